From an optimization exercise on the open Yosys and OpenROAD flow, aimed at a short achievable clock period and few clock cycles; shortcuts taken in it are not production practice.
Function was checked by simulation only, so behaviour that the tests miss may differ from the original.
Order is by start time. A run may have started before the one above it ended, and the first run may already hold edits.
Some runs may be left out. An edit can pass the tests and still lose a function that they never use.
Power is estimated from default activity; no workload was simulated.

<file path="design.v">
module pm2_cpu (
    input  wire        clk,
    input  wire        rst,           
    output reg         mem_req,
    output reg         mem_we,
    output reg         mem_word,
    output reg  [31:0] mem_addr,
    output reg  [31:0] mem_wdata,
    input  wire [31:0] mem_rdata,
    input  wire        mem_ready,
    output wire        halted
);
    localparam [7:0] OP_JMP  = 8'h08, OP_BEQ = 8'h10, OP_BNE = 8'h11,
                     OP_ADD  = 8'h58, OP_SUB = 8'h59, OP_MUL = 8'h5A,
                     OP_DIV  = 8'h5B, OP_AND = 8'h5C, OP_OR  = 8'h5D,
                     OP_XOR  = 8'h5E, OP_NOT = 8'h5F, OP_CMP = 8'h60,
                     OP_LD   = 8'h80, OP_LDB = 8'h81, OP_ST  = 8'h82,
                     OP_STB  = 8'h83, OP_LDC = 8'h90, OP_HALT = 8'hFF;
    localparam integer CAP = 12;           
    reg [8*CAP-1:0] q;         
    reg [3:0]  vcnt;           
    reg [31:0] ip;             
    reg [31:0] faddr;          
    reg        halt_r;
    reg        zf;
    reg [31:0] g [0:15];
    reg [1:0]  mst;
    reg [31:0] ma, mb;
    reg [31:0] mp0, mp1;
    reg [2:0]  dst;
    reg [31:0] da, dd;
    reg [33:0] dd3;
    reg [5:0]  dsh;
    reg        dlt;
    reg [31:0] dr, dq;
    reg [4:0]  dcnt;
    assign halted = halt_r;
    wire [7:0] op = q[7:0];
    wire [7:0] b1 = q[15:8];
    wire [7:0] b2 = q[23:16];
    wire [7:0] b3 = q[31:24];
    wire [7:0] b4 = q[39:32];
    wire [7:0] b5 = q[47:40];
    wire [31:0] imm = {b2, b3, b4, b5};
    wire [31:0] tgt = {b1, b2, b3, b4};
    wire is_alu  = (op == OP_ADD) || (op == OP_SUB) || (op == OP_AND) ||
                   (op == OP_OR)  || (op == OP_XOR);
    wire is_not  = (op == OP_NOT);
    wire is_mul  = (op == OP_MUL);
    wire is_div  = (op == OP_DIV);
    wire is_cmp  = (op == OP_CMP);
    wire is_ldc  = (op == OP_LDC);
    wire is_ld   = (op == OP_LD) || (op == OP_LDB);
    wire is_st   = (op == OP_ST) || (op == OP_STB);
    wire is_jmp  = (op == OP_JMP);
    wire is_bcc  = (op == OP_BEQ) || (op == OP_BNE);
    wire is_halt = (op == OP_HALT);
    wire is_rrr  = is_alu || is_mul || is_div;
    wire is_rr   = is_not || is_cmp;
    wire is_ri   = is_ldc || is_ld || is_st;
    wire [3:0] width = is_rrr ? 4'd4 : is_rr ? 4'd3 : is_ri ? 4'd6 :
                       (is_jmp || is_bcc) ? 4'd5 : 4'd1;
    wire b1_ok = (b1[7:4] == 4'd0);
    wire b2_ok = (b2[7:4] == 4'd0);
    wire b3_ok = (b3[7:4] == 4'd0);
    wire regs_ok = is_rrr ? (b1_ok && b2_ok && b3_ok) :
                   is_rr  ? (b1_ok && b2_ok) : b1_ok;
    wire head = (vcnt >= width) && !halt_r;
    wire [31:0] rs1 = g[b2[3:0]];
    wire [31:0] rs2 = g[b3[3:0]];
    wire [31:0] ra  = g[b1[3:0]];
    reg [31:0] alu;
    always @(*) begin
        case (op[2:0])
            3'd0:    alu = rs1 + rs2;       
            3'd1:    alu = rs1 - rs2;       
            3'd4:    alu = rs1 & rs2;       
            3'd5:    alu = rs1 | rs2;       
            3'd6:    alu = rs1 ^ rs2;       
            default: alu = ~rs1;            
        endcase
    end
    wire taken = (is_jmp && tgt[31:24] == 8'd0) ||
                 (op == OP_BEQ && zf) || (op == OP_BNE && !zf);
    wire do_halt = head && (is_halt || (is_jmp && tgt[31:24] != 8'd0));
    wire do_mem    = head && is_ri && !is_ldc && regs_ok;
    wire do_redir  = head && taken;
    wire do_fetch  = !halt_r && !do_mem && (do_redir || vcnt <= CAP - 4);
    always @(*) begin
        mem_req   = do_mem || do_fetch;
        mem_we    = do_mem && is_st;
        mem_word  = do_mem ? !op[0] : 1'b1;
        mem_addr  = do_mem ? imm : do_redir ? tgt : faddr;
        mem_wdata = ra;
    end
    wire [31:0] mprod = mp0 + {mp1[15:0], 16'd0};
    wire mul_last = (mst == 2'd2);
    function [5:0] clz32;
        input [31:0] x;
        integer k;
        begin
            clz32 = 6'd32;
            for (k = 0; k < 32; k = k + 1)
                if (x[k]) clz32 = 6'd31 - k[5:0];
        end
    endfunction
    wire [5:0] dn  = clz32(dd) - clz32(da) + 6'd1;       
    wire [5:0] dns = dn + {5'd0, dn[0]};                 
    wire [33:0] dx  = {dr, dq[31:30]};
    wire [34:0] dt1 = {1'b0, dx} - {3'b0, dd};
    wire [34:0] dt2 = {1'b0, dx} - {2'b0, dd, 1'b0};
    wire [34:0] dt3 = {1'b0, dx} - {1'b0, dd3};
    reg  [31:0] dr_n;
    reg  [1:0]  dbits;
    always @(*) begin
        if (!dt3[34])      begin dr_n = dt3[31:0]; dbits = 2'd3; end
        else if (!dt2[34]) begin dr_n = dt2[31:0]; dbits = 2'd2; end
        else if (!dt1[34]) begin dr_n = dt1[31:0]; dbits = 2'd1; end
        else               begin dr_n = dx[31:0];  dbits = 2'd0; end
    end
    wire div_last = (dst == 3'd3) && (dcnt == 5'd0);
    wire rs2_zero = (rs2 == 32'd0);
    wire retire = head && (
        (is_ri && !is_ldc && regs_ok) ? mem_ready :
        (is_mul && regs_ok)           ? mul_last :
        (is_div && regs_ok)           ? (dst == 3'd0 ? rs2_zero : div_last) :
        1'b1);
    wire [3:0] shift = (retire && !taken) ? width : 4'd0;
    wire [3:0] rem   = vcnt - shift;
    wire [8*CAP-1:0] qsh = q >> {shift, 3'b000};
    wire fetch_x = do_fetch && mem_ready;
    wire [31:0] st_off = imm - ip;
    wire st_near = (st_off[31:5] == 27'd0) || (st_off[31:2] == 30'h3FFF_FFFF);
    reg [8*CAP-1:0] q_n;
    integer p;
    always @(*) begin
        for (p = 0; p < CAP; p = p + 1) begin
            if (p < rem)
                q_n[8*p +: 8] = qsh[8*p +: 8];
            else if (p == rem)
                q_n[8*p +: 8] = mem_rdata[31:24];
            else if (p == rem + 1)
                q_n[8*p +: 8] = mem_rdata[23:16];
            else if (p == rem + 2)
                q_n[8*p +: 8] = mem_rdata[15:8];
            else
                q_n[8*p +: 8] = mem_rdata[7:0];
        end
    end
    reg        g_we;
    reg [31:0] g_wd;
    always @(*) begin
        g_we = 1'b0;
        g_wd = alu;
        if (head && regs_ok) begin
            if (is_alu || is_not) begin
                g_we = 1'b1; g_wd = alu;
            end else if (is_ldc) begin
                g_we = 1'b1; g_wd = imm;
            end else if (is_ld) begin
                g_we = mem_ready;
                g_wd = op[0] ? {24'd0, mem_rdata[7:0]} : mem_rdata;
            end else if (is_mul) begin
                g_we = mul_last; g_wd = mprod;
            end else if (is_div) begin
                g_we = div_last; g_wd = dq;
            end
        end
    end
    integer i;
    always @(posedge clk) begin
        if (rst) begin
            vcnt   <= 4'd0;
            ip     <= 32'd0;
            faddr  <= 32'd0;
            halt_r <= 1'b0;
            zf     <= 1'b0;
            mst    <= 2'd0;
            dst    <= 3'd0;
            for (i = 0; i < 16; i = i + 1)
                g[i] <= 32'd0;
        end else begin
            if (do_redir) begin
                ip <= tgt;
                q[31:0] <= {mem_rdata[7:0], mem_rdata[15:8], mem_rdata[23:16], mem_rdata[31:24]};
                vcnt  <= mem_ready ? 4'd4 : 4'd0;
                faddr <= tgt + (mem_ready ? 32'd4 : 32'd0);
            end else begin
                q <= q_n;
                if (retire)
                    ip <= ip + {28'd0, width};
                if (retire && is_st && regs_ok && st_near) begin
                    vcnt  <= 4'd0;
                    faddr <= ip + 32'd6;
                end else begin
                    vcnt <= rem + (fetch_x ? 4'd4 : 4'd0);
                    if (fetch_x)
                        faddr <= faddr + 32'd4;
                end
            end
            if (do_halt)
                halt_r <= 1'b1;
            if (g_we)
                g[b1[3:0]] <= g_wd;
            if (head && regs_ok) begin
                if (is_alu || is_not)
                    zf <= (alu == 32'd0);
                else if (is_cmp)
                    zf <= (ra == rs1);
                else if (is_mul && mul_last)
                    zf <= (mprod == 32'd0);
                else if (is_div && div_last)
                    zf <= (dq == 32'd0);
            end
            if (head && is_mul && regs_ok) begin
                mst <= mul_last ? 2'd0 : mst + 2'd1;
            end
            case (dst)
                3'd0: if (head && is_div && regs_ok && !rs2_zero) dst <= 3'd1;
                3'd1: dst <= 3'd2;
                3'd2: dst <= 3'd3;
                default: if (dcnt == 5'd0) dst <= 3'd0;
            endcase
        end
        ma  <= rs1;
        mb  <= rs2;
        mp0 <= ma * mb[15:0];
        mp1 <= {16'd0, ma[15:0] * mb[31:16]};
        if (dst == 3'd0) begin
            da  <= rs1;
            dd  <= rs2;
        end
        if (dst == 3'd1) begin
            dd3 <= {2'b0, dd} + {1'b0, dd, 1'b0};
            dlt <= (da < dd);
            dsh <= dns;
        end
        if (dst == 3'd2) begin
            dr   <= dlt ? 32'd0 : (da >> dsh);
            dq   <= dlt ? 32'd0 : (da << (6'd32 - dsh));
            dcnt <= dlt ? 5'd0 : dsh[5:1];
        end
        if (dst == 3'd3 && dcnt != 5'd0) begin
            dr   <= dr_n;
            dq   <= {dq[29:0], dbits};
            dcnt <= dcnt - 5'd1;
        end
    end
endmodule
</file>
<file path="run.sh">
#!/bin/bash
# synth_recipe.tcl (not shown) runs the flow's synth.tcl, then flattens the netlist and writes it again
# the make line also repeats each setting of config.mk as NAME=value (left out here)
make -C /OpenROAD-flow-scripts/flow DESIGN_CONFIG=/design/flow/config.mk WORK_HOME=/design/flow/orfs CLKGATE_MAP_FILE= SYNTH_SCRIPT=/design/flow/synth_recipe.tcl finish
</file>
<file path="config.mk">
export PLATFORM = sky130hd
export DESIGN_NAME = pm2_cpu
export DESIGN_NICKNAME = pm2_cpu
export VERILOG_FILES = /design/flow/design.v
export SDC_FILE = /design/flow/constraint.sdc
export NUM_CORES = 4
export LEC_CHECK = 0
export CAP_MARGIN = 20
export CORE_MARGIN = 2
export CORE_UTILIZATION = 40
export SLEW_MARGIN = 20
</file>
<file path="constraint.sdc">
create_clock -name core_clock -period 12.0 [get_ports {clk}]
set_input_delay 2.4000 -clock core_clock [delete_from_list [all_inputs] [get_ports {clk}]]
set_output_delay 2.4000 -clock core_clock [all_outputs]
set_load 0.01 [all_outputs]
</file>
==> flow_metrics.tcl, run 1 <==
set metrics [dict create \
    outcome "timing/DRC/antenna clean" \
    postCtsSetupRepairBufs 0 \
    gp_congestion 0.988 \
    holdWs_ps 495 \
    period_needed_ps 10450 \
    worstPathMaxFanout 44 \
    synth_edf_count 781 \
    htree_levels 3 \
    pin_count 103 \
    holdPathEnd "faddr[0]" \
    clk_latency_ps 850 \
    synth_compound_area_frac 0.135 \
    dp_hpwl_um 247000 \
    overflow 0 \
    synth_top_area_share 0.262 \
    synth_commonest_cells "nand2_1, nor2_1, edfxtp_1" \
    ys.flop_type "edfxtp_1" \
    drt_first_pass_iters 9 \
    cts_hold_buffers 0 \
    synthMuxAreaShare 0.156 \
    synthSimpleGateAreaFrac 0.154 \
    drt_wl_total_um 363000 \
    fin_nets 9955 \
    synthCells 9273 \
    placed_area_um2 93800 \
    finalCritPeriodShare 0.871 \
    synth_comb_area_leader "multiplexers" \
    reg2reg_slack_ps 1550 \
    synth_xor_area_frac 0.0390 \
    via_per_inst 6.42 \
    ys_seq_area_frac 0.306 \
    synth_largest_area_cell "edfxtp_1" \
    ys_types 107 \
    hold_class "reg2reg" \
    fmax_mhz 95.7 \
    place_ws_ps 1860 \
    std_cell_rows 173 \
    synth.net_count 10200 \
    setup-violations-final 0 \
    worstPathArrival_ps 11090 \
    fin_area_um2 97600 \
    cts-root-buf "clkbuf_16" \
    crit_path_start_kind "flip-flop" \
    cts_tree "done" \
    cts_buffers 109 \
    grt_max_degree 99 \
    rsz0062_at_grt "false" \
    max_slew.worst_pin.slew_ps 1180 \
    cts_resized 0 \
    clockBufferDepth 3 \
    path_clk_slew_ps 60 \
    r2r_cells 22 \
    drv_cap 0 \
    hold_viol 0 \
    grt_antenna_before_repair 19 \
    ys_warn_count 1 \
    grt_util_all_layers 0.309 \
    vias 78100 \
    fin_setup_tns_ps 0 \
    min-delay-start "faddr[0]" \
    worstPathRequired_ps 12640 \
    async_reset_ff_frac 0 \
    crit_type "reg2reg" \
    drcViolationCount 0 \
    fp.dieH_um 477 \
    die_area_um2 227000 \
    whs_path_depth 2 \
    syn_avg_cell_area_um2 9.65 \
    antenna_left 0 \
    portBuffers 102 \
    initial_core_util 0.402 \
    synth_fa_ha_area_frac 0.151 \
    final_layout_size_suffix_gt1_frac 0.118 \
    max_slew_margin 0.206 \
    synthTopCellsByArea "edfxtp_1, mux4_2, fa_1, ha_1, dfxtp_1" \
    maxSlewViolCount 0 \
    die_x_um 477 \
    synthMostInstantiatedCell "nand2_1" \
    grt_pass1_wl_um 522000 \
    grt_pass1_vias 75900 \
    crit_path_end_kind "flip-flop" \
    dr.first_iter.drc_count 10400 \
    core-area_um2 222000 \
    synth_seq_cells 979 \
    wl_per_cell_um 29.9 \
    cts_sinks 979 \
    setup_slack_ps 1550 \
    netlist_area_um2 89500 \
    clock-skew-final_ps 115 \
    area_growth_pct 9.05 \
]
worst max-delay path, cell delays in order, from the launching register on:
cell and delay [ps]:
dfxtp_4 840, buf_12 350, nand2b_1 260, a21oi_1 90, a2111oi_0 940, nand3b_1 260, a211oi_1 850, nand4bb_4 370
a21oi_4 280, nand3_4 660, inv_6 810, ha_1 320, fa_1 820, inv_1 490, ha_1 430, xnor2_1 630
nand3b_1 570, mux2_2 450, nand2_1 70, o211ai_1 100, o221ai_1 130, a21oi_1 140, mux2_2 330
stage by stage:
step | util | cells
3_3_place_gp | 0.422 | 11900
4_1_cts | 0.439 | 12100
2_1_floorplan | - | 9273
5_1_grt | 0.439 | 12100
3_5_place_dp | 0.422 | 11900
6_report | 0.439 | 12200
cell usage in the layout (no fill, tap or decap), types with 65 or more instances in the layout:
cell	synthesis	routed
nor2b_1	86	85
a21o_1	114	114
xor2_1	113	112
a31oi_1	77	77
and2_1	196	195
ha_1	452	450
dfxtp_1	198	182
o22ai_1	88	88
nand4_1	65	65
nand2_1	1009	976
nor2_1	996	986
clkdlybuf4s50_1	0	96
buf_4	11	239
o21ai_0	369	368
xnor2_1	285	282
a21oi_1	548	545
edfxtp_1	781	781
mux4_2	475	475
a211oi_1	157	157
clkbuf_16	0	112
fa_1	393	393
nand3_1	160	160
nor3_1	166	163
inv_1	675	673
mux2i_1	288	288
flip-flops by register name, indices dropped and copies added (netlist names), named ones only:
signal  flops
dd3        34
q          96
dd         32
mb         32
mp0        32
dq         32
dcnt        5
dsh         5
halt_r      1
g         512
zf          1
vcnt        4
dlt         1
da         32
faddr      32
mp1        16
ip         32
dst         2
dr         32
ma         32
mst         2
layout make-up:
class / count / area (um^2)
fillers: 21200 / 125000
multi-input cells: 6956 / 57200
flip-flops and latches: 979 / 27500
well taps: 2975 / 3720
clock buffers: 138 / 2990
repair buffers: 348 / 2930
inverters: 681 / 2560
clock inverters: 61 / 707
diodes: 13 / 32.5
how the worst max path moves through the flow:
stage                end  slack (ps)  depth (start not counted)
2_1_floorplan  flip-flop        4060                         26
3_3_place_gp   flip-flop        2040                         20
3_5_place_dp   flip-flop        1860                         20
4_1_cts        flip-flop        1840                         20
5_1_grt        flip-flop        1110                         26
6_report       flip-flop        1550                         22
per-layer routing:
layer,global-route usage,wire length (um),vias to the layer above,part of all wire
met5,0,37,-,0.00010
met4,0.174,24200,6,0.067
met3,0.0921,47500,1148,0.13
met2,0.456,154000,5390,0.42
met1,0.405,137000,38500,0.38
li1,-,-,33000,-
cell families (layout without fill, tap and decap cells):
kind of cell,after synthesis,count (layout)
AOI/OAI and AO/OA,1881,1881
xor gates and xnor gates,398,398
adders and majority gates,845,845
buffers and inverters,1338,1228
DFF,979,979
muxes,800,800
other,0,13
and+or+nand+nor,3032,3032
Testbench counts, summed over its fixed seeds: cycles 44,900.
Power of run 1 is left out: the tool's default activity adds up to more than one toggle a clock period on the data nets, which glitch-free logic cannot reach.
==> run 2: changes to the inputs <==
==> design.v (replaced) <==
module pm2_cpu (
    input  wire        clk,
    input  wire        rst,           
    output reg         mem_req,
    output reg         mem_we,
    output reg         mem_word,
    output reg  [31:0] mem_addr,
    output reg  [31:0] mem_wdata,
    input  wire [31:0] mem_rdata,
    input  wire        mem_ready,
    output wire        halted
);
    localparam [7:0] OP_JMP  = 8'h08, OP_BEQ = 8'h10, OP_BNE = 8'h11,
                     OP_ADD  = 8'h58, OP_SUB = 8'h59, OP_MUL = 8'h5A,
                     OP_DIV  = 8'h5B, OP_AND = 8'h5C, OP_OR  = 8'h5D,
                     OP_XOR  = 8'h5E, OP_NOT = 8'h5F, OP_CMP = 8'h60,
                     OP_LD   = 8'h80, OP_LDB = 8'h81, OP_ST  = 8'h82,
                     OP_STB  = 8'h83, OP_LDC = 8'h90, OP_HALT = 8'hFF;
    localparam integer CAP = 14;           
    reg [8*CAP-1:0] q;         
    reg [CAP-1:0]   qv;        
    reg [31:0] ip;             
    reg [31:0] faddr;          
    reg        halt_r;
    reg        zf;
    reg [31:0] g [0:15];
    reg d_add, d_sub, d_and, d_or, d_xor, d_not, d_mul, d_div, d_cmp;
    reg d_ldc, d_ld, d_ldb, d_st, d_stb, d_jmp, d_beq, d_bne, d_halt;
    reg d_rrr, d_rr;
    reg w1, w3, w4, w5, w6;                 
    reg b1ok, b2ok, b3ok;                   
    reg tgt_lo;                             
    reg [1:0]  mst;
    reg [31:0] ma, mb;
    reg [31:0] mp0, mp1, mp2, mp3;
    reg [1:0]  dst;
    reg [31:0] da, dd;
    reg [33:0] dd3;
    reg [5:0]  dsh;
    reg        dlt, dz;
    reg [31:0] dr, dq;
    reg [4:0]  dcnt;
    assign halted = halt_r;
    wire [7:0] b1 = q[15:8];
    wire [7:0] b2 = q[23:16];
    wire [7:0] b3 = q[31:24];
    wire [7:0] b4 = q[39:32];
    wire [7:0] b5 = q[47:40];
    wire [31:0] imm = {b2, b3, b4, b5};
    wire [31:0] tgt = {b1, b2, b3, b4};
    wire regs_ok = b1ok && (!(d_rrr || d_rr) || b2ok) && (!d_rrr || b3ok);
    wire complete = (w1 && qv[0]) || (w3 && qv[2]) || (w4 && qv[3]) ||
                    (w5 && qv[4]) || (w6 && qv[5]);
    wire [31:0] rs1 = g[b2[3:0]];
    wire [31:0] rs2 = g[b3[3:0]];
    wire [31:0] ra  = g[b1[3:0]];
    wire [31:0] r_add = rs1 + rs2;
    wire [31:0] r_sub = rs1 - rs2;
    wire [31:0] r_and = rs1 & rs2;
    wire [31:0] r_or  = rs1 | rs2;
    wire [31:0] r_xor = rs1 ^ rs2;
    wire [31:0] r_not = ~rs1;
    wire [31:0] alu = ({32{d_add}} & r_add) | ({32{d_sub}} & r_sub) |
                      ({32{d_and}} & r_and) | ({32{d_or}}  & r_or)  |
                      ({32{d_xor}} & r_xor) | ({32{d_not}} & r_not);
    wire z_add = (r_xor == {r_or[30:0], 1'b0});
    wire z_sub = (rs1 == rs2);
    wire z_log = (((d_and ? r_and : 32'd0) | (d_or ? r_or : 32'd0) |
                   (d_xor ? r_xor : 32'd0) | (d_not ? r_not : 32'd0)) == 32'd0);
    wire z_alu = d_add ? z_add : d_sub ? z_sub : z_log;
    wire is_alu = d_add || d_sub || d_and || d_or || d_xor || d_not;
    wire taken   = (d_jmp && tgt_lo) || (d_beq && zf) || (d_bne && !zf);
    wire is_mem  = d_ld || d_ldb || d_st || d_stb;
    wire is_st   = d_st || d_stb;
    wire do_mem   = complete && is_mem && regs_ok;
    wire do_redir = complete && taken;
    wire room     = !qv[CAP-4];
    wire do_fetch = !halt_r && !do_mem && (do_redir || room);
    always @(*) begin
        mem_req   = do_mem || do_fetch;
        mem_we    = do_mem && is_st;
        mem_word  = !(do_mem && (d_ldb || d_stb));
        mem_addr  = do_mem ? imm : do_redir ? tgt : faddr;
        mem_wdata = ra;
    end
    wire [31:0] mprod = mp0 + {mp1[23:0], 8'd0} + {mp2[15:0], 16'd0} + {mp3[7:0], 24'd0};
    wire mul_go   = complete && d_mul && regs_ok;
    wire mul_last = (mst == 2'd2);
    function [5:0] clz32;
        input [31:0] x;
        integer k;
        begin
            clz32 = 6'd32;
            for (k = 0; k < 32; k = k + 1)
                if (x[k]) clz32 = 6'd31 - k[5:0];
        end
    endfunction
    wire [5:0] dn  = clz32(dd) - clz32(da) + 6'd1;       
    wire [5:0] dns = dn + {5'd0, dn[0]};                 
    wire [33:0] dx  = {dr, dq[31:30]};
    wire [34:0] dt1 = {1'b0, dx} - {3'b0, dd};
    wire [34:0] dt2 = {1'b0, dx} - {2'b0, dd, 1'b0};
    wire [34:0] dt3 = {1'b0, dx} - {1'b0, dd3};
    reg  [31:0] dr_n;
    reg  [1:0]  dbits;
    always @(*) begin
        if (!dt3[34])      begin dr_n = dt3[31:0]; dbits = 2'd3; end
        else if (!dt2[34]) begin dr_n = dt2[31:0]; dbits = 2'd2; end
        else if (!dt1[34]) begin dr_n = dt1[31:0]; dbits = 2'd1; end
        else               begin dr_n = dx[31:0];  dbits = 2'd0; end
    end
    wire div_go   = complete && d_div && regs_ok;
    wire div_wr   = (dst == 2'd3) && (dcnt == 5'd0);
    wire div_last = div_wr || ((dst == 2'd2) && dz);
    wire retire = complete && (
        (is_mem && regs_ok)  ? mem_ready :
        (d_mul && regs_ok)   ? mul_last :
        (d_div && regs_ok)   ? div_last :
        1'b1);
    wire fetch_x = do_fetch && mem_ready;
    wire [CAP:0] cnt_oh;           
    genvar j;
    generate
        for (j = 0; j <= CAP; j = j + 1) begin : g_oh
            if (j == 0)        assign cnt_oh[j] = !qv[0];
            else if (j == CAP) assign cnt_oh[j] = qv[CAP-1];
            else               assign cnt_oh[j] = qv[j-1] && !qv[j];
        end
    endgenerate
    reg [8*CAP-1:0] fq;
    reg [CAP-1:0]   fv;
    integer p, k;
    always @(*) begin
        for (p = 0; p < CAP; p = p + 1) begin
            fq[8*p +: 8] = qv[p] ? q[8*p +: 8] : 8'd0;
            fv[p] = qv[p];
            for (k = 0; k < 4; k = k + 1) begin
                if (p - k >= 0) begin
                    if (cnt_oh[p-k])
                        fq[8*p +: 8] = fq[8*p +: 8] | mem_rdata[31-8*k -: 8];
                    if (cnt_oh[p-k] && fetch_x)
                        fv[p] = 1'b1;
                end
            end
        end
    end
    wire s1 = retire && w1, s3 = retire && w3, s4 = retire && w4,
         s5 = retire && w5, s6 = retire && w6, s0 = !retire;
    reg [8*CAP-1:0] nq;
    reg [CAP-1:0]   nv;
    always @(*) begin
        for (p = 0; p < CAP; p = p + 1) begin
            nq[8*p +: 8] = ({8{s0}} & fq[8*p +: 8]) |
                           ({8{s1 && p+1 < CAP}} & fq[8*((p+1) % CAP) +: 8]) |
                           ({8{s3 && p+3 < CAP}} & fq[8*((p+3) % CAP) +: 8]) |
                           ({8{s4 && p+4 < CAP}} & fq[8*((p+4) % CAP) +: 8]) |
                           ({8{s5 && p+5 < CAP}} & fq[8*((p+5) % CAP) +: 8]) |
                           ({8{s6 && p+6 < CAP}} & fq[8*((p+6) % CAP) +: 8]);
            nv[p] = (s0 && fv[p]) ||
                    (s1 && p+1 < CAP && fv[(p+1) % CAP]) ||
                    (s3 && p+3 < CAP && fv[(p+3) % CAP]) ||
                    (s4 && p+4 < CAP && fv[(p+4) % CAP]) ||
                    (s5 && p+5 < CAP && fv[(p+5) % CAP]) ||
                    (s6 && p+6 < CAP && fv[(p+6) % CAP]);
        end
    end
    wire [8*CAP-1:0] rq = {{(8*CAP-32){1'b0}},
                           mem_rdata[7:0], mem_rdata[15:8], mem_rdata[23:16], mem_rdata[31:24]};
    wire [31:0] st_off = imm - ip;
    wire st_near = (st_off[31:5] == 27'd0) || (st_off[31:2] == 30'h3FFF_FFFF);
    wire flush = (complete && is_st && regs_ok && st_near && mem_ready) ||
                 (complete && (d_halt || (d_jmp && !tgt_lo)));
    wire [8*CAP-1:0] q_n  = do_redir ? rq : nq;
    wire [CAP-1:0]   qv_n = do_redir ? {{(CAP-4){1'b0}}, {4{mem_ready}}} :
                            flush ? {CAP{1'b0}} : nv;
    wire [7:0] op_n = q_n[7:0];
    wire n_add = (op_n == OP_ADD), n_sub = (op_n == OP_SUB), n_mul = (op_n == OP_MUL),
         n_div = (op_n == OP_DIV), n_and = (op_n == OP_AND), n_or  = (op_n == OP_OR),
         n_xor = (op_n == OP_XOR), n_not = (op_n == OP_NOT), n_cmp = (op_n == OP_CMP),
         n_ldc = (op_n == OP_LDC), n_ld  = (op_n == OP_LD),  n_ldb = (op_n == OP_LDB),
         n_st  = (op_n == OP_ST),  n_stb = (op_n == OP_STB), n_jmp = (op_n == OP_JMP),
         n_beq = (op_n == OP_BEQ), n_bne = (op_n == OP_BNE), n_halt = (op_n == OP_HALT);
    wire n_rrr = n_add || n_sub || n_mul || n_div || n_and || n_or || n_xor;
    wire n_rr  = n_not || n_cmp;
    wire n_ri  = n_ldc || n_ld || n_ldb || n_st || n_stb;
    wire n_t   = n_jmp || n_beq || n_bne;
    wire g_we = complete && regs_ok &&
                (is_alu || d_ldc || ((d_ld || d_ldb) && mem_ready) ||
                 (d_mul && mul_last) || div_wr);
    wire [31:0] g_other = d_ldc ? imm :
                          d_ld  ? mem_rdata :
                          d_ldb ? {24'd0, mem_rdata[7:0]} :
                          d_mul ? mprod : dq;
    wire [31:0] g_wd = is_alu ? alu : g_other;
    integer i;
    always @(posedge clk) begin
        if (rst) begin
            qv     <= {CAP{1'b0}};
            ip     <= 32'd0;
            faddr  <= 32'd0;
            halt_r <= 1'b0;
            zf     <= 1'b0;
            mst    <= 2'd0;
            dst    <= 2'd0;
            for (i = 0; i < 16; i = i + 1)
                g[i] <= 32'd0;
        end else begin
            qv <= qv_n;
            if (do_redir) begin
                ip    <= tgt;
                faddr <= tgt + (mem_ready ? 32'd4 : 32'd0);
            end else begin
                if (retire)
                    ip <= ip + {29'd0, w4 || w5 || w6, w6 || w3, w1 || w3 || w5};
                if (flush)
                    faddr <= ip + 32'd6;
                else if (fetch_x)
                    faddr <= faddr + 32'd4;
            end
            if (complete && (d_halt || (d_jmp && !tgt_lo)))
                halt_r <= 1'b1;
            if (g_we)
                g[b1[3:0]] <= g_wd;
            if (complete && regs_ok) begin
                if (is_alu)
                    zf <= z_alu;
                else if (d_cmp)
                    zf <= (ra == rs1);
                else if (d_mul && mul_last)
                    zf <= (mprod == 32'd0);
                else if (div_wr)
                    zf <= (dq == 32'd0);
            end
            if (mul_go)
                mst <= mul_last ? 2'd0 : mst + 2'd1;
            case (dst)
                2'd0: if (div_go) dst <= 2'd1;
                2'd1: dst <= 2'd2;
                2'd2: dst <= dz ? 2'd0 : 2'd3;
                default: if (dcnt == 5'd0) dst <= 2'd0;
            endcase
        end
        q <= q_n;
        d_add <= n_add; d_sub <= n_sub; d_mul <= n_mul; d_div <= n_div;
        d_and <= n_and; d_or  <= n_or;  d_xor <= n_xor; d_not <= n_not;
        d_cmp <= n_cmp; d_ldc <= n_ldc; d_ld  <= n_ld;  d_ldb <= n_ldb;
        d_st  <= n_st;  d_stb <= n_stb; d_jmp <= n_jmp; d_beq <= n_beq;
        d_bne <= n_bne; d_halt <= n_halt;
        d_rrr <= n_rrr; d_rr <= n_rr;
        w1 <= !(n_rrr || n_rr || n_ri || n_t);
        w3 <= n_rr; w4 <= n_rrr; w5 <= n_t; w6 <= n_ri;
        b1ok <= (q_n[15:12] == 4'd0);
        b2ok <= (q_n[23:20] == 4'd0);
        b3ok <= (q_n[31:28] == 4'd0);
        tgt_lo <= (q_n[15:8] == 8'd0);
        ma  <= rs1;
        mb  <= rs2;
        mp0 <= ma * {24'd0, mb[7:0]};
        mp1 <= ma * {24'd0, mb[15:8]};
        mp2 <= ma * {24'd0, mb[23:16]};
        mp3 <= ma * {24'd0, mb[31:24]};
        if (dst == 2'd0) begin
            da  <= rs1;
            dd  <= rs2;
        end
        if (dst == 2'd1) begin
            dd3 <= {2'b0, dd} + {1'b0, dd, 1'b0};
            dz  <= (dd == 32'd0);
            dlt <= (da < dd);
            dsh <= dns;
        end
        if (dst == 2'd2) begin
            dr   <= dlt ? 32'd0 : (da >> dsh);
            dq   <= dlt ? 32'd0 : (da << (6'd32 - dsh));
            dcnt <= dlt ? 5'd0 : dsh[5:1];
        end
        if (dst == 2'd3 && dcnt != 5'd0) begin
            dr   <= dr_n;
            dq   <= {dq[29:0], dbits};
            dcnt <= dcnt - 5'd1;
        end
    end
endmodule
--- a/config.mk
+++ b/config.mk
@@ -8,4 +8,5 @@
 export CAP_MARGIN = 20
 export CORE_MARGIN = 2
 export CORE_UTILIZATION = 40
+export SETUP_SLACK_MARGIN = 5
 export SLEW_MARGIN = 20
==> run 2 against run 1 <==
Effect of this change: hold slack worse by 13 ps; non-clock buffer count down 31; critical path depth down 17; global-route usage down 1.7 points; cell area up 0.45%; fmax up 52%; register-to-register slack better by 3700 ps; largest cell class unchanged; area after synthesis about the same; sequential share of layout area up 0.42 points; count of clock-buffer cells in the layout up 10.
==> flow_metrics.tcl, run 2 <==
set metrics [dict create \
    outcome "timing/DRC/antenna clean" \
    rsz0062_at_grt "true" \
    crit_buf_inv 3 \
    area_growth_pct 9.62 \
    path_clk_slew_ps 60 \
    fp.dieH_um 477 \
    clockBufferDepth 3 \
    antenna_left 0 \
    drt_wl_total_um 342000 \
    core-area_um2 222000 \
    worstPathRequired_ps 9600 \
    worstSetupStartpoint "q[9]" \
    dp_hpwl_um 239000 \
    path_common_cell "mux4_2" \
    grt_util_all_layers 0.293 \
    critPathSlowestCell "buf_4" \
    final_cell_mix "nor2_1, nand2_1, edfxtp_1" \
    drv_cap 0 \
    pin_count 103 \
    cts_tree "done" \
    period_needed_ps 6900 \
    crit-reg2reg-launch "q[25]" \
    via_per_inst 6.38 \
    max_slew.worst_pin.slew_ps 1190 \
    holdPathEnd "halt_r" \
    cts_buffers 118 \
    worstPathMaxFanout 69 \
    cts_hold_buffers 0 \
    final_layout_size_suffix_gt1_frac 0.119 \
    instances_no_fill 12000 \
    max_slew_margin 0.196 \
    ys_types 94 \
    ys.flop_type "edfxtp_1" \
    crit_path_end_kind "output pin" \
    synth_top_area_share 0.230 \
    worstPathArrival_ps 4500 \
    synthCells 9195 \
    synth_largest_area_cell "edfxtp_1" \
    synth_edf_count 686 \
    fin_setup_tns_ps 0 \
    grt_antenna_before_repair 11 \
    fin_area_um2 98000 \
    drt_first_pass_iters 10 \
    ys_warn_count 1 \
    initial_core_util 0.402 \
    gp_congestion 0.980 \
    drcViolationCount 0 \
    finalCritPeriodShare 0.575 \
    fmax_mhz 145 \
    path_cells "buf_4 > buf_6 > mux4_2 > mux4_2 > clkdlybuf4s50_1" \
    largest_register_ff_count 512 \
    wl_per_cell_um 28.4 \
    synth_seq_cells 1053 \
    whs_path_depth 2 \
    die_area_um2 227000 \
    reg2reg_slack_ps 5210 \
    crit_type "reg2out" \
    die_x_um 477 \
    placed_cells 11800 \
    clk_latency_ps 830 \
    grt_pass1_wl_um 504000 \
    overflow 0 \
    synth.net_count 10100 \
    cts-root-buf "clkbuf_16" \
    vias 76800 \
    fin_nets 9830 \
    dr.first_iter.drc_count 9942 \
    hold_class "reg2reg" \
    netlist_area_um2 89400 \
    crit_path_start_kind "flip-flop" \
    placed_area_um2 93400 \
    hold_viol 0 \
    reg2reg_to "g[1][29]" \
    min-delay-start "halt_r" \
    max_stage_delay_ps 880 \
    htree_levels 3 \
    grt_max_degree 125 \
    final_common_cell "nor2_1" \
    grt_pass1_vias 75700 \
    synthTopCellsByArea "edfxtp_1, mux4_2, dfxtp_1, fa_1, ha_1" \
    maxSlewViolCount 0 \
    holdWs_ps 482 \
    clock-skew-final_ps 63.5 \
    std_cell_rows 173 \
    synth_commonest_cells "nor2_1, nand2_1, edfxtp_1" \
    portBuffers 102 \
    async_reset_ff_frac 0 \
    critical-path-top-delay-family "buffers and inverters" \
    setup-violations-final 0 \
    r2r_cells 18 \
    cp.depth 5 \
    cts_sinks 1053 \
    ys_seq_area_frac 0.313 \
    syn_avg_cell_area_um2 9.72 \
    synthMostInstantiatedCell "nor2_1" \
]
[run 2: worst max path at each step]
stage / slack (ps) / to
2_1_floorplan: 5620 / g[0][30]
3_5_place_dp: 4360 / g[5][27]
5_1_grt: 4990 / g[1][29]
6_report: 5100 / mem_wdata[25]
3_3_place_gp: 4360 / g[13][27]
4_1_cts: 5000 / g[1][29]
[run 2: timing repair]
item	4_1_cts	5_1_grt
hold endpoints to repair	0	0
endpoints found under the setup margin	176	140
pin swaps	0	2
gates cloned	1	0
gates resized for setup	8	10
setup buffers	1	4
[run 2: layer usage]
layer | share of wire | vias to the layer above | track usage
met5 | 0.00020 | - | 0
li1 | - | 33100 | -
met3 | 0.10 | 922 | 0.0612
met1 | 0.38 | 38400 | 0.377
met2 | 0.46 | 4339 | 0.468
met4 | 0.055 | 10 | 0.145
[run 2: area by class of cell]
cell class                      instances  area [um^2]
Timing Repair Buffer                  317         2850
Tap cell                             2975         3720
Antenna cell                           12         30.0
Clock buffer                          148         3260
Sequential cell                      1053        28000
Inverter                              587         2200
Clock inverter                         74         1010
Fill cell                           21200       124000
Multi-Input combinational cell       6871        56900
[run 2: logic make-up after synthesis]
kind of cell | Yosys count | share of synthesized area
simple gates | 2993 | 0.153
buf+inv | 1271 | 0.0544
compound gates | 1986 | 0.151
fa+ha+maj | 847 | 0.149
xor+xnor | 448 | 0.0439
flops | 1053 | 0.313
mux | 597 | 0.136
[run 2: per-stage QoR]
step | worst slack (ps) | utilization
finish | 5100 | 0.441
detailed placement | 4360 | 0.420
global route | 4990 | 0.441
global placement | 4360 | 0.420
CTS | 5000 | 0.440
floorplan | 5620 | -
[run 2: tightest hold or removal path: stages (launching register included)]
cell,delay (ps)
dfxtp_1,320
inv_1,50
a21oi_1,60
Testbench counts for the RTL of run 2, summed over its fixed seeds: cycles 44,255.
Power of run 2 is not shown: the default activity estimate is doubtful for this run.
==> run 3: changes to the inputs <==
==> design.v (replaced) <==
module pm2_cpu (
    input  wire        clk,
    input  wire        rst,           
    output reg         mem_req,
    output reg         mem_we,
    output reg         mem_word,
    output reg  [31:0] mem_addr,
    output reg  [31:0] mem_wdata,
    input  wire [31:0] mem_rdata,
    input  wire        mem_ready,
    output wire        halted
);
    localparam [7:0] OP_JMP  = 8'h08, OP_BEQ = 8'h10, OP_BNE = 8'h11,
                     OP_ADD  = 8'h58, OP_SUB = 8'h59, OP_MUL = 8'h5A,
                     OP_DIV  = 8'h5B, OP_AND = 8'h5C, OP_OR  = 8'h5D,
                     OP_XOR  = 8'h5E, OP_NOT = 8'h5F, OP_CMP = 8'h60,
                     OP_LD   = 8'h80, OP_LDB = 8'h81, OP_ST  = 8'h82,
                     OP_STB  = 8'h83, OP_LDC = 8'h90, OP_HALT = 8'hFF;
    localparam integer CAP   = 16;         
    localparam integer LB    = 128;        
    localparam integer AHEAD = 20;         
    localparam integer D_ADD = 0, D_SUB = 1, D_AND = 2, D_OR = 3, D_XOR = 4,
                       D_NOT = 5, D_MUL = 6, D_DIV = 7, D_CMP = 8, D_LDC = 9,
                       D_LD = 10, D_LDB = 11, D_ST = 12, D_STB = 13, D_JMP = 14,
                       D_BEQ = 15, D_BNE = 16, D_HALT = 17, D_RRR = 18, D_RR = 19,
                       D_RI = 20, D_W1 = 21, D_W3 = 22, D_W4 = 23, D_W5 = 24,
                       D_W6 = 25, DW = 26;
    function [DW-1:0] dec;
        input [7:0] op;
        reg rrr, rr, ri, t;
        begin
            dec = {DW{1'b0}};
            dec[D_ADD]  = (op == OP_ADD);
            dec[D_SUB]  = (op == OP_SUB);
            dec[D_AND]  = (op == OP_AND);
            dec[D_OR]   = (op == OP_OR);
            dec[D_XOR]  = (op == OP_XOR);
            dec[D_NOT]  = (op == OP_NOT);
            dec[D_MUL]  = (op == OP_MUL);
            dec[D_DIV]  = (op == OP_DIV);
            dec[D_CMP]  = (op == OP_CMP);
            dec[D_LDC]  = (op == OP_LDC);
            dec[D_LD]   = (op == OP_LD);
            dec[D_LDB]  = (op == OP_LDB);
            dec[D_ST]   = (op == OP_ST);
            dec[D_STB]  = (op == OP_STB);
            dec[D_JMP]  = (op == OP_JMP);
            dec[D_BEQ]  = (op == OP_BEQ);
            dec[D_BNE]  = (op == OP_BNE);
            dec[D_HALT] = (op == OP_HALT);
            rrr = (op[7:3] == 5'b01011);                     
            rrr = rrr && (op != OP_NOT);
            rr  = (op == OP_NOT) || (op == OP_CMP);
            ri  = (op == OP_LDC) || (op[7:2] == 6'b100000);   
            t   = (op == OP_JMP) || (op == OP_BEQ) || (op == OP_BNE);
            dec[D_RRR] = rrr;
            dec[D_RR]  = rr;
            dec[D_RI]  = ri;
            dec[D_W1]  = !(rrr || rr || ri || t);
            dec[D_W3]  = rr;
            dec[D_W4]  = rrr;
            dec[D_W5]  = t;
            dec[D_W6]  = ri;
        end
    endfunction
    reg [8*CAP-1:0] q;         
    reg [CAP-1:0]   qv;        
    reg [31:0] ip;             
    reg [31:0] faddr;          
    reg [63:0] lb [0:15];      
    reg [31:0] hi;             
    reg [7:0]  wc;
    reg [23:0] hm1, hp1;       
    reg [7:0]  bav;            
    reg [3:0]  rb;             
    reg [63:0] rr0, rr1, rr2;  
    reg        rvld;
    reg        halt_r;
    reg        zf;
    reg        sb_v;           
    reg        sb_word;
    reg [31:0] sb_addr, sb_data;
    reg [31:0] g [0:15];
    reg        wb_v;           
    reg [15:0] wb_oh;
    reg [31:0] wb_val;
    reg [DW-1:0] d;
    reg b1ok, b2ok, b3ok;                   
    reg tgt_lo;                             
    reg ld_ok;                              
    reg ldb_ok;                             
    reg [15:0] oh1, oh2, oh3;               
    reg        dbusy;
    reg [3:0]  ddest;          
    reg        dzown;          
    reg        ma_v, mb_v, mc_v;
    reg [3:0]  ma_d, mb_d, mc_d;
    reg        ma_z, mb_z, mc_z;
    reg [31:0] ma, mb;
    reg [31:0] mpp [0:4];      
    reg [31:0] mprod;
    reg [1:0]  dst;
    reg [31:0] da, dd;
    reg [5:0]  da_z, dd_z;     
    reg [35:0] dm3, dm5, dm7, dm9, dm11, dm13, dm15;     
    wire [35:0] dm [1:15];     
    reg [5:0]  dsh;
    reg        dlt, dz;
    reg [31:0] dr, dq;
    reg [3:0]  dcnt;
    assign halted = halt_r;
    wire d_add = d[D_ADD], d_sub = d[D_SUB], d_and = d[D_AND], d_or = d[D_OR],
         d_xor = d[D_XOR], d_not = d[D_NOT], d_mul = d[D_MUL], d_div = d[D_DIV],
         d_cmp = d[D_CMP], d_ldc = d[D_LDC], d_ld = d[D_LD], d_ldb = d[D_LDB],
         d_st = d[D_ST], d_stb = d[D_STB], d_jmp = d[D_JMP], d_beq = d[D_BEQ],
         d_bne = d[D_BNE], d_halt = d[D_HALT], d_rrr = d[D_RRR], d_rr = d[D_RR],
         d_ri = d[D_RI], w1 = d[D_W1], w3 = d[D_W3], w4 = d[D_W4], w5 = d[D_W5],
         w6 = d[D_W6];
    wire [7:0] b1 = q[15:8];
    wire [7:0] b2 = q[23:16];
    wire [7:0] b3 = q[31:24];
    wire [7:0] b4 = q[39:32];
    wire [7:0] b5 = q[47:40];
    wire [31:0] imm = {b2, b3, b4, b5};
    wire [31:0] tgt = {b1, b2, b3, b4};
    wire regs_ok = b1ok && (!(d_rrr || d_rr) || b2ok) && (!d_rrr || b3ok);
    wire complete = (w1 && qv[0]) || (w3 && qv[2]) || (w4 && qv[3]) ||
                    (w5 && qv[4]) || (w6 && qv[5]);
    wire taken   = (d_jmp && tgt_lo) || (d_beq && zf) || (d_bne && !zf);
    wire is_mem  = d_ld || d_ldb || d_st || d_stb;
    wire is_st   = d_st || d_stb;
    wire is_alu  = d_add || d_sub || d_and || d_or || d_xor || d_not;
    wire m_hz = (ma_v && (((d_rrr || d_rr || d_ri) && oh1[ma_d]) ||
                          ((d_rrr || d_rr) && oh2[ma_d]) || (d_rrr && oh3[ma_d]))) ||
                (mb_v && (((d_rrr || d_rr || d_ri) && oh1[mb_d]) ||
                          ((d_rrr || d_rr) && oh2[mb_d]) || (d_rrr && oh3[mb_d]))) ||
                (mc_v && (((d_rrr || d_rr || d_ri) && oh1[mc_d]) ||
                          ((d_rrr || d_rr) && oh2[mc_d]) || (d_rrr && oh3[mc_d])));
    wire mz = ma_z || mb_z || mc_z;
    wire mbusy = ma_v || mb_v || mc_v;
    wire d_hz = dbusy && (
        ((d_rrr || d_rr || d_ri) && oh1[ddest]) ||
        ((d_rrr || d_rr) && oh2[ddest]) ||
        (d_rrr && oh3[ddest]) || d_div);
    wire hazard = m_hz || d_hz ||
        ((d_beq || d_bne) && (mz || dzown)) ||
        ((mbusy || dbusy || sb_v) && (d_halt || (d_jmp && !tgt_lo))) ||
        (sb_v && (d_ld || d_ldb || taken));
    wire go = complete && !hazard;
    reg [31:0] g1, g2, g3;
    integer r;
    always @(*) begin
        g1 = 32'd0; g2 = 32'd0; g3 = 32'd0;
        for (r = 0; r < 16; r = r + 1) begin
            g2 = g2 | ({32{oh2[r]}} & g[r]);
            g3 = g3 | ({32{oh3[r]}} & g[r]);
            g1 = g1 | ({32{oh1[r]}} & g[r]);
        end
    end
    wire fw1 = wb_v && ((wb_oh & oh1) != 16'd0);
    wire fw2 = wb_v && ((wb_oh & oh2) != 16'd0);
    wire fw3 = wb_v && ((wb_oh & oh3) != 16'd0);
    wire [31:0] rs1 = fw2 ? wb_val : g2;
    wire [31:0] rs2 = fw3 ? wb_val : g3;
    wire [31:0] ra  = fw1 ? wb_val : g1;
    wire [31:0] r_add = rs1 + rs2;
    wire [31:0] r_sub = rs1 - rs2;
    wire [31:0] r_and = rs1 & rs2;
    wire [31:0] r_or  = rs1 | rs2;
    wire [31:0] r_xor = rs1 ^ rs2;
    wire [31:0] r_not = ~rs1;
    wire [31:0] alu = ({32{d_add}} & r_add) | ({32{d_sub}} & r_sub) |
                      ({32{d_and}} & r_and) | ({32{d_or}}  & r_or)  |
                      ({32{d_xor}} & r_xor) | ({32{d_not}} & r_not);
    wire z_add = (r_xor == {r_or[30:0], 1'b0});
    wire z_sub = (rs1 == rs2);
    wire z_log = (((d_and ? r_and : 32'd0) | (d_or ? r_or : 32'd0) |
                   (d_xor ? r_xor : 32'd0) | (d_not ? r_not : 32'd0)) == 32'd0);
    wire z_alu = d_add ? z_add : d_sub ? z_sub : z_log;
    wire want_f  = (bav < AHEAD);
    wire hd_bus  = (ld_ok && qv[5]) || (taken && qv[4]);    
    wire [31:0] hd_addr = ld_ok ? imm : tgt;
    always @(*) begin
        mem_req   = !halt_r && (sb_v || hd_bus || want_f);
        mem_we    = sb_v;
        mem_word  = sb_v ? sb_word : !(ldb_ok && qv[5]);
        mem_addr  = sb_v ? sb_addr : hd_bus ? hd_addr : hi;
        mem_wdata = sb_data;
    end
    wire do_fetch = !halt_r && !sb_v && !hd_bus && want_f;
    wire do_st    = go && is_st && regs_ok;
    wire m_go = go && regs_ok && d_mul;    
    wire d_go = go && regs_ok && d_div;
    function [63:0] csa;           
        input [31:0] x, y, z;
        reg [31:0] cy;
        begin
            cy = (x & y) | (x & z) | (y & z);
            csa = {cy[30:0], 1'b0, x ^ y ^ z};
        end
    endfunction
    reg [31:0] pr [0:31];
    reg [31:0] l1 [0:21];
    reg [31:0] l2 [0:14];
    reg [31:0] l3 [0:9];
    reg [31:0] l4 [0:6];
    reg [31:0] l5 [0:4];
    reg [31:0] m2 [0:3];
    reg [31:0] m3 [0:2];
    reg [63:0] t;
    integer u;
    always @(*) begin
        for (u = 0; u < 32; u = u + 1)
            pr[u] = mb[u] ? (ma << u) : 32'd0;
        for (u = 0; u < 10; u = u + 1) begin
            t = csa(pr[3*u], pr[3*u+1], pr[3*u+2]);
            l1[2*u] = t[31:0]; l1[2*u+1] = t[63:32];
        end
        l1[20] = pr[30]; l1[21] = pr[31];
        for (u = 0; u < 7; u = u + 1) begin
            t = csa(l1[3*u], l1[3*u+1], l1[3*u+2]);
            l2[2*u] = t[31:0]; l2[2*u+1] = t[63:32];
        end
        l2[14] = l1[21];
        for (u = 0; u < 5; u = u + 1) begin
            t = csa(l2[3*u], l2[3*u+1], l2[3*u+2]);
            l3[2*u] = t[31:0]; l3[2*u+1] = t[63:32];
        end
        for (u = 0; u < 3; u = u + 1) begin
            t = csa(l3[3*u], l3[3*u+1], l3[3*u+2]);
            l4[2*u] = t[31:0]; l4[2*u+1] = t[63:32];
        end
        l4[6] = l3[9];
        t = csa(l4[0], l4[1], l4[2]);    l5[0] = t[31:0]; l5[1] = t[63:32];
        t = csa(l4[3], l4[4], l4[5]);    l5[2] = t[31:0]; l5[3] = t[63:32];
        l5[4] = l4[6];
        t = csa(mpp[0], mpp[1], mpp[2]); m2[0] = t[31:0]; m2[1] = t[63:32];
        m2[2] = mpp[3]; m2[3] = mpp[4];
        t = csa(m2[0], m2[1], m2[2]);    m3[0] = t[31:0]; m3[1] = t[63:32];
        m3[2] = m2[3];
        t = csa(m3[0], m3[1], m3[2]);
    end
    wire [31:0] msum = t[31:0] + t[63:32];
    wire mul_wr = mc_v;
    function [5:0] clz32;              
        input [31:0] x;
        reg [15:0] x1;
        reg [7:0]  x2;
        reg [3:0]  x3;
        reg [1:0]  x4;
        reg z16, z8, z4, z2, z1;
        begin
            z16 = (x[31:16] == 16'd0); x1 = z16 ? x[15:0] : x[31:16];
            z8  = (x1[15:8] == 8'd0);  x2 = z8  ? x1[7:0] : x1[15:8];
            z4  = (x2[7:4] == 4'd0);   x3 = z4  ? x2[3:0] : x2[7:4];
            z2  = (x3[3:2] == 2'd0);   x4 = z2  ? x3[1:0] : x3[3:2];
            z1  = !x4[1];
            clz32 = (x == 32'd0) ? 6'd32 : {1'b0, z16, z8, z4, z2, z1};
        end
    endfunction
    wire [5:0] dn  = dd_z - da_z + 6'd1;                 
    wire [5:0] dns = dn + 6'd3;                          
    wire [35:0] d1 = {4'd0, dd};
    assign dm[1] = d1;           assign dm[2] = d1 << 1;       assign dm[3] = dm3;
    assign dm[4] = d1 << 2;      assign dm[5] = dm5;           assign dm[6] = dm3 << 1;
    assign dm[7] = dm7;          assign dm[8] = d1 << 3;       assign dm[9] = dm9;
    assign dm[10] = dm5 << 1;    assign dm[11] = dm11;         assign dm[12] = dm3 << 2;
    assign dm[13] = dm13;        assign dm[14] = dm7 << 1;     assign dm[15] = dm15;
    wire [35:0] dx = {dr, dq[31:28]};
    reg  [36:0] dt [1:15];
    reg  [31:0] dr_n;
    reg  [3:0]  dbits;
    integer e;
    always @(*) begin
        for (e = 1; e < 16; e = e + 1)
            dt[e] = {1'b0, dx} - {1'b0, dm[e]};
        dr_n  = dx[31:0];
        dbits = 4'd0;
        for (e = 1; e < 16; e = e + 1)
            if (!dt[e][36]) begin dr_n = dt[e][31:0]; dbits = e[3:0]; end
    end
    wire div_wr   = dbusy && (dst == 2'd3) && (dcnt == 4'd0);
    wire div_end  = div_wr || (dbusy && (dst == 2'd2) && dz);
    wire [CAP:0] cnt_oh;           
    genvar j, rv;
    generate
        for (j = 0; j <= CAP; j = j + 1) begin : g_oh
            if (j == 0)        assign cnt_oh[j] = !qv[0];
            else if (j == CAP) assign cnt_oh[j] = qv[CAP-1];
            else               assign cnt_oh[j] = qv[j-1] && !qv[j];
        end
    endgenerate
    wire         rsel = faddr[3] ^ rb[0];           
    wire [127:0] pair = rsel ? {rr2, rr1} : {rr1, rr0};
    wire [63:0]  lbr  = pair >> {faddr[2:0], 3'b000};
    wire [7:0]   lbv;              
    generate
        for (j = 0; j < 8; j = j + 1) begin : g_lbv
            assign lbv[j] = rvld && (bav > j);
        end
    endgenerate
    reg [8*CAP-1:0] fq;
    reg [CAP-1:0]   fv;
    reg [3:0]       napp;          
    integer p, k;
    always @(*) begin
        napp = 4'd0;
        for (p = 0; p < CAP; p = p + 1) begin
            fq[8*p +: 8] = qv[p] ? q[8*p +: 8] : 8'd0;
            fv[p] = qv[p];
            for (k = 0; k < 8; k = k + 1) begin
                if (p - k >= 0) begin
                    if (cnt_oh[p-k])
                        fq[8*p +: 8] = fq[8*p +: 8] | lbr[8*k +: 8];
                    if (cnt_oh[p-k] && lbv[k])
                        fv[p] = 1'b1;
                end
            end
        end
        for (p = 0; p <= CAP; p = p + 1)
            for (k = 0; k < 8; k = k + 1)
                if (cnt_oh[p] && lbv[k] && p + k < CAP)
                    napp = k + 1;
    end
    wire st_near = (imm[31:8] == hi[31:8]) || (imm[31:8] == hm1) || (imm[31:8] == hp1);
    wire halt_now = go && (d_halt || (d_jmp && !tgt_lo));
    wire [8:0]  t_d8  = {1'b0, hi[7:0]} - {1'b0, tgt[7:0]};
    wire [7:0]  t_off = t_d8[7:0];
    wire t_hit = (t_d8[8] ? (tgt[31:8] == hm1) : (tgt[31:8] == hi[31:8])) &&
                 (t_off >= 8'd4) && (t_off <= wc);
    wire t_hit8 = t_hit && (t_off >= 8'd8);
    wire [31:0] tgt4 = tgt + 32'd4;
    wire [31:0] tgt8 = tgt + 32'd8;
    wire [31:0] ip6  = ip + 32'd6;
    wire [31:0] hi4  = hi + 32'd4;
    wire tk_spec = taken && qv[4];
    wire [3:0] tr0 = tgt4[6:3];
    wire [3:0] fr0 = tk_spec ? tr0 : faddr[6:3], fr1 = fr0 + 4'd1, fr2 = fr0 + 4'd2;
    wire [63:0] frow0 = lb[fr0], frow1 = lb[fr1], frow2 = lb[fr2];
    wire [127:0] tpair = {frow1, frow0};
    wire [31:0] tb4 = tpair >> {tgt4[2:0], 3'b000};    
    reg [63:0] fb0, fb1, fb2;      
    reg [7:0]  fm0, fm1, fm2;      
    reg [6:0]  ba;
    integer c, b;
    always @(*) begin
        for (c = 0; c < 8; c = c + 1) begin
            fm0[c] = 1'b0; fm1[c] = 1'b0; fm2[c] = 1'b0;
            fb0[8*c +: 8] = mem_rdata[31:24];
            fb1[8*c +: 8] = mem_rdata[31:24];
            fb2[8*c +: 8] = mem_rdata[31:24];
            for (b = 0; b < 4; b = b + 1) begin
                ba = hi[6:0] + b;
                if (ba == {fr0, c[2:0]}) begin fm0[c] = 1'b1; fb0[8*c +: 8] = mem_rdata[31-8*b -: 8]; end
                if (ba == {fr1, c[2:0]}) begin fm1[c] = 1'b1; fb1[8*c +: 8] = mem_rdata[31-8*b -: 8]; end
                if (ba == {fr2, c[2:0]}) begin fm2[c] = 1'b1; fb2[8*c +: 8] = mem_rdata[31-8*b -: 8]; end
            end
        end
    end
    wire [2:0] wstep = {w4 || w5 || w6, w6 || w3, w1 || w3 || w5};
    generate
        for (rv = 0; rv < 1; rv = rv + 1) begin : ns
            wire rdy = mem_ready;
            wire retire = go && (is_mem && regs_ok ? (rdy || (is_st && !sb_v)) :
                                 taken ? rdy : 1'b1);
            wire redir  = go && taken && rdy;
            wire fx     = do_fetch && rdy;
            wire flush  = (retire && is_st && regs_ok && st_near) || halt_now;
            wire s1 = retire && w1, s3 = retire && w3, s4 = retire && w4,
                 s5 = retire && w5, s6 = retire && w6, s0 = !retire;
            reg [8*CAP-1:0] nq;
            reg [CAP-1:0]   nv;
            integer pp;
            always @(*) begin
                for (pp = 0; pp < CAP; pp = pp + 1) begin
                    nq[8*pp +: 8] = ({8{s0}} & fq[8*pp +: 8]) |
                                    ({8{s1 && pp+1 < CAP}} & fq[8*((pp+1) % CAP) +: 8]) |
                                    ({8{s3 && pp+3 < CAP}} & fq[8*((pp+3) % CAP) +: 8]) |
                                    ({8{s4 && pp+4 < CAP}} & fq[8*((pp+4) % CAP) +: 8]) |
                                    ({8{s5 && pp+5 < CAP}} & fq[8*((pp+5) % CAP) +: 8]) |
                                    ({8{s6 && pp+6 < CAP}} & fq[8*((pp+6) % CAP) +: 8]);
                    nv[pp] = (s0 && fv[pp]) ||
                             (s1 && pp+1 < CAP && fv[(pp+1) % CAP]) ||
                             (s3 && pp+3 < CAP && fv[(pp+3) % CAP]) ||
                             (s4 && pp+4 < CAP && fv[(pp+4) % CAP]) ||
                             (s5 && pp+5 < CAP && fv[(pp+5) % CAP]) ||
                             (s6 && pp+6 < CAP && fv[(pp+6) % CAP]);
                end
            end
            wire [8*CAP-1:0] q_n = redir ?
                {{(8*CAP-64){1'b0}}, tb4, mem_rdata[7:0], mem_rdata[15:8], mem_rdata[23:16], mem_rdata[31:24]} : nq;
            wire [CAP-1:0] qv_n = redir ? {{(CAP-8){1'b0}}, {4{t_hit8}}, 4'b1111} :
                                  flush ? {CAP{1'b0}} : nv;
            wire [DW-1:0] d_n = redir ? dec(mem_rdata[31:24]) : dec(nq[7:0]);
            wire [31:0] ip_n    = redir ? tgt : retire ? ip + {29'd0, wstep} : ip;
            wire [31:0] faddr_n = redir ? (t_hit8 ? tgt8 : tgt4) : flush ? ip + 32'd6 : faddr + {28'd0, napp};
            wire [7:0]  bav_n   = redir ? (t_hit8 ? t_off - 8'd8 : t_hit ? t_off - 8'd4 : 8'd0) :
                                  flush ? 8'd0 :
                                  bav - {4'd0, napp} + (fx ? 8'd4 : 8'd0);
            wire [31:0] hi_n    = redir ? (t_hit ? hi : tgt4) :
                                  flush ? ip + 32'd6 : fx ? hi + 32'd4 : hi;
            wire [23:0] hm1_n   = redir ? (t_hit ? hm1 : tgt4[31:8] - 24'd1) :
                                  flush ? ip6[31:8] - 24'd1 : fx ? hi4[31:8] - 24'd1 : hm1;
            wire [23:0] hp1_n   = redir ? (t_hit ? hp1 : tgt4[31:8] + 24'd1) :
                                  flush ? ip6[31:8] + 24'd1 : fx ? hi4[31:8] + 24'd1 : hp1;
            wire [7:0]  wc_n    = redir ? (t_hit ? wc : 8'd4) :
                                  flush ? 8'd0 :
                                  fx ? ((wc > LB - 8) ? LB - 4 : wc + 8'd4) : wc;
            wire        sb_v_n  = (retire && do_st) ? 1'b1 : rdy ? 1'b0 : sb_v;
            wire        st_take = retire && do_st;
            wire        h_wr    = go && regs_ok && (is_alu || d_ldc || ((d_ld || d_ldb) && rdy));
            wire [3:0]  rb_n    = flush ? faddr_n[6:3] : fr0;
            wire        rvld_n  = redir || !tk_spec;
            wire [63:0] rr0_n   = merge(frow0, fb0, fm0);
            wire [63:0] rr1_n   = merge(frow1, fb1, fm1);
            wire [63:0] rr2_n   = merge(frow2, fb2, fm2);
        end
    endgenerate
    function [63:0] merge;
        input [63:0] old, nw;
        input [7:0]  m;
        integer e;
        begin
            for (e = 0; e < 8; e = e + 1)
                merge[8*e +: 8] = m[e] ? nw[8*e +: 8] : old[8*e +: 8];
        end
    endfunction
    wire [31:0] h_other = d_ldc ? imm :
                          d_ld  ? mem_rdata : {24'd0, mem_rdata[7:0]};
    wire [31:0] h_wd = is_alu ? alu : h_other;
    wire h_z = go && regs_ok && (is_alu || d_cmp);       
    wire h_wr = ns[0].h_wr;
    wire fetch_x = do_fetch && mem_ready;
    wire [8*CAP-1:0] q_n = ns[0].q_n;
    integer i;
    always @(posedge clk) begin
        if (rst) begin
            qv     <= {CAP{1'b0}};
            ip     <= 32'd0;
            faddr  <= 32'd0;
            hi     <= 32'd0;
            hm1    <= 24'hFF_FFFF;
            hp1    <= 24'd1;
            wc     <= 8'd0;
            bav    <= 8'd0;
            rb     <= 4'd0;
            rvld   <= 1'b0;
            halt_r <= 1'b0;
            zf     <= 1'b0;
            sb_v   <= 1'b0;
            wb_v   <= 1'b0;
            dbusy  <= 1'b0;
            dzown  <= 1'b0;
            ma_v   <= 1'b0;
            mb_v   <= 1'b0;
            mc_v   <= 1'b0;
            ma_z   <= 1'b0;
            mb_z   <= 1'b0;
            mc_z   <= 1'b0;
            dst    <= 2'd0;
            for (i = 0; i < 16; i = i + 1)
                g[i] <= 32'd0;
        end else begin
            qv    <= ns[0].qv_n;
            ip    <= ns[0].ip_n;
            faddr <= ns[0].faddr_n;
            bav   <= ns[0].bav_n;
            hi    <= ns[0].hi_n;
            hm1   <= ns[0].hm1_n;
            hp1   <= ns[0].hp1_n;
            wc    <= ns[0].wc_n;
            rb    <= ns[0].rb_n;
            rvld  <= ns[0].rvld_n;
            sb_v  <= ns[0].sb_v_n;
            if (halt_now)
                halt_r <= 1'b1;
            wb_v <= h_wr;
            for (i = 0; i < 16; i = i + 1) begin
                if (wb_v && wb_oh[i])
                    g[i] <= wb_val;
                else if (mul_wr && mc_d == i)
                    g[i] <= mprod;
                else if (div_wr && ddest == i)
                    g[i] <= dq;
            end
            if (h_z)
                zf <= d_cmp ? (ra == rs1) : z_alu;
            else if (mul_wr && mc_z)
                zf <= (mprod == 32'd0);
            else if (div_wr && dzown)
                zf <= (dq == 32'd0);
            ma_v <= m_go;
            mb_v <= ma_v;
            mc_v <= mb_v;
            if (d_go) begin
                dbusy <= 1'b1;
                dst   <= 2'd1;
            end else begin
                if (div_end)
                    dbusy <= 1'b0;
                case (dst)
                    2'd0: ;
                    2'd1: dst <= 2'd2;
                    2'd2: dst <= dz ? 2'd0 : 2'd3;
                    default: if (dcnt == 4'd0) dst <= 2'd0;
                endcase
            end
            if (m_go) begin
                ma_z <= 1'b1; mb_z <= 1'b0; mc_z <= 1'b0; dzown <= 1'b0;
            end else if (d_go && rs2 != 32'd0) begin
                ma_z <= 1'b0; mb_z <= 1'b0; mc_z <= 1'b0; dzown <= 1'b1;
            end else begin
                ma_z <= 1'b0;
                mb_z <= ma_z && !h_z;
                mc_z <= mb_z && !h_z;
                if (h_z || div_end) dzown <= 1'b0;
            end
        end
        wb_oh  <= oh1;
        wb_val <= h_wd;
        if (ns[0].st_take) begin
            sb_addr <= imm;
            sb_word <= d_st;
            sb_data <= d_st ? ra : {24'd0, ra[7:0]};
        end
        for (i = 0; i < 4; i = i + 1)
            lb[(hi[6:0] + i) >> 3][8*((hi[2:0] + i) % 8) +: 8] <= mem_rdata[31-8*i -: 8];
        rr0 <= ns[0].rr0_n;
        rr1 <= ns[0].rr1_n;
        rr2 <= ns[0].rr2_n;
        q <= q_n;
        d <= ns[0].d_n;
        b1ok   <= (q_n[15:12] == 4'd0);
        b2ok   <= (q_n[23:20] == 4'd0);
        b3ok   <= (q_n[31:28] == 4'd0);
        tgt_lo <= (q_n[15:8] == 8'd0);
        ld_ok  <= (ns[0].d_n[D_LD] || ns[0].d_n[D_LDB]) && (q_n[15:12] == 4'd0);
        ldb_ok <= ns[0].d_n[D_LDB] && (q_n[15:12] == 4'd0);
        oh1 <= 16'd1 << q_n[11:8];
        oh2 <= 16'd1 << q_n[19:16];
        oh3 <= 16'd1 << q_n[27:24];
        if (m_go) begin
            ma_d <= b1[3:0];
            ma <= rs1;
            mb <= rs2;
        end
        mb_d <= ma_d;
        mc_d <= mb_d;
        if (d_go) begin
            ddest <= b1[3:0];
            da <= rs1;
            dd <= rs2;
            da_z <= clz32(rs1);
            dd_z <= clz32(rs2);
        end
        for (i = 0; i < 5; i = i + 1)
            mpp[i] <= l5[i];
        mprod <= msum;
        if (dst == 2'd1) begin
            dm3  <= d1 + (d1 << 1);
            dm5  <= d1 + (d1 << 2);
            dm7  <= (d1 << 3) - d1;
            dm9  <= (d1 << 3) + d1;
            dm15 <= (d1 << 4) - d1;
            dz  <= (dd == 32'd0);
            dlt <= (da < dd);
            dsh <= {dns[5:2], 2'b00};
        end
        if (dst == 2'd2) begin
            dm11 <= (d1 << 3) + dm3;
            dm13 <= (d1 << 4) - dm3;
            dr   <= dlt ? 32'd0 : (da >> dsh);
            dq   <= dlt ? 32'd0 : (da << (6'd32 - dsh));
            dcnt <= dlt ? 4'd0 : dsh[5:2];
        end
        if (dst == 2'd3 && dcnt != 4'd0) begin
            dr   <= dr_n;
            dq   <= {dq[27:0], dbits};
            dcnt <= dcnt - 4'd1;
        end
    end
endmodule
==> flow/run.sh (new file) <==
#!/bin/bash
set -euo pipefail
bash standard.sh SETUP_SLACK_MARGIN=8 TNS_END_PERCENT=5 finish > make.log 2>&1
==> standard.sh (new file) <==
#!/bin/bash
# synth_recipe.tcl (not shown) runs the flow's synth.tcl, then flattens the netlist and writes it again
# the make line also repeats each setting of config.mk as NAME=value (left out here)
make -C /OpenROAD-flow-scripts/flow DESIGN_CONFIG=/design/flow/config.mk WORK_HOME=/design/flow/orfs CLKGATE_MAP_FILE= SYNTH_SCRIPT=/design/flow/synth_recipe.tcl "${@:-finish}"
--- a/config.mk
+++ b/config.mk
@@ -6,7 +6,8 @@
 export NUM_CORES = 4
 export LEC_CHECK = 0
 export CAP_MARGIN = 20
+export CELL_PAD_IN_SITES_DETAIL_PLACEMENT = 1
+export CELL_PAD_IN_SITES_GLOBAL_PLACEMENT = 1
 export CORE_MARGIN = 2
 export CORE_UTILIZATION = 40
-export SETUP_SLACK_MARGIN = 5
 export SLEW_MARGIN = 20
removed: run.sh
==> run 3 against run 2 <==
Effect of this change: non-clock buffer count rose by 1802; still clean on timing, DRC and antenna; cell area grew to 3.0 times the previous value; first-iteration DRC count grew to 4.2 times the previous value; final cell count grew to 3.3 times the previous value; register-to-register slack improved by 510 ps; routed wire length rose to 4.8 times the previous value.
==> flow_metrics.tcl, run 3 <==
set metrics [dict create \
    drcViolationCount 0 \
    grt_util_all_layers 0.489 \
    synthCells 30900 \
    synthSimpleGateAreaFrac 0.168 \
    ys_types 91 \
    syn_avg_cell_area_um2 8.18 \
    synthMuxAreaShare 0.112 \
    worstSetupStartpoint "oh3[0]" \
    hold_viol 0 \
    drt_first_pass_iters 14 \
    cts-root-buf "clkbuf_16" \
    path_clk_slew_ps 60 \
    clock-skew-final_ps 143 \
    crit_path_start_kind "flip-flop" \
    placed_area_um2 263000 \
    portBuffers 102 \
    fmax_mhz 159 \
    ir_worst_vdd_uv 194 \
    area_growth_pct 17.1 \
    max_slew_margin 0.0931 \
    synth_commonest_cells "nand2_1, o21ai_0, nor2_1" \
    dr.first_iter.drc_count 41600 \
    synthTopCellsByArea "edfxtp_1, dfxtp_1, nand2_1, mux2i_1, o21ai_0" \
    synth_top_area_share 0.184 \
    synth_edf_count 1551 \
    maxSlewViolCount 0 \
    crit_path_end_kind "flip-flop" \
    finalCritPeriodShare 0.523 \
    r2r_cells 31 \
    die_x_um 799 \
    initial_core_util 0.401 \
    ys_seq_area_frac 0.282 \
    dp_hpwl_um 1100000 \
    crit-reg2reg-launch "oh3[0]" \
    outcome "timing/DRC/antenna clean" \
    pin_count 103 \
    clockBufferDepth 4 \
    worstPathRequired_ps 13020 \
    grt_antenna_before_repair 157 \
    via_per_inst 7.18 \
    synth_seq_cells 2789 \
    period_needed_ps 6280 \
    fillers 72600 \
    critPathSlowestCell "nand4_1" \
    reg2reg_slack_ps 5720 \
    ys_warn_count 12 \
    max_stage_delay_ps 860 \
    setup-violations-final 0 \
    final_cell_mix "nand2_1, o21ai_0, nor2_1" \
    grt_max_degree 158 \
    synth_compound_area_frac 0.258 \
    critical-path-top-delay-family "compound AO/OA/AOI/OAI gates" \
    overflow 0 \
    rsz0062_at_grt "true" \
    largest_register_ff_count 1024 \
    crit_type "reg2reg" \
    synth.net_count 32400 \
    fin_setup_tns_ps 0 \
    cp.depth 31 \
    power_density_nw_per_um2 202 \
    htree_levels 5 \
    std_cell_rows 292 \
    vias 282000 \
    max_slew.worst_pin.slew_ps 1360 \
    cts_buffers 373 \
    synth_comb_area_leader "compound AO/OA/AOI/OAI gates" \
    final_common_cell "nand2_1" \
    async_reset_ff_frac 0 \
    worstPathArrival_ps 7300 \
    drt_wl_total_um 1630000 \
    clk_latency_ps 1140 \
    worstPathMaxFanout 5 \
    utilization 0.469 \
    core-area_um2 631000 \
    synth_largest_area_cell "edfxtp_1" \
    cts_hold_buffers 0 \
    cts_tree "done" \
    path_common_cell "buf_6" \
    grt_pass1_wl_um 2220000 \
    fp.dieH_um 799 \
    crit_buf_inv 16 \
    cts_sinks 2789 \
    reg2reg_to "wb_val[16]" \
    synth_xor_area_frac 0.0357 \
    hold_class "reg2reg" \
    ys.flop_type "edfxtp_1" \
    final_layout_size_suffix_gt1_frac 0.151 \
    fin_area_um2 296000 \
    grt_pass1_vias 268000 \
    gp_congestion 1.03 \
    wl_per_cell_um 41.5 \
    synthMostInstantiatedCell "nand2_1" \
    leakagePower_nw 112 \
    antenna_left 0 \
    critPathCapture "wb_val[16]" \
    die_area_um2 639000 \
    drv_cap 0 \
    fin_nets 32100 \
    netlist_area_um2 253000 \
    synth_fa_ha_area_frac 0.0866 \
]
run 3: cell types whose count changed after synthesis, moves of 397 or more:
cell / delta
edfxtp_1: +865
inv_1: +397
nor2_1: +1510
nand2_1: +3447
ha_1: +571
o211ai_1: +1566
a221oi_1: +432
o21ai_0: +2437
a211oi_1: +790
mux2i_1: +1417
nand3_1: +482
clkbuf_1: +1936
a21oi_1: +1206
dfxtp_1: +871
run 3: worst reg2reg max path, delay by kind of cell, from the launching register on:
family                     cells  cell delay (ps)
adders and majority gates      2              580
DFF                            1              380
AOI/OAI and AO/OA              9             2180
muxes                          1              510
buffers and inverters         16             1490
and+or+nand+nor                3             1050
run 3: metrics by stage:
step	worst slack (ps)	hold slack (ps)	std cells	total power, mW
3_5_place_dp	4400	314	37500	40.9
6_report	5720	326	39300	59.9
4_1_cts	6390	327	39000	56.6
2_1_floorplan	6560	310	30900	28.4
5_1_grt	5720	335	39200	60.3
3_3_place_gp	4460	313	37500	40.6
run 3: worst min-delay path by stage:
| stage | start | endpoint | slack [ps] | cells past startpoint |
|---|---|---|---|---|
| floorplan | mpp[0][0] | mprod[0] | 310 | 0 |
| global placement | mpp[0][3] | mprod[3] | 310 | 0 |
| detailed placement | mpp[0][3] | mprod[3] | 310 | 0 |
| CTS | mpp[0][3] | mprod[3] | 330 | 0 |
| global route | mpp[0][3] | mprod[3] | 340 | 0 |
| finish | mpp[0][3] | mprod[3] | 330 | 0 |
run 3: report_power, final:
group,switching (mW),internal [mW],leakage [nW]
sequential,1.82,11.5,24.6
combinational,23.1,11.6,81.8
clock,5.26,6.55,5.94
run 3: cell families (layout without fill, tap and decap cells):
group | count (synthesis) | count (layout)
AOI/OAI and AO/OA | 9917 | 9918
muxes | 2111 | 2111
buffers and inverters | 3893 | 3805
and+or+nand+nor | 9696 | 9702
xor gates and xnor gates | 1032 | 1032
other | 0 | 113
DFF | 2789 | 2789
adders and majority gates | 1488 | 1488
run 3: layer usage:
layer | global-route usage | part of all wire
met1 | 0.595 | 0.37
met5 | 0.00907 | 0.00090
met3 | 0.168 | 0.13
met4 | 0.396 | 0.10
met2 | 0.699 | 0.40
run 3: repair_timing:
item / in CTS / in global routing
gates cloned: 140 / 1
pin swaps: 410 / 134
setup endpoints to repair: 3291 / 3217
endpoints found under the hold margin: 0 / 0
gates resized for setup: 1939 / 382
setup buffers: 739 / 167
run 3: area by class of cell:
cell class / instances / area (um^2) / area share
well taps: 8379 / 10500 / 0.0354
multi-input cells: 24300 / 175000 / 0.590
flip-flops and latches: 2789 / 71500 / 0.241
repair inverters: 4 / 37.5 / 0.000127
clock buffers: 513 / 10400 / 0.0351
repair buffers: 2119 / 22900 / 0.0774
clock inverters: 176 / 1800 / 0.00606
diodes: 113 / 283 / 0.000954
inverters: 993 / 3920 / 0.0132
Testbench counts for the RTL of run 3, summed over its fixed seeds: cycles 32,795.
==> run 4: changes to the inputs <==
==> design.v: back to that of run 2 <==
--- a/config.mk
+++ b/config.mk
@@ -6,8 +6,6 @@
 export NUM_CORES = 4
 export LEC_CHECK = 0
 export CAP_MARGIN = 20
-export CELL_PAD_IN_SITES_DETAIL_PLACEMENT = 1
-export CELL_PAD_IN_SITES_GLOBAL_PLACEMENT = 1
 export CORE_MARGIN = 2
 export CORE_UTILIZATION = 40
 export SLEW_MARGIN = 20
==> run 4 against run 3 <==
Effect of this change: still clean; clock skew is 77 ps lower; register-to-register slack better by 630 ps; sequential share of layout area is 2.5 points higher; cell area is 64% lower; synthesized cell count is 70% lower; core utilization is 0.55 points higher; critical path depth is 28 lower; largest cell class unchanged.
==> flow_metrics.tcl, run 4 <==
set metrics [dict create \
    outcome "timing/DRC/antenna clean" \
    dr.first_iter.drc_count 11900 \
    clk_latency_ps 830 \
    ys_types 94 \
    ys.flop_type "edfxtp_1" \
    fin_area_um2 106000 \
    final_layout_size_suffix_gt1_frac 0.185 \
    wl_per_cell_um 30.2 \
    final_common_cell "nor2_1" \
    setup-violations-final 0 \
    cts_tree "done" \
    grt_pass1_vias 78700 \
    grtUsageMet2 0.491 \
    reg2reg_slack_ps 6350 \
    fmax_mhz 175 \
    maxSlewViolCount 0 \
    path_clk_slew_ps 60 \
    finalCritPeriodShare 0.476 \
    hold_viol 0 \
    synth_seq_cells 1053 \
    crit_path_end_kind "output pin" \
    period_needed_ps 5710 \
    cts_sinks 1053 \
    synth.net_count 10100 \
    via_per_inst 6.48 \
    gr-usage-met3 0.0686 \
    crit_path_start_kind "flip-flop" \
    synth_commonest_cells "nor2_1, nand2_1, edfxtp_1" \
    drcViolationCount 0 \
    dp_hpwl_um 239000 \
    fin_setup_tns_ps 0 \
    busiest_layer "met2" \
    worstPathArrival_ps 3310 \
    antenna_left 0 \
    synth_top_area_share 0.230 \
    core-area_um2 222000 \
    setup_slack_ps 6290 \
    async_reset_ff_frac 0 \
    clockBufferDepth 3 \
    grt_antenna_before_repair 25 \
    fp.dieH_um 477 \
    die_x_um 477 \
    initial_core_util 0.402 \
    gr-usage-met1 0.401 \
    cts_hold_buffers 0 \
    synth_edf_count 686 \
    synthMostInstantiatedCell "nor2_1" \
    std_cell_rows 173 \
    clock-skew-final_ps 65.5 \
    synthCells 9195 \
    synthTopCellsByArea "edfxtp_1, mux4_2, dfxtp_1, fa_1, ha_1" \
    placed_area_um2 93500 \
    max_slew_margin 0.208 \
    grt_util_all_layers 0.313 \
    htree_levels 3 \
    netlist_area_um2 89400 \
    place_ws_ps 4690 \
    worstPathMaxFanout 39 \
    max_slew.worst_pin.slew_ps 1180 \
    synth_largest_area_cell "edfxtp_1" \
    syn_avg_cell_area_um2 9.72 \
    crit_type "reg2out" \
    portBuffers 102 \
    vias 80500 \
    die_area_um2 227000 \
    overflow 0 \
    ys_seq_area_frac 0.313 \
    drt_wl_total_um 375000 \
    area_growth_pct 18.1 \
    cts-root-buf "clkbuf_16" \
    hold_class "reg2reg" \
    drv_cap 0 \
    grt_pass1_wl_um 535000 \
    drt_first_pass_iters 12 \
    cts_buffers 118 \
    grt_max_degree 96 \
    fin_nets 10200 \
    pin_count 103 \
    worstPathRequired_ps 9600 \
    utilization 0.475 \
    largest_register_ff_count 512 \
    gp_congestion 0.984 \
    rsz0062_at_grt "true" \
    ys_warn_count 1 \
    final_cell_mix "nor2_1, nand2_1, edfxtp_1" \
]
[run 4: changes by cell type after synthesis, moves of 1206 or more]
cell | before | now
o21ai_0 | 2771 | 334
a21oi_1 | 1694 | 488
o211ai_1 | 1609 | 43
mux2i_1 | 1499 | 82
nand2_1 | 4349 | 902
clkbuf_1 | 2499 | 563
nor2_1 | 2516 | 1006
[run 4: final timing paths]
kind	start	end	depth (start not counted)
setup / recovery	q[11]	mem_wdata[6]	3
hold / removal	halt_r	halt_r	2
setup reg to reg	q[24]	g[15][27]	23
hold reg to reg	halt_r	halt_r	2
[run 4: layout make-up]
cell class,count,area [um^2]
diodes,9,22.5
clock buffers,139,3110
clock inverters,83,1120
fillers,20300,117000
inverters,587,2210
multi-input cells,6874,58800
flip-flops and latches,1053,28100
well taps,2975,3720
repair buffers,701,8520
[run 4: cells by family (layout without fill, tap and decap cells)]
logic type	after synthesis	in the layout	synth area share
AND/OR/NAND/NOR	2993	2995	0.153
AO/OA/AOI/OAI	1986	1987	0.151
buffers and inverters	1271	1510	0.0544
flip-flops	1053	1053	0.313
adder cells (fa/ha/maj)	847	847	0.149
multiplexers	597	597	0.136
XOR/XNOR	448	448	0.0439
other	0	9	0
[run 4: worst max-delay path: stages (launching register included)]
cell	delay, ps
dfxtp_2	510
buf_4	800
mux4_2	580
clkdlybuf4s50_1	610
[run 4: per-stage QoR]
stage / hold slack (ps) / cells
2_1_floorplan: 463 / 9195
3_5_place_dp: 494 / 11800
4_1_cts: 504 / 12200
6_report: 498 / 12400
3_3_place_gp: 489 / 11800
5_1_grt: 534 / 12400
[run 4: layer usage]
layer | part of all wire | up-vias
li1 | - | 33900
met4 | 0.065 | 16
met1 | 0.37 | 40100
met2 | 0.45 | 5358
met5 | 0.00042 | -
met3 | 0.12 | 1162
[run 4: timing repair]
action                     4_1_cts  5_1_grt
setup buffers                  190      148
hold endpoints to repair         0        0
pin swaps                       37      126
cloned                          49       24
resized for setup              470      308
setup endpoints to repair     1372     1358
Testbench counts for the RTL of run 4, summed over its fixed seeds: cycles 44,255.
Power of run 4 is not shown: the default activity estimate is doubtful for this run.

-- separate check: timing with driven ports --
The flow's constraints put no driver on any port. The routed layouts listed below were extracted and timed again, unchanged, in two steps.
Step 1: set_driving_cell puts a clkbuf_16 on clk and a buf_2 on each other input, an assumption about the parent block.
Step 2 adds t to the input delays and takes it off the output delays; t is the mean of the earliest and latest rising clock arrival at the registers after step 1. Input paths then give back, and output paths get back, about the clock's delay inside the block.
a / b / c = no drivers / after step 1 / after step 2; a / b = the first two.
run | shift t [ns] | setup slack, ns | clock arrival spread, ns | slew at the worst register clock pin (ns)
run 1 | 0.885 | 1.551 / 1.551 / 1.551 | 0.115 / 0.115 | 0.07 / 0.07
run 2 | 0.875 | 5.105 / 5.028 / 4.855 | 0.064 / 0.064 | 0.07 / 0.07
run 3 | 1.244 | 5.722 / 5.722 / 5.414 | 0.155 / 0.154 | 0.07 / 0.07
run 4 | 0.883 | 6.289 / 6.204 / 5.526 | 0.069 / 0.069 | 0.07 / 0.07
After both steps every run listed still meets setup and hold. The setup slack of run 4, which loses most, moves by -0.085 ns with the drivers and by -0.763 ns with both steps.
